This is an optimization exercise on Yosys and OpenROAD, whose aim is small area, not a production implementation. Where RTL was checked, it was by simulation tests only, not by an equivalence proof against the original. The runs stand in the order in which they began. Some may have run side by side, so a run need not build on the results above it, and the first need not be the original design. Some runs may be left out. An edit can pass the tests and still lose a function that they never use. The RTL of runs 1 to 4 was laid out without a check of its function. No activity file was given, so power comes from the tool's default toggle rates.

==> flow/config.mk <==
export PLATFORM = sky130hd
export DESIGN_NAME = fsk_decoder
export DESIGN_NICKNAME = fsk_decoder
export VERILOG_FILES = /design/flow/design.v
export SDC_FILE = /design/flow/constraint.sdc
export NUM_CORES = 4
export LEC_CHECK = 0
export ABC_AREA = 1
export CAP_MARGIN = 20
export CORE_MARGIN = 2
export CORE_UTILIZATION = 70
export CTS_BUF_LIST = sky130_fd_sc_hd__clkbuf_4
export SLEW_MARGIN = 20
==> flow/constraint.sdc <==
create_clock -name core_clock -period 45.0 [get_ports {clk}]
set_input_delay 9.0000 -clock core_clock [delete_from_list [all_inputs] [get_ports {clk}]]
set_output_delay 9.0000 -clock core_clock [all_outputs]
set_load 0.01 [all_outputs]
==> flow/design.v <==
module tone_bpf #(
    parameter MARK = 1
) (
    input  wire        clk,
    input  wire [4:0]  p,
    input  wire        first,     
    input  wire        last,      
    input  wire        act,       
    input  wire        clr,       
    input  wire [12:0] rx,        
    output wire        yb,        
    output reg  [21:0] y1         
);
    function [24:0] u_mark;
        input [2:0] a;
        begin
            case (a)
                3'd0: u_mark = 25'h03ffb90;   
                3'd1: u_mark = 25'h1e04892;   
                3'd2: u_mark = 25'h07f7fe2;   
                3'd3: u_mark = 25'h01fcce4;   
                3'd4: u_mark = 25'h02358c0;   
                3'd5: u_mark = 25'h1c3a5c2;   
                3'd6: u_mark = 25'h062dd12;   
                3'd7: u_mark = 25'h0032a14;   
                default: u_mark = 25'h0;
            endcase
        end
    endfunction
    function [24:0] u_space;
        input [2:0] a;
        begin
            case (a)
                3'd0: u_space = 25'h038c60f;   
                3'd1: u_space = 25'h1e6b489;   
                3'd2: u_space = 25'h06a843b;   
                3'd3: u_space = 25'h01872b5;   
                3'd4: u_space = 25'h01c233f;   
                3'd5: u_space = 25'h1ca11b9;   
                3'd6: u_space = 25'h04de16b;   
                3'd7: u_space = 25'h1fbcfe5;   
                default: u_space = 25'h0;
            endcase
        end
    endfunction
    localparam [24:0] T0M = -25'sd76308;
    localparam [24:0] T0S = 25'sd405531;
    reg  [24:0] y2, y3, y4;
    reg  [24:0] acc;
    reg  [2:0]  tail;
    wire [4:0]  ps = (p > 5'd21) ? 5'd21 : p;
    assign yb = y1[ps];
    wire        g  = ~clr;
    wire        b1 = yb & g;
    wire        b2 = y2[0] & g;
    wire        b3 = y3[0] & g;
    wire        b4 = y4[0] & g;
    wire        s  = ~(b1 ^ last);
    wire [2:0]  u  = {~(b4 ^ b1), ~(b3 ^ b1), ~(b2 ^ b1)};
    wire [24:0] uu = MARK ? u_mark(u) : u_space(u);
    wire [25:0] opa = first ? {MARK ? T0M[24] : T0S[24], MARK ? T0M : T0S} : {acc[24], acc};
    wire [25:0] opb = {26{s}} ^ {uu[24], uu};
    wire [25:0] opc = {8'd0, rx, 5'd0};
    wire [25:0] bc;
    assign bc[4:0] = opb[4:0];
    rca #(.W(21)) u_bc  (.a(opb[25:5]), .b(opc[25:5]), .ci(1'b0), .s(bc[25:5]));
    wire [25:0] sum;
    rca #(.W(26)) u_acc (.a(opa), .b(bc), .ci(s), .s(sum));
    always @(posedge clk) begin
        acc  <= sum[25:1];
        tail <= {sum[0], tail[2:1]};
        if (last && (act || clr))
            y1 <= {~sum[18], sum[17:1], sum[0], tail};
        y2 <= {clr ? 1'b0 : act ? yb    : y2[0], y2[24:1]};
        y3 <= {clr ? 1'b0 : act ? y2[0] : y3[0], y3[24:1]};
        y4 <= {clr ? 1'b0 : act ? y3[0] : y4[0], y4[24:1]};
    end
endmodule
module tone_xpart (
    input  wire        clk,
    input  wire        load,      
    input  wire [15:0] s_data,
    input  wire        last,
    input  wire        act,
    input  wire        clr,
    output wire [12:0] rx
);
    function [12:0] t_x;
        input [3:0] a;
        begin
            case (a)
                4'd0: t_x = 13'h1000;   
                4'd1: t_x = 13'h15fb;   
                4'd2: t_x = 13'h0409;   
                4'd3: t_x = 13'h0a04;   
                4'd4: t_x = 13'h15fb;   
                4'd5: t_x = 13'h1bf6;   
                4'd6: t_x = 13'h0a04;   
                4'd7: t_x = 13'h0fff;   
                4'd8: t_x = 13'h1000;   
                4'd9: t_x = 13'h0a05;   
                4'd10: t_x = 13'h1bf7;   
                4'd11: t_x = 13'h15fc;   
                4'd12: t_x = 13'h0a05;   
                4'd13: t_x = 13'h040a;   
                4'd14: t_x = 13'h15fc;   
                4'd15: t_x = 13'h1001;   
                default: t_x = 13'h0;
            endcase
        end
    endfunction
    reg [15:0] x0;
    reg [24:0] x1, x2, x3, x4;
    wire g = ~clr;
    assign rx = t_x({last, x4[0] & g, x2[0] & g, x0[0] & g});
    always @(posedge clk) begin
        x0 <= load ? s_data : {x0[15], x0[15:1]};
        x1 <= {clr ? 1'b0 : act ? x0[0] : x1[0], x1[24:1]};
        x2 <= {clr ? 1'b0 : act ? x1[0] : x2[0], x2[24:1]};
        x3 <= {clr ? 1'b0 : act ? x2[0] : x3[0], x3[24:1]};
        x4 <= {clr ? 1'b0 : act ? x3[0] : x4[0], x4[24:1]};
    end
endmodule
module env_sq (
    input  wire        clk,
    input  wire        first,
    input  wire        last,
    input  wire [21:0] ym,
    input  wire [21:0] ys,
    input  wire        ybm,
    input  wire        ybs,
    output wire        dlow,      
    output wire        dhigh      
);
    wire [22:0] pp;
    rca #(.W(23)) u_p (.a({ym[21], ym}), .b({ys[21], ys}), .ci(1'b0), .s(pp));
    reg         bor;
    reg  [22:0] acc;
    reg  [18:0] dh;
    wire        b0   = ~first & bor;
    wire        q    = ybm ^ ybs ^ b0;
    wire        bor1 = (~ybm & ybs) | (~(ybm ^ ybs) & b0);
    wire [23:0] addend = ({pp[22], pp} ^ {24{last}}) & {24{q}};
    wire [23:0] opa    = first ? 24'd0 : {acc[22], acc};
    wire [23:0] sum;
    rca #(.W(24)) u_add (.a(opa), .b(addend), .ci(last & q), .s(sum));
    assign dlow  = sum[0];
    assign dhigh = dh[0];
    always @(posedge clk) begin
        bor <= bor1;
        acc <= sum[23:1];
        dh  <= last ? sum[19:1] : {1'b0, dh[18:1]};
    end
endmodule
module env_lpf (
    input  wire        clk,
    input  wire        first,     
    input  wire        last,      
    input  wire        act,       
    input  wire        clr,
    input  wire        dbit,      
    output wire [24:0] v_new,     
    output reg  [24:0] v1         
);
    function [22:0] u_lpf;
        input [3:0] a;
        begin
            case (a)
                4'd0: u_lpf = 23'h2e392a;   
                4'd1: u_lpf = 23'h2e3c3c;   
                4'd2: u_lpf = 23'h2e3f50;   
                4'd3: u_lpf = 23'h2e4262;   
                4'd4: u_lpf = 23'h2e3c3c;   
                4'd5: u_lpf = 23'h2e3f4e;   
                4'd6: u_lpf = 23'h2e4262;   
                4'd7: u_lpf = 23'h2e4574;   
                4'd8: u_lpf = 23'h0ff3b6;   
                4'd9: u_lpf = 23'h0ff6c8;   
                4'd10: u_lpf = 23'h0ff9dc;   
                4'd11: u_lpf = 23'h0ffcee;   
                4'd12: u_lpf = 23'h0ff6c8;   
                4'd13: u_lpf = 23'h0ff9da;   
                4'd14: u_lpf = 23'h0ffcee;   
                4'd15: u_lpf = 23'h100000;   
                default: u_lpf = 23'h0;
            endcase
        end
    endfunction
    localparam [22:0] T0 = -23'sd1048576;
    reg  [24:0] d1, d2, v2;
    reg  [22:0] acc;
    reg  [2:0]  tail;
    wire        s   = ~(v1[0] ^ last);
    wire [3:0]  u   = {~(v2[0] ^ v1[0]), ~(d2[0] ^ v1[0]), ~(d1[0] ^ v1[0]), ~(dbit ^ v1[0])};
    wire [22:0] uu  = u_lpf(u);
    wire [23:0] opa = first ? {T0[22], T0} : {acc[22], acc};
    wire [23:0] opb = {24{s}} ^ {uu[22], uu};
    wire [23:0] sum;
    rca #(.W(24)) u_add (.a(opa), .b(opb), .ci(s), .s(sum));
    assign v_new = {sum[21:1], sum[0], tail};
    always @(posedge clk) begin
        acc  <= sum[23:1];
        tail <= {sum[0], tail[2:1]};
        d1 <= {clr ? 1'b0 : act ? dbit  : d1[0], d1[24:1]};
        d2 <= {clr ? 1'b0 : act ? d1[0] : d2[0], d2[24:1]};
        v1 <= (last && act) ? v_new : {clr ? 1'b0 : v1[0], v1[24:1]};
        v2 <= {clr ? 1'b0 : act ? v1[0] : v2[0], v2[24:1]};
    end
endmodule
module edge_timer (
    input  wire       clk,
    input  wire       rst,
    input  wire       en,
    input  wire       b,
    output wire       pulse,      
    output wire [9:0] h,          
    output reg        last_bit,   
    output reg        z,          
    output reg  [9:0] q           
);
    reg [6:0] r;
    assign pulse = b ^ last_bit;
    assign h     = z ? 10'd0 : q;
    wire sat = (q == 10'd819) && (r == 7'd55);
    always @(posedge clk) begin
        if (rst) begin
            last_bit <= 1'b0;
            z        <= 1'b1;
        end else if (en) begin
            last_bit <= b;
            z        <= pulse;
            if (z) begin
                q <= 10'd0;
                r <= 7'd41;
            end else if (!pulse && !sat) begin
                if (r == 7'd79) begin
                    r <= 7'd0;
                    q <= q + 10'd1;
                end else begin
                    r <= r + 7'd1;
                end
            end
        end
    end
endmodule
module frame_assembler (
    input  wire       clk,
    input  wire       rst,
    input  wire       en,
    input  wire       pulse,
    input  wire       pb,
    input  wire [9:0] h,
    output reg        dispatch,     
    output reg  [4:0] code,
    output reg        zsb,          
    output wire [1:0] state         
);
    reg [6:0] total;
    reg       sync;
    reg [3:0] off;
    reg [5:1] acc;
    wire       warm    = (total != 7'd100);
    wire       is_stop = h[0];
    wire [8:0] whole   = h[9:1];
    wire [9:0] tsum  = {3'd0, total} + {1'b0, whole};
    wire [6:0] tnext = (tsum > 10'd100) ? 7'd100 : tsum[6:0];
    wire [9:0] osum  = {6'd0, off} + {1'b0, whole};
    wire [3:0] e     = (osum > 10'd8) ? 4'd8 : osum[3:0];
    reg [5:1] acc_n;
    integer i;
    always @(*) begin
        for (i = 1; i <= 5; i = i + 1)
            acc_n[i] = acc[i] | (pb && (i >= off) && (i < e));
        code     = acc_n;
        dispatch = pulse && !warm && sync && !(is_stop && !pb) && is_stop && (e == 4'd7);
    end
    assign state = warm ? 2'd0 : (sync ? 2'd2 : 2'd1);
    always @(posedge clk) begin
        if (rst) begin
            total <= 7'd0;
            sync  <= 1'b0;
            off   <= 4'd0;
            acc   <= 5'd0;
        end else if (en) begin
            zsb <= 1'b0;
            if (pulse) begin
                if (warm) begin
                    total <= tnext;
                end else if (!sync) begin
                    if (is_stop)
                        sync <= 1'b1;
                end else if (is_stop && !pb) begin
                    zsb  <= 1'b1;
                    sync <= 1'b0;
                    acc  <= 5'd0;
                    off  <= 4'd0;
                end else if (is_stop) begin
                    acc  <= 5'd0;
                    off  <= 4'd0;
                end else begin
                    acc  <= acc_n;
                    off  <= e;
                end
            end
        end
    end
endmodule
module code_translator (
    input  wire       clk,
    input  wire       rst,
    input  wire       en,
    input  wire       dispatch,
    input  wire [4:0] code,
    output reg        ch_valid,
    output wire [6:0] ch_data,
    output wire       ch_flush,
    output reg        shift
);
    reg [4:0] cr;
    reg [6:0] ch;
    always @(*) begin
        case ({shift, cr})
            6'h00: ch = 7'h20; 6'h01: ch = "E";   6'h02: ch = 7'h0a; 6'h03: ch = "A";
            6'h04: ch = 7'h20; 6'h05: ch = "S";   6'h06: ch = "I";   6'h07: ch = "U";
            6'h08: ch = 7'h0d; 6'h09: ch = "D";   6'h0a: ch = "R";   6'h0b: ch = "J";
            6'h0c: ch = "N";   6'h0d: ch = "F";   6'h0e: ch = "C";   6'h0f: ch = "K";
            6'h10: ch = "T";   6'h11: ch = "Z";   6'h12: ch = "L";   6'h13: ch = "W";
            6'h14: ch = "H";   6'h15: ch = "Y";   6'h16: ch = "P";   6'h17: ch = "Q";
            6'h18: ch = "O";   6'h19: ch = "B";   6'h1a: ch = "G";   6'h1b: ch = 7'h20;
            6'h1c: ch = "M";   6'h1d: ch = "X";   6'h1e: ch = "V";   6'h1f: ch = 7'h20;
            6'h20: ch = 7'h20; 6'h21: ch = "3";   6'h22: ch = 7'h0a; 6'h23: ch = "-";
            6'h24: ch = 7'h20; 6'h25: ch = "'";   6'h26: ch = "8";   6'h27: ch = "7";
            6'h28: ch = 7'h0d; 6'h29: ch = 7'h20; 6'h2a: ch = "4";   6'h2b: ch = 7'h20;
            6'h2c: ch = ",";   6'h2d: ch = 7'h20; 6'h2e: ch = ":";   6'h2f: ch = "(";
            6'h30: ch = "5";   6'h31: ch = "+";   6'h32: ch = ")";   6'h33: ch = "2";
            6'h34: ch = 7'h20; 6'h35: ch = "6";   6'h36: ch = "0";   6'h37: ch = "1";
            6'h38: ch = "9";   6'h39: ch = "?";   6'h3a: ch = 7'h20; 6'h3b: ch = 7'h20;
            6'h3c: ch = ".";   6'h3d: ch = "/";   6'h3e: ch = "=";   6'h3f: ch = 7'h20;
            default: ch = 7'h20;
        endcase
    end
    assign ch_data  = ch;
    assign ch_flush = ch_valid && (cr == 5'h02);
    always @(posedge clk) begin
        if (rst) begin
            shift <= 1'b0;
        end else if (en) begin
            ch_valid <= 1'b0;
            if (dispatch) begin
                if (code == 5'h1f)
                    shift <= 1'b0;
                else if (code == 5'h1b)
                    shift <= 1'b1;
                else begin
                    ch_valid <= 1'b1;
                    cr       <= code;
                end
            end
        end
    end
endmodule
module fsk_decoder (
    input  wire               clk,
    input  wire               rst,         
    input  wire               s_valid,
    input  wire signed [15:0] s_data,      
    output wire               s_ready,
    output reg                o_valid,     
    output wire signed [24:0] o_v,         
    output wire               o_bit,       
    output wire               o_pulse,     
    output wire               o_pulse_bit,
    output wire        [9:0]  o_pulse_h,
    output wire               o_zsb,       
    output wire               ch_valid,
    output wire        [6:0]  ch_data,
    output wire               ch_flush,
    output wire        [1:0]  st_state,    
    output wire               st_shift     
);
    reg  [4:0] p;
    reg        clr;        
    reg        fa;         
    reg        ma;         
    reg        la;         
    wire first  = (p == 5'd0);
    wire last   = (p == 5'd24);
    wire firstl = (p == 5'd19);    
    wire lastl  = (p == 5'd18);
    assign s_ready = last;
    always @(posedge clk) begin
        if (rst) begin
            p       <= 5'd0;
            clr     <= 1'b1;
            fa      <= 1'b0;
            ma      <= 1'b0;
            la      <= 1'b0;
            o_valid <= 1'b0;
        end else begin
            p       <= last ? 5'd0 : p + 5'd1;
            o_valid <= lastl && la;
            if (last) begin
                clr <= 1'b0;
                fa  <= s_valid;
                ma  <= fa;
            end
            if (lastl)
                la  <= ma;
        end
    end
    wire [12:0] rx;
    tone_xpart u_x (
        .clk(clk), .load(last), .s_data(s_data), .last(last), .act(fa), .clr(clr),
        .rx(rx)
    );
    wire        ybm, ybs;
    wire [21:0] ym1, ys1;
    tone_bpf #(.MARK(1)) u_mark (
        .clk(clk), .p(p), .first(first), .last(last), .act(fa), .clr(clr), .rx(rx),
        .yb(ybm), .y1(ym1)
    );
    tone_bpf #(.MARK(0)) u_space (
        .clk(clk), .p(p), .first(first), .last(last), .act(fa), .clr(clr), .rx(rx),
        .yb(ybs), .y1(ys1)
    );
    wire dlow, dhigh;
    env_sq u_sq (
        .clk(clk), .first(first), .last(last), .ym(ym1), .ys(ys1), .ybm(ybm), .ybs(ybs),
        .dlow(dlow), .dhigh(dhigh)
    );
    wire dbit = (p >= 5'd19) ? dlow : dhigh;
    wire [24:0] v_new, v1;
    env_lpf u_lpf (
        .clk(clk), .first(firstl), .last(lastl), .act(la), .clr(clr), .dbit(dbit),
        .v_new(v_new), .v1(v1)
    );
    assign o_v = v1;
    wire step = lastl && la;
    wire b    = !v_new[24] && (v_new != 25'd0);
    wire       pulse, last_bit, z;
    wire [9:0] h, q;
    edge_timer u_edge (
        .clk(clk), .rst(rst), .en(step), .b(b),
        .pulse(pulse), .h(h), .last_bit(last_bit), .z(z), .q(q)
    );
    assign o_bit       = last_bit;
    assign o_pulse     = z;
    assign o_pulse_bit = !last_bit;
    assign o_pulse_h   = q;
    wire       dispatch;
    wire [4:0] code;
    frame_assembler u_frame (
        .clk(clk), .rst(rst), .en(step),
        .pulse(pulse), .pb(last_bit), .h(h),
        .dispatch(dispatch), .code(code), .zsb(o_zsb), .state(st_state)
    );
    code_translator u_ct (
        .clk(clk), .rst(rst), .en(step),
        .dispatch(dispatch), .code(code),
        .ch_valid(ch_valid), .ch_data(ch_data), .ch_flush(ch_flush), .shift(st_shift)
    );
endmodule
module rca #(
    parameter W = 8
) (
    input  wire [W-1:0] a,
    input  wire [W-1:0] b,
    input  wire         ci,
    output wire [W-1:0] s
);
    wire [W:0] c;
    assign c[0] = ci;
    genvar i;
    generate
        for (i = 0; i < W; i = i + 1) begin : g_bit
            assign s[i]   = a[i] ^ b[i] ^ c[i];
            assign c[i+1] = (a[i] & b[i]) | (a[i] & c[i]) | (b[i] & c[i]);
        end
    endgenerate
endmodule
==> flow/run.sh <==
#!/bin/bash
# synth_recipe.tcl (not shown) runs the flow's synth.tcl, then flattens the netlist and writes it again
# the make line also repeats each setting of config.mk as NAME=value (left out here)
make -C /OpenROAD-flow-scripts/flow DESIGN_CONFIG=/design/flow/config.mk WORK_HOME=/design/flow/orfs CLKGATE_MAP_FILE= SYNTH_SCRIPT=/design/flow/synth_recipe.tcl finish
==> impl_metrics.csv, run 1 <==
group,metric,value,unit
outcome,status,"no timing/DRC/antenna violations",
cells_and_area,synthToLayoutAreaGrowth,13.1,%
grt,grt_pass1_vias,15900,
critical_path,cp.required,45.46,ns
logic_synthesis,syn_avg_cell_area,10.3,um2
route,first_pass_iters,6,
cts,clockRootBuffer,"clkbuf_4",
floorplanning,start_util,70.7,%
worst_hold_path,holdPathStages,0,
grt,grt_pass1_wl,78.5,mm
power_and_ir_drop,power.density,42.5,nW/um2
floorplanning,die_w,185,um
placed_design,port_buffers,71,
logic_synthesis,synth_seq_cells,589,
logic_synthesis,synth.top_cells.by_area,"dfxtp_1, fa_1, edfxtp_1",
sta,slew_violations,0,
floorplanning,die-height,185,um
floorplanning,rows,66,
critical_path,r2r-start,"p[0]",
critical_path,cpMaxStageDelayCell,"nor3_2",
logic_synthesis,synthArstFlopShare,0,%
worst_hold_path,hold_end,"u_x.x1[10]",
logic_synthesis,yosysSeqAreaShare,54.7,%
grt,grt_overflow_total,0,
route,vias,15300,
floorplanning,design.core.area,32300,um2
critical_path,crit_type,"reg -> reg",
critical_path,cp.arrival,15.82,ns
cts,numCtsBuffers,142,
grt,grt_util_all_layers,29.8,%
power_and_ir_drop,power.leakage,11.6,nW
critical_path,max_stage_delay,0.61,ns
placed_design,place.gp.congestion,0.889,
cts,clockBufferDepth,3,
grt,grt_antenna_before_repair,2,
route,drt-vias-per-instance,5.20,
cells_and_area,layout.nets,2608,
critical_path,r2r-end,"u_edge.q[7]",
critical_path,r2r_cells,58,
logic_synthesis,synthesis.instances,2216,
placed_design,dp.final_hpwl,32.9,mm
route,ant_nets,0,
power_and_ir_drop,vdd_drop_max,42.9,uV
worst_hold_path,worstHoldStart,"u_x.x1[11]",
job,max_cap_viol_count,0,
worst_hold_path,hold_class,"reg -> reg",
logic_synthesis,yosysTopAreaCell,"dfxtp_1",
route,wl,48.5,mm
logic_synthesis,synth-edff-count,69,
cts,hold_buffers,0,
sta,finalSetupViolations,0,
critical_path,startpoint_type,"register",
sta,worst_pin_slew,1.17,ns
logic_synthesis,yosys_warnings,9,
route,drt-initial-drc-count,1108,
sta,max-slew-margin-rel,21.6,%
floorplanning,ioPinCount,72,
cts,cts_setup_buffers,0,
logic_synthesis,synth.top_cell.area_share,45.6,%
route,wl_per_cell,16.5,um
critical_path,critPathMaxFanout,26,
sta,fin_crit,15.36,ns
sta,clock-skew-final,0.0817,ns
sta,tns,0,ns
cts,clkSlewWorstSetupHoldPaths,0.08,ns
cts,clock_sinks,589,
cts,htree_levels,4,
sta,hold_viol,0,
logic_synthesis,synth.net_count,2441,
cells_and_area,final_util,79.9,%
route,route.detailed.drc,0,
sta,max_freq,65.1,MHz
cts,clk_latency,0.90,ns
cts,cts_resized,0,
logic_synthesis,synthFlopType,"dfxtp_1",
logic_synthesis,synth_area,22800,um2
grt,grt_max_degree,57,
critical_path,ff2ff_setup_slack,29.64,ns
cells_and_area,fillerInstances,1921,
logic_synthesis,yosysUniqueCellTypes,52,
sta,grt_setup_unrepaired,"false",
sta,post-route-period-util,34.1,%
cells_and_area,drive_gt1_share,12.7,%
cts,cts_tree,"done",
critical_path,cpMostUsedCell,"fa_1",
floorplanning,die_area,34100,um2
critical_path,cp-end-kind,"register",
==> cell usage after synthesis, types with 3 or more instances <==
library cell and count:
a21oi_1 66, a31oi_1 7, buf_1 7, buf_2 6
buf_4 3, buf_6 4, clkbuf_1 36, clkinv_1 5
dfxtp_1 520, edfxtp_1 69, fa_1 142, ha_1 64
inv_1 316, inv_2 10, nand2_1 408, nand2_2 11
nand2_4 6, nand3_1 109, nand3_2 4, nand3_4 4
nand4_1 17, nor2_1 146, nor3_1 21, nor4_1 3
o211ai_1 6, o21a_1 4, o21ai_0 91, o21ai_1 3
o22ai_1 5, or2_2 21, xnor2_1 11, xor2_1 51
xor2_2 12
==> per-stage QoR <==
stage               cells  total power [W]  setup slack [ns]  cell area [um2]  hold WS (ns)
floorplan            2216         0.000634             31.16            22800         0.310
global placement     2681         0.000653             29.80            23900         0.310
detailed placement   2681         0.000658             29.76            23900         0.312
CTS                  2934          0.00111             29.69            25800         0.283
global route         2936          0.00115             28.55            25800         0.294
finish               2936          0.00110             29.64            25800         0.289
==> power by group <==
group / total (W) / internal [W] / switching, W
combinational: 0.0000854 / 0.0000303 / 0.0000551
clock: 0.000450 / 0.000240 / 0.000209
sequential: 0.000561 / 0.000553 / 0.00000740
total: 0.00110 / 0.000824 / 0.000272
==> cell type report <==
cell class	instances	area, um2	area share, %
Antenna cell	2	5.00	0.0194
Clock buffer	211	1580	6.14
Clock inverter	42	315	1.22
Inverter	331	1240	4.82
Multi-Input combinational cell	1238	8830	34.2
Sequential cell	589	12500	48.4
Tap cell	442	553	2.14
Timing Repair Buffer	81	786	3.05
==> worst max-delay path: cells and delay by family (launching register included) <==
family / cells / cell delay, ns
AND/OR/NAND/NOR: 20 / 2.88
flip-flops: 1 / 0.35
buffers and inverters: 11 / 1.70
XOR/XNOR: 1 / 0.38
adder cells (fa/ha/maj): 22 / 8.81
AO/OA/AOI/OAI: 4 / 0.82
==> metal layers <==
| metal | up-vias | track usage (%) | wire [um] |
|---|---|---|---|
| met5 | - | 0 | 0 |
| met4 | 0 | 15.8 | 2200 |
| met3 | 188 | 6.62 | 2810 |
| met2 | 599 | 50.4 | 23900 |
| met1 | 7181 | 35.7 | 19600 |
| li1 | 7302 | - | - |
==> logic make-up (layout without fill, tap and decap cells) <==
family | count (synthesis) | after routing | synth area share [%]
and+or+nand+nor | 756 | 756 | 14.3
buffers and inverters | 389 | 665 | 6.71
AOI/OAI and AO/OA | 200 | 200 | 4.82
DFF | 589 | 589 | 54.7
adders and majority gates | 206 | 206 | 16.0
other | 0 | 2 | 0
xor gates and xnor gates | 76 | 76 | 3.45
==> worst max path at each step <==
stage / from / slack (ns) / cells past startpoint / endpoint
2_1_floorplan: p[0] / 31.16 / 55 / u_edge.q[0]
3_3_place_gp: p[4] / 29.80 / 56 / u_edge.q[6]
3_5_place_dp: p[0] / 29.76 / 57 / u_edge.q[6]
4_1_cts: p[0] / 29.69 / 57 / u_edge.q[3]
5_1_grt: p[0] / 28.55 / 58 / u_edge.q[6]
6_report: p[0] / 29.64 / 58 / u_edge.q[7]
==> cell usage in the layout (no fill, tap or decap), types with 17 or more instances in the layout <==
master	count
dfxtp_1	520
nand2_1	408
inv_1	316
clkbuf_4	211
nor2_1	144
fa_1	142
nand3_1	109
o21ai_0	91
clkdlybuf4s50_1	71
edfxtp_1	69
a21oi_1	66
ha_1	64
xor2_1	51
clkinv_1	28
or2_2	21
nor3_1	19
nand4_1	17
==> inputs of run 2 (changes only) <==
--- a/flow/config.mk
+++ b/flow/config.mk
@@ -9,5 +9,5 @@
 export CAP_MARGIN = 20
 export CORE_MARGIN = 2
-export CORE_UTILIZATION = 70
-export CTS_BUF_LIST = sky130_fd_sc_hd__clkbuf_4
+export CORE_UTILIZATION = 60
+export CTS_BUF_LIST = sky130_fd_sc_hd__clkbuf_2
 export SLEW_MARGIN = 20
==> run 2 against run 1 <==
Still clean. Non-clock buffer count rose by 1. First-iteration DRC count shrank 21%. Power down 11%. Utilization decreased by 13 points. Synthesized cell count unchanged. Setup slack better by 0.060 ns. Clock power decreased by 27%. Via count fell by 4.7%. Wire length decreased by 11%. Global-route usage decreased by 6.5 points. Area after synthesis is the same. Largest power group unchanged.
==> impl_metrics.csv, run 2 <==
group,metric,value,unit
logic_synthesis,yosys_warnings,9,
cts,hold_buffers,0,
route,first_pass_iters,6,
cts,cts_tree,"done",
power_and_ir_drop,power.leakage,11.4,nW
critical_path,cpMostUsedCell,"fa_1",
cts,clk_latency,1.08,ns
power_and_ir_drop,power.density,38.6,nW/um2
grt,grt_antenna_before_repair,1,
floorplanning,die-height,199,um
sta,clock-skew-final,0.100,ns
floorplanning,ioPinCount,72,
sta,fin_crit,15.30,ns
power_and_ir_drop,p_switching,0.000262,W
logic_synthesis,synthArstFlopShare,0,%
floorplanning,design.core.area,37600,um2
critical_path,r2r_cells,57,
cts,cts_setup_buffers,0,
critical_path,r2r-start,"p[0]",
floorplanning,start_util,60.7,%
logic_synthesis,yosysTopAreaCell,"dfxtp_1",
route,wl,43.3,mm
route,ant_nets,0,
logic_synthesis,synth_area,22800,um2
grt,grt_overflow_total,0,
placed_design,place.gp.congestion,0.847,
cells_and_area,fin_area,25200,um2
cts,numCtsBuffers,141,
logic_synthesis,synth.top_cell.area_share,45.6,%
logic_synthesis,synth_seq_cells,589,
power_and_ir_drop,seqPwrFrac,57.4,%
route,drt-initial-drc-count,875,
placed_design,place_inst,2751,
critical_path,cp.arrival,15.93,ns
logic_synthesis,yosysSeqAreaShare,54.7,%
worst_hold_path,worstHoldStart,"u_x.x1[17]",
critical_path,worst-path-buf-inv,10,
sta,worst_pin_slew,1.11,ns
cts,htree_levels,4,
route,drt-vias-per-instance,4.86,
critical_path,cp.required,45.63,ns
cells_and_area,synthToLayoutAreaGrowth,10.6,%
logic_synthesis,synth-edff-count,69,
placed_design,dpl-instance-area,24000,um2
sta,slew_violations,0,
cts,clockBufferDepth,3,
power_and_ir_drop,vdd_drop_max,30.3,uV
power_and_ir_drop,p_comb_share,8.7,%
placed_design,port_buffers,71,
sta,max-slew-margin-rel,25.9,%
sta,tns,0,ns
critical_path,cp-end-kind,"register",
logic_synthesis,syn_avg_cell_area,10.3,um2
critical_path,cpMaxStageDelayCell,"fa_1",
route,vias,14500,
critical_path,r2r-end,"u_edge.q[9]",
placed_design,dp.final_hpwl,30.7,mm
outcome,status,"no timing/DRC/antenna violations",
cts,clkSlewWorstSetupHoldPaths,0.10,ns
floorplanning,die_area,39600,um2
logic_synthesis,synth.top_cells.by_area,"dfxtp_1, fa_1, edfxtp_1",
floorplanning,die_w,199,um
critical_path,max_stage_delay,0.64,ns
critical_path,worst_path_dominant_cell_family,"adder cells",
cells_and_area,fin_cells,2994,
sta,hold_viol,0,
logic_synthesis,synth_common_cells,"dfxtp_1, nand2_1, inv_1",
cells_and_area,mostFrequentLayoutCell,"dfxtp_1",
power_and_ir_drop,finalPower,0.000974,W
grt,grt_max_degree,57,
logic_synthesis,synth_most_common_cell,"dfxtp_1",
grt,grt_pass1_vias,14900,
cells_and_area,layout.nets,2608,
cts,cts_resized,0,
logic_synthesis,synthFlopType,"dfxtp_1",
critical_path,critPathMaxFanout,26,
cells_and_area,drive_gt1_share,12.5,%
cells_and_area,layout_common_cells,"dfxtp_1, nand2_1, inv_1",
sta,max_freq,65.4,MHz
grt,grt_pass1_wl,72.5,mm
sta,finalSetupViolations,0,
worst_hold_path,holdPathStages,0,
cts,clockRootBuffer,"clkbuf_2",
route,wl_per_cell,14.5,um
worst_hold_path,hold_end,"u_x.x1[16]",
logic_synthesis,synth.net_count,2441,
cts,clock_sinks,589,
power_and_ir_drop,power.internal,0.000712,W
critical_path,startpoint_type,"register",
power_and_ir_drop,clkPwrFrac,33.9,%
power_and_ir_drop,p_sw_share,26.9,%
placed_design,pre_cts_ws,29.76,ns
floorplanning,rows,71,
logic_synthesis,synthesis.instances,2216,
logic_synthesis,yosysUniqueCellTypes,52,
sta,post-route-period-util,34.0,%
grt,grt_util_all_layers,23.3,%
route,route.detailed.drc,0,
sta,worst_slack,29.70,ns
worst_hold_path,hold_class,"reg -> reg",
critical_path,ff2ff_setup_slack,29.70,ns
sta,grt_setup_unrepaired,"false",
job,max_cap_viol_count,0,
critical_path,crit_type,"reg -> reg",
[run 2: cells by family (layout without fill, tap and decap cells)]
family	after synthesis	after routing	share of synthesized area, %
compound gates	200	200	4.82
xor+xnor	76	76	3.45
fa+ha+maj	206	206	16.0
buf+inv	389	655	6.71
flops	589	589	54.7
other cells	0	1	0
simple gates	756	756	14.3
[run 2: metal layers]
metal,global-route usage (%),routed length [um],vias up
li1,-,-,7285
met1,30.3,19500,6771
met2,37.3,20200,388
met3,5.44,2290,101
met4,10.6,1340,0
met5,0,0,-
[run 2: layout make-up]
class / count / area [um2]
timing repair buffer: 82 / 793
tap: 511 / 639
antenna: 1 / 2.50
fill: 3033 / 12300
clock inverter: 39 / 235
sequential: 589 / 12500
multi-input combinational: 1238 / 8830
clock buffer: 203 / 1020
inverter: 331 / 1240
[run 2: power by group through the flow]
stage	combinational [W]	sequential, W	clock (W)
floorplan	0.0000646	0.000569	0
global placement	0.0000832	0.000571	0
detailed placement	0.0000867	0.000571	0
CTS	0.0000865	0.000560	0.000346
global route	0.0000993	0.000562	0.000372
finish	0.0000844	0.000559	0.000330
[run 2: how the worst max path moves through the flow]
stage	startpoint	cells past startpoint	end	slack [ns]
6_report	p[0]	57	u_edge.q[9]	29.70
5_1_grt	p[0]	57	u_edge.q[4]	28.54
4_1_cts	p[0]	57	u_edge.q[7]	29.67
3_5_place_dp	p[0]	57	u_edge.q[7]	29.76
3_3_place_gp	p[4]	56	u_edge.q[5]	29.70
2_1_floorplan	p[0]	55	u_edge.q[0]	31.16
[run 2: per-stage QoR]
step,util [%],hold slack [ns]
finish,67.2,0.289
global route,67.2,0.297
CTS,67.2,0.309
detailed placement,63.8,0.312
global placement,63.8,0.310
floorplan,-,0.310
==> inputs of run 3 (changes only) <==
--- a/flow/design.v
+++ b/flow/design.v
@@ -49,5 +49,5 @@
     reg  [24:0] acc;
     reg  [2:0]  tail;
-    wire [4:0]  ps = (p > 5'd21) ? 5'd21 : p;
+    wire [4:0]  ps = (p[4] & (p[3] | (p[2] & p[1]))) ? 5'd21 : p;    
     assign yb = y1[ps];
     wire        g  = ~clr;
@@ -81,4 +81,5 @@
     input  wire        load,      
     input  wire [15:0] s_data,
+    input  wire [4:0]  p,
     input  wire        last,
     input  wire        act,
@@ -110,14 +111,22 @@
         end
     endfunction
-    reg [15:0] x0;
-    reg [24:0] x1, x2, x3, x4;
-    wire g = ~clr;
-    assign rx = t_x({last, x4[0] & g, x2[0] & g, x0[0] & g});
+    reg [15:0] x0, x1, x2, x3, x4;
+    reg        x4s;              
+    wire g   = ~clr;
+    wire lo  = ~p[4];            
+    wire sh  = (act | clr) & lo;
+    wire a2 = lo ? x2[0] : x3[15];
+    wire a4 = lo ? x4[0] : x4s;
+    assign rx = t_x({last, a4 & g, a2 & g, x0[0] & g});
     always @(posedge clk) begin
         x0 <= load ? s_data : {x0[15], x0[15:1]};
-        x1 <= {clr ? 1'b0 : act ? x0[0] : x1[0], x1[24:1]};
-        x2 <= {clr ? 1'b0 : act ? x1[0] : x2[0], x2[24:1]};
-        x3 <= {clr ? 1'b0 : act ? x2[0] : x3[0], x3[24:1]};
-        x4 <= {clr ? 1'b0 : act ? x3[0] : x4[0], x4[24:1]};
+        if (sh) begin
+            x1 <= {x0[0] & g, x1[15:1]};
+            x2 <= {x1[0] & g, x2[15:1]};
+            x3 <= {x2[0] & g, x3[15:1]};
+            x4 <= {x3[0] & g, x4[15:1]};
+        end
+        if (p == 5'd15)
+            x4s <= x4[0];
     end
 endmodule
@@ -141,8 +150,17 @@
     wire        q    = ybm ^ ybs ^ b0;
     wire        bor1 = (~ybm & ybs) | (~(ybm ^ ybs) & b0);
-    wire [23:0] addend = ({pp[22], pp} ^ {24{last}}) & {24{q}};
+    wire        gp = q & ~last;
+    wire        gn = q & last;
+    wire [23:0] pe = {pp[22], pp};
+    wire [23:0] addend;
+    genvar j;
+    generate
+        for (j = 0; j < 24; j = j + 1) begin : g_pp
+            assign addend[j] = pe[j] ? gp : gn;
+        end
+    endgenerate
     wire [23:0] opa    = first ? 24'd0 : {acc[22], acc};
     wire [23:0] sum;
-    rca #(.W(24)) u_add (.a(opa), .b(addend), .ci(last & q), .s(sum));
+    rca #(.W(24)) u_add (.a(opa), .b(addend), .ci(gn), .s(sum));
     assign dlow  = sum[0];
     assign dhigh = dh[0];
@@ -167,18 +185,18 @@
         begin
             case (a)
-                4'd0: u_lpf = 23'h2e392a;   
-                4'd1: u_lpf = 23'h2e3c3c;   
-                4'd2: u_lpf = 23'h2e3f50;   
-                4'd3: u_lpf = 23'h2e4262;   
-                4'd4: u_lpf = 23'h2e3c3c;   
-                4'd5: u_lpf = 23'h2e3f4e;   
+                4'd0: u_lpf = 23'h700626;   
+                4'd1: u_lpf = 23'h700938;   
+                4'd2: u_lpf = 23'h700938;   
+                4'd3: u_lpf = 23'h700c4a;   
+                4'd4: u_lpf = 23'h2e3f50;   
+                4'd5: u_lpf = 23'h2e4262;   
                 4'd6: u_lpf = 23'h2e4262;   
                 4'd7: u_lpf = 23'h2e4574;   
-                4'd8: u_lpf = 23'h0ff3b6;   
-                4'd9: u_lpf = 23'h0ff6c8;   
-                4'd10: u_lpf = 23'h0ff9dc;   
-                4'd11: u_lpf = 23'h0ffcee;   
-                4'd12: u_lpf = 23'h0ff6c8;   
-                4'd13: u_lpf = 23'h0ff9da;   
+                4'd8: u_lpf = 23'h51c0b2;   
+                4'd9: u_lpf = 23'h51c3c4;   
+                4'd10: u_lpf = 23'h51c3c4;   
+                4'd11: u_lpf = 23'h51c6d6;   
+                4'd12: u_lpf = 23'h0ff9dc;   
+                4'd13: u_lpf = 23'h0ffcee;   
                 4'd14: u_lpf = 23'h0ffcee;   
                 4'd15: u_lpf = 23'h100000;   
@@ -191,6 +209,6 @@
     reg  [22:0] acc;
     reg  [2:0]  tail;
-    wire        s   = ~(v1[0] ^ last);
-    wire [3:0]  u   = {~(v2[0] ^ v1[0]), ~(d2[0] ^ v1[0]), ~(d1[0] ^ v1[0]), ~(dbit ^ v1[0])};
+    wire        s   = ~(d1[0] ^ last);
+    wire [3:0]  u   = {~(v2[0] ^ d1[0]), ~(v1[0] ^ d1[0]), ~(d2[0] ^ d1[0]), ~(dbit ^ d1[0])};
     wire [22:0] uu  = u_lpf(u);
     wire [23:0] opa = first ? {T0[22], T0} : {acc[22], acc};
@@ -221,6 +239,25 @@
     reg [6:0] r;
     assign pulse = b ^ last_bit;
-    assign h     = z ? 10'd0 : q;
-    wire sat = (q == 10'd819) && (r == 7'd55);
+    assign h     = q & {10{~z}};
+    wire wrap = r[6] & ~r[5] & ~r[4] & r[3] & r[2] & r[1] & r[0];                  
+    wire sat  = q[9] & q[8] & ~q[7] & ~q[6] & q[5] & q[4] & ~q[3] & ~q[2] & q[1] & q[0]
+              & ~r[6] & r[5] & r[4] & ~r[3] & r[2] & r[1] & r[0];                  
+    wire [10:0] qc;
+    wire [9:0]  qi;
+    wire [7:0]  rc;
+    wire [6:0]  ri;
+    assign qc[0] = wrap;
+    assign rc[0] = 1'b1;
+    genvar i;
+    generate
+        for (i = 0; i < 10; i = i + 1) begin : g_q
+            assign qi[i]   = q[i] ^ qc[i];
+            assign qc[i+1] = q[i] & qc[i];
+        end
+        for (i = 0; i < 7; i = i + 1) begin : g_r
+            assign ri[i]   = r[i] ^ rc[i];
+            assign rc[i+1] = r[i] & rc[i];
+        end
+    endgenerate
     always @(posedge clk) begin
         if (rst) begin
@@ -230,15 +267,8 @@
             last_bit <= b;
             z        <= pulse;
-            if (z) begin
-                q <= 10'd0;
-                r <= 7'd41;
-            end else if (!pulse && !sat) begin
-                if (r == 7'd79) begin
-                    r <= 7'd0;
-                    q <= q + 10'd1;
-                end else begin
-                    r <= r + 7'd1;
-                end
-            end
+        end
+        if (en && (z || !(pulse || sat))) begin
+            q <= qi & {10{~z}};
+            r <= z ? 7'd41 : (ri & {7{~wrap}});
         end
     end
@@ -251,49 +281,55 @@
     input  wire       pb,
     input  wire [9:0] h,
-    output reg        dispatch,     
-    output reg  [4:0] code,
+    output wire       dispatch,     
+    output wire [4:0] code,
     output reg        zsb,          
     output wire [1:0] state         
 );
-    reg [6:0] total;
+    reg [6:0] rem;
     reg       sync;
     reg [3:0] off;
     reg [5:1] acc;
-    wire       warm    = (total != 7'd100);
+    wire       warm    = |rem;
     wire       is_stop = h[0];
-    wire [8:0] whole   = h[9:1];
-    wire [9:0] tsum  = {3'd0, total} + {1'b0, whole};
-    wire [6:0] tnext = (tsum > 10'd100) ? 7'd100 : tsum[6:0];
-    wire [9:0] osum  = {6'd0, off} + {1'b0, whole};
-    wire [3:0] e     = (osum > 10'd8) ? 4'd8 : osum[3:0];
-    reg [5:1] acc_n;
-    integer i;
-    always @(*) begin
-        for (i = 1; i <= 5; i = i + 1)
-            acc_n[i] = acc[i] | (pb && (i >= off) && (i < e));
-        code     = acc_n;
-        dispatch = pulse && !warm && sync && !(is_stop && !pb) && is_stop && (e == 4'd7);
-    end
-    assign state = warm ? 2'd0 : (sync ? 2'd2 : 2'd1);
+    wire [8:0] w       = h[9:1];
+    wire       wbig    = |w[8:3];                    
+    wire [7:0] rd;
+    rca #(.W(8)) u_rd (.a({1'b0, rem}), .b({1'b1, ~w[6:0]}), .ci(1'b1), .s(rd));
+    wire       rzero = rd[7] | w[8] | w[7];
+    wire [3:0] os;
+    rca #(.W(4)) u_os (.a(off), .b({1'b0, w[2:0]}), .ci(1'b0), .s(os));
+    wire       esat = wbig | (os[3] & (os[2] | os[1] | os[0]));    
+    wire [3:0] e    = esat ? 4'd8 : os;
+    wire [5:1] ge_off = {~off[3] & ~(off[2] & off[1]),                       
+                         ~off[3] & ~(off[2] & (off[1] | off[0])),            
+                         ~off[3] & ~off[2],                                  
+                         ~off[3] & ~off[2] & ~(off[1] & off[0]),             
+                         ~off[3] & ~off[2] & ~off[1]};                       
+    wire [5:1] lt_e   = {esat | os[3] | (os[2] & os[1]),                     
+                         esat | os[3] | (os[2] & (os[1] | os[0])),           
+                         esat | os[3] | os[2],                               
+                         esat | os[3] | os[2] | (os[1] & os[0]),             
+                         esat | os[3] | os[2] | os[1]};                      
+    wire [5:1] acc_n  = acc | ({5{pb}} & ge_off & lt_e);
+    wire sy = pulse & ~warm & sync;                  
+    assign code     = acc_n;
+    assign dispatch = sy & is_stop & pb & ~esat & ~os[3] & os[2] & os[1] & os[0];
+    assign state = {~warm & sync, ~warm & ~sync};
+    always @(posedge clk)
+        zsb <= en & sy & is_stop & ~pb;
     always @(posedge clk) begin
         if (rst) begin
-            total <= 7'd0;
-            sync  <= 1'b0;
-            off   <= 4'd0;
-            acc   <= 5'd0;
+            rem  <= 7'd100;
+            sync <= 1'b0;
+            off  <= 4'd0;
+            acc  <= 5'd0;
         end else if (en) begin
-            zsb <= 1'b0;
             if (pulse) begin
-                if (warm) begin
-                    total <= tnext;
-                end else if (!sync) begin
-                    if (is_stop)
-                        sync <= 1'b1;
-                end else if (is_stop && !pb) begin
-                    zsb  <= 1'b1;
-                    sync <= 1'b0;
-                    acc  <= 5'd0;
-                    off  <= 4'd0;
-                end else if (is_stop) begin
+                if (warm)
+                    rem <= rd[6:0] & {7{~rzero}};
+                else if (!sync)
+                    sync <= is_stop;
+                else if (is_stop) begin
+                    sync <= pb;
                     acc  <= 5'd0;
                     off  <= 4'd0;
@@ -342,20 +378,13 @@
     assign ch_data  = ch;
     assign ch_flush = ch_valid && (cr == 5'h02);
+    wire isltr = (code == 5'h1f);
+    wire isfig = (code == 5'h1b);
     always @(posedge clk) begin
-        if (rst) begin
+        ch_valid <= en && dispatch && !isltr && !isfig;
+        cr       <= code;
+        if (rst)
             shift <= 1'b0;
-        end else if (en) begin
-            ch_valid <= 1'b0;
-            if (dispatch) begin
-                if (code == 5'h1f)
-                    shift <= 1'b0;
-                else if (code == 5'h1b)
-                    shift <= 1'b1;
-                else begin
-                    ch_valid <= 1'b1;
-                    cr       <= code;
-                end
-            end
-        end
+        else if (en && dispatch && (isltr || isfig))
+            shift <= isfig;
     end
 endmodule
@@ -388,4 +417,14 @@
     wire firstl = (p == 5'd19);    
     wire lastl  = (p == 5'd18);
+    wire [5:0] pc;
+    wire [4:0] pi;
+    assign pc[0] = 1'b1;
+    genvar k;
+    generate
+        for (k = 0; k < 5; k = k + 1) begin : g_p
+            assign pi[k]   = p[k] ^ pc[k];
+            assign pc[k+1] = p[k] & pc[k];
+        end
+    endgenerate
     assign s_ready = last;
     always @(posedge clk) begin
@@ -398,5 +437,5 @@
             o_valid <= 1'b0;
         end else begin
-            p       <= last ? 5'd0 : p + 5'd1;
+            p       <= pi & {5{~last}};
             o_valid <= lastl && la;
             if (last) begin
@@ -411,5 +450,5 @@
     wire [12:0] rx;
     tone_xpart u_x (
-        .clk(clk), .load(last), .s_data(s_data), .last(last), .act(fa), .clr(clr),
+        .clk(clk), .load(last), .s_data(s_data), .p(p), .last(last), .act(fa), .clr(clr),
         .rx(rx)
     );
@@ -429,5 +468,5 @@
         .dlow(dlow), .dhigh(dhigh)
     );
-    wire dbit = (p >= 5'd19) ? dlow : dhigh;
+    wire dbit = (p[4] & (p[3] | p[2] | (p[1] & p[0]))) ? dlow : dhigh;    
     wire [24:0] v_new, v1;
     env_lpf u_lpf (
==> flow/flow/run.sh (new file) <==
#!/bin/bash
# The standard layout with four changes:
#  - synthesis skips the early ABC pass of Yosys's synth (synth -noabc), so the
#    full adders it extracts from the RTL's ripple-carry adders keep their
#    polarity, and maps the logic with an area-only ABC script
#    (flow/abc_area.script: no buffering or upsizing for speed; the clock period
#    is 45 ns, far above what the logic needs). The registers are the standard
#    synthesis's, in the same cells; flow/rename_regs.py gives the few whose
#    Yosys type suffix differs the standard synthesis's instance names.
#  - the port buffers are the smallest buffer cell;
#  - clock tree synthesis inserts no dummy loads.
# Each step's full output goes to a log of its own here and ORFS keeps each
# tool's log under orfs/logs.
set -euo pipefail
R="orfs/results/$FLOW_PLATFORM/fsk_decoder/base"
rm -rf scripts_area
cp -r "$FLOW_HOME/scripts" scripts_area
cp flow/abc_area.script scripts_area/abc_area.script
# the standard synthesis, kept for its register names
bash standard.sh synth > synth_standard.log 2>&1
cp "$R/1_2_yosys.v" standard_1_2_yosys.v
rm -rf orfs
# the synthesis the layout uses
SYNTH_ARGS=-noabc SCRIPTS_DIR="$PWD/scripts_area" bash standard.sh synth > synth.log 2>&1
python3 flow/rename_regs.py standard_1_2_yosys.v "$R/1_2_yosys.v" > rename_regs.log 2>&1
# the layout (remakes 1_synth.odb from the renamed netlist)
export BUFFER_PORTS_ARGS="-buffer_cell sky130_fd_sc_hd__buf_1"
export CTS_ARGS="-sink_clustering_enable -repair_clock_nets -dont_use_dummy_load -buf_list sky130_fd_sc_hd__clkbuf_4 -sink_clustering_size 12 -sink_clustering_max_diameter 45"
bash standard.sh > layout.log 2>&1
==> flow/flow/abc_area.script (new file) <==
strash
balance
rewrite
refactor
balance
rewrite
rewrite -z
balance
refactor -z
rewrite -z
balance
&get -n
&dch -f
&nf -R 1000
&put
==> flow/flow/rename_regs.py (new file) <==
#!/usr/bin/env python3
"""Give the registers of a Yosys netlist the instance names that bench's standard
synthesis gave the same registers.

Yosys names a register instance after its RTL register and the internal flip-flop
type it had when it was named, e.g. "\\u_x.x0[15]$_DFFE_PP_". Mapping the logic
differently can change only that type suffix (for instance the polarity of an
enable). Registers are matched on the name without the suffix; every register
must match exactly one standard register with the same library cell.

usage: rename_regs.py STANDARD_NETLIST NETLIST  (NETLIST is rewritten in place)
"""
import re
import sys

CELL = re.compile(r'^(\s*)(sky130_fd_sc_hd__\w+)\s+(\S+)\s*\(', re.M)
SEQ = re.compile(r'sky130_fd_sc_hd__(e?dfxtp|dfrtp|dfstp|dfxbp|sdfxtp|edfxbp|dfrbp|dfsbp)_\d+$')


def regs(text):
    out = {}
    for m in CELL.finditer(text):
        typ, name = m.group(2), m.group(3)
        if SEQ.match(typ):
            out[name] = typ
    return out


def base(name):
    return name.split('$_', 1)[0] if '$_' in name else name


def main():
    std_text = open(sys.argv[1]).read()
    text = open(sys.argv[2]).read()
    std = regs(std_text)
    new = regs(text)
    if len(std) != len(new):
        sys.exit(f"register count differs: {len(std)} standard, {len(new)} here")
    by_base = {}
    for n, t in std.items():
        if base(n) in by_base:
            sys.exit(f"two standard registers share the base name {base(n)}")
        by_base[base(n)] = (n, t)
    rename = {}
    for n, t in new.items():
        b = base(n)
        if b not in by_base:
            sys.exit(f"no standard register for {n}")
        sn, st = by_base[b]
        if st.rsplit('_', 1)[0] != t.rsplit('_', 1)[0]:
            sys.exit(f"{n} is a {t}, the standard register {sn} a {st}")
        if sn != n:
            rename[n] = sn
    if len(set(rename.values()) | (set(new) - set(rename))) != len(new):
        sys.exit("renaming would merge registers")

    def sub(m):
        name = m.group(3)
        if name in rename:
            return f"{m.group(1)}{m.group(2)} {rename[name]} ("
        return m.group(0)

    text = CELL.sub(sub, text)
    open(sys.argv[2], 'w').write(text)
    print(f"{len(new)} registers, {len(rename)} renamed")
    for a, b in sorted(rename.items()):
        print(f"  {a} -> {b}")


if __name__ == '__main__':
    main()
==> flow/standard.sh (new file) <==
#!/bin/bash
# synth_recipe.tcl (not shown) runs the flow's synth.tcl, then flattens the netlist and writes it again
# the make line also repeats each setting of config.mk as NAME=value (left out here)
make -C /OpenROAD-flow-scripts/flow DESIGN_CONFIG=/design/flow/config.mk WORK_HOME=/design/flow/orfs CLKGATE_MAP_FILE= SYNTH_SCRIPT=/design/flow/synth_recipe.tcl "${@:-finish}"
--- a/flow/config.mk
+++ b/flow/config.mk
@@ -10,4 +10,3 @@
 export CORE_MARGIN = 2
 export CORE_UTILIZATION = 60
-export CTS_BUF_LIST = sky130_fd_sc_hd__clkbuf_2
 export SLEW_MARGIN = 20
removed: flow/run.sh
==> run 3 against run 2 <==
Still clean on timing, DRC and antenna. Non-clock buffer count up 6. Hold slack about the same. Sequential cell count down 35. Clock skew up 0.0052 ns. Largest cell class unchanged. Largest power group unchanged. Highest routed layer unchanged.
==> impl_metrics.csv, run 3 <==
group,metric,value,unit
worst_hold_path,hold_end,"u_mark.y2[7]",
route,wl_met1,16.5,mm
placed_design,port_buffers,71,
logic_synthesis,yosysUniqueCellTypes,47,
route,wl,35.2,mm
cts,cts_tree,"done",
grt,grt_util_all_layers,20.8,%
cells_and_area,synthToLayoutAreaGrowth,6.89,%
sta,worst_pin_slew,1.05,ns
power_and_ir_drop,power.density,37.8,nW/um2
logic_synthesis,synth.top_cell.area_share,41.8,%
cells_and_area,fin_area,21900,um2
route,ant_nets,0,
placed_design,place.gp.congestion,0.891,
power_and_ir_drop,vdd_drop_max,34.5,uV
sta,slew_violations,0,
critical_path,max_stage_delay,0.90,ns
sta,max_freq,55.2,MHz
critical_path,cp.required,45.69,ns
logic_synthesis,yosysSeqAreaShare,60.4,%
cts,hold_buffers,0,
floorplanning,design.core.area,33500,um2
sta,max-slew-margin-rel,30.0,%
logic_synthesis,synthFlopType,"dfxtp_1",
cells_and_area,mostFrequentLayoutCell,"dfxtp_1",
floorplanning,start_util,61.0,%
worst_hold_path,holdPathStages,0,
logic_synthesis,syn_avg_cell_area,13.0,um2
logic_synthesis,synth_seq_cells,554,
critical_path,cp-end-kind,"register",
critical_path,cpMostUsedCell,"fa_1",
critical_path,cp.arrival,18.81,ns
critical_path,crit_type,"reg -> reg",
cts,htree_levels,2,
cts,clockRootBuffer,"clkbuf_4",
critical_path,ff2ff_setup_slack,26.88,ns
critical_path,cpMaxStageDelayCell,"o32ai_1",
grt,grt_max_degree,72,
job,max_cap_viol_count,0,
critical_path,r2r-end,"u_ct.shift",
logic_synthesis,yosysTopAreaCell,"dfxtp_1",
sta,worst_slack,26.88,ns
route,top_layer_used,"met4",
grt,grt_pass1_wl,58.9,mm
route,drt-initial-drc-count,450,
cells_and_area,layout_common_cells,"dfxtp_1, nand2_1, fa_1",
sta,clock-skew-final,0.105,ns
cts,clkSlewWorstSetupHoldPaths,0.12,ns
critical_path,crit_start,"p[4]",
sta,fin_crit,18.12,ns
cts,clk_latency,0.81,ns
logic_synthesis,synthArstFlopShare,0,%
grt,grt_overflow_total,0,
cts,numCtsBuffers,58,
placed_design,dpl-instance-area,21400,um2
logic_synthesis,synth.net_count,1777,
worst_hold_path,hold_class,"reg -> reg",
floorplanning,die-height,189,um
logic_synthesis,synth_area,20500,um2
critical_path,critPathMaxFanout,23,
power_and_ir_drop,power.leakage,8.40,nW
logic_synthesis,synth.top_cells.by_area,"dfxtp_1, edfxtp_1, fa_1",
sta,tns,0,ns
sta,hold_viol,0,
cells_and_area,layout.nets,1925,
logic_synthesis,synthesis.instances,1570,
floorplanning,ioPinCount,72,
cts,clock_sinks,554,
critical_path,r2r_cells,46,
floorplanning,rows,67,
logic_synthesis,synth_most_common_cell,"dfxtp_1",
sta,post-route-period-util,40.3,%
floorplanning,die_w,189,um
power_and_ir_drop,finalPower,0.000826,W
critical_path,startpoint_type,"register",
route,vias,11400,
sta,holdWs,0.290,ns
logic_synthesis,synth-edff-count,127,
floorplanning,die_area,35600,um2
cts,cts_setup_buffers,0,
grt,grt_pass1_vias,11500,
route,drt-vias-per-instance,5.25,
logic_synthesis,yosys_warnings,9,
route,route.detailed.drc,0,
placed_design,dp.final_hpwl,24.2,mm
sta,grt_setup_unrepaired,"false",
outcome,status,"no timing/DRC/antenna violations",
route,met2_length,16.6,mm
route,first_pass_iters,4,
cts,cts_resized,0,
critical_path,r2r-start,"p[4]",
route,wl_per_cell,16.2,um
grt,grt_antenna_before_repair,1,
cts,clockBufferDepth,3,
route,routed-wl-met3,1.43,mm
worst_hold_path,worstHoldStart,"u_mark.y2[8]",
placed_design,pre_cts_ws,26.84,ns
logic_synthesis,synth_common_cells,"dfxtp_1, nand2_1, fa_1",
sta,finalSetupViolations,0,
cells_and_area,drive_gt1_share,4.55,%
-- run 3: cell count changes after synthesis, moves of 36 or more --
| cell | change |
|---|---|
| clkinv_1 | +43 |
| inv_1 | -316 |
| xor2_1 | -40 |
| clkbuf_1 | -36 |
| nand3_1 | -95 |
| edfxtp_1 | +58 |
| nand2_1 | -249 |
| xnor2_1 | +38 |
| dfxtp_1 | -93 |
| nor2b_1 | +96 |
| o21ai_0 | -48 |
-- run 3: worst max-delay path by stage --
stage,to,slack [ns],cells after the start
final,u_ct.shift,26.88,46
after global routing,u_ct.shift,25.63,46
after floorplan,u_edge.q[0],27.90,45
after detailed placement,u_ct.shift,26.84,46
after global placement,u_ct.shift,27.34,46
after CTS,u_ct.shift,26.75,46
-- run 3: critical path, delay by kind of cell, from the launching register on --
| family | cells | cell delay (ns) |
|---|---|---|
| fa+ha+maj | 22 | 10.33 |
| simple gates | 11 | 3.06 |
| compound gates | 8 | 2.82 |
| xor+xnor | 4 | 0.86 |
| flops | 1 | 0.75 |
| mux | 1 | 0.23 |
-- run 3: power breakdown --
part / internal [W] / total [W] / switching [W]
clock: 0.0000590 / 0.000199 / 0.000140
combinational: 0.0000377 / 0.0000868 / 0.0000491
sequential: 0.000534 / 0.000540 / 0.00000621
total: 0.000631 / 0.000826 / 0.000196
-- run 3: kinds of logic (layout without fill, tap and decap cells) --
| logic type | after synthesis | after routing | synth area share [%] |
|---|---|---|---|
| xor+xnor | 60 | 60 | 2.57 |
| buf+inv | 48 | 194 | 0.880 |
| flops | 554 | 554 | 60.4 |
| simple gates | 500 | 500 | 11.7 |
| mux | 45 | 45 | 2.37 |
| compound gates | 175 | 175 | 5.20 |
| other cells | 0 | 2 | 0 |
| fa+ha+maj | 188 | 188 | 16.9 |
-- run 3: cell type report --
cell class,count,area [um2]
Sequential cell,554,12400
Tap cell,448,561
Inverter,48,180
Antenna cell,2,5.00
Multi-Input combinational cell,968,7940
Clock buffer,58,435
Timing Repair Buffer,88,394
Fill cell,2613,11700
-- run 3: metrics by stage --
step | cells | util [%]
final | 2166 | 65.3
after CTS | 2164 | 65.2
after floorplan | 1570 | -
after global routing | 2165 | 65.2
after detailed placement | 2106 | 63.9
after global placement | 2106 | 63.9
-- run 3: per-layer routing --
metal,up-vias,GRT usage [%]
met5,-,0
met4,0,5.59
met3,44,4.36
met2,192,33.3
met1,5539,29.0
li1,5606,-
==> inputs of run 4 (changes only) <==
--- a/flow/flow/run.sh
+++ b/flow/flow/run.sh
@@ -26,4 +26,4 @@
 # the layout (remakes 1_synth.odb from the renamed netlist)
 export BUFFER_PORTS_ARGS="-buffer_cell sky130_fd_sc_hd__buf_1"
-export CTS_ARGS="-sink_clustering_enable -repair_clock_nets -dont_use_dummy_load -buf_list sky130_fd_sc_hd__clkbuf_4 -sink_clustering_size 12 -sink_clustering_max_diameter 45"
+export CTS_ARGS="-sink_clustering_enable -repair_clock_nets -dont_use_dummy_load -buf_list sky130_fd_sc_hd__clkbuf_8 -sink_clustering_size 20 -sink_clustering_max_diameter 60"
 bash standard.sh > layout.log 2>&1
==> run 4 against run 3 <==
Still clean. Register-to-register slack got worse by 0.03 ns. Sequential power barely moved. Cell count fell by 0.92%. Largest power group unchanged. Die area did not move.
==> impl_metrics.csv, run 4 <==
group,metric,value,unit
critical_path,max_stage_delay,0.91,ns
critical_path,cp.arrival,18.64,ns
logic_synthesis,synthArstFlopShare,0,%
power_and_ir_drop,vdd_drop_max,30.0,uV
critical_path,cpMostUsedCell,"fa_1",
cts,clockRootBuffer,"clkbuf_8",
logic_synthesis,synth.top_cells.by_area,"dfxtp_1, edfxtp_1, fa_1",
floorplanning,die_w,189,um
route,vias,11200,
route,wl,34.7,mm
placed_design,place_inst,2106,
critical_path,cp.depth,46,
grt,grt_util_all_layers,20.3,%
grt,grt_pass1_wl,58.0,mm
logic_synthesis,synth.net_count,1777,
route,ant_nets,0,
cells_and_area,drive_gt1_share,3.53,%
placed_design,port_buffers,71,
cells_and_area,mostFrequentLayoutCell,"dfxtp_1",
cells_and_area,synthToLayoutAreaGrowth,7.43,%
critical_path,crit_type,"reg -> reg",
outcome,status,"no timing/DRC/antenna violations",
grt,grt_pass1_vias,11300,
power_and_ir_drop,power.density,38.5,nW/um2
floorplanning,die-height,189,um
route,route.detailed.drc,0,
cells_and_area,fin_area,22000,um2
route,drt-vias-per-instance,5.24,
cells_and_area,multi_input_area,7940,um2
cts,clockBufferDepth,3,
floorplanning,design.core.area,33500,um2
cts,clkSlewWorstSetupHoldPaths,0.11,ns
job,max_cap_viol_count,0,
logic_synthesis,yosysSeqAreaShare,60.4,%
critical_path,crit_end,"u_ct.shift",
grt,grt_max_degree,72,
critical_path,startpoint_type,"register",
sta,max_freq,55.1,MHz
sta,grt_setup_unrepaired,"false",
sta,slew_violations,0,
critical_path,ff2ff_setup_slack,26.84,ns
floorplanning,die_area,35600,um2
route,drt-initial-drc-count,482,
logic_synthesis,synth_common_cells,"dfxtp_1, nand2_1, fa_1",
logic_synthesis,syn_avg_cell_area,13.0,um2
placed_design,dpl-instance-area,21400,um2
power_and_ir_drop,power.leakage,8.42,nW
critical_path,worst-path-buf-inv,0,
grt,grt_antenna_before_repair,0,
cts,clk_latency,0.61,ns
sta,clock-skew-final,0.104,ns
route,wl_per_cell,16.2,um
sta,worst_pin_slew,1.06,ns
sta,tns,0,ns
critical_path,worst_path_dominant_cell_family,"adder cells",
cts,cts_setup_buffers,0,
worst_hold_path,holdPathStages,0,
sta,max-slew-margin-rel,28.9,%
logic_synthesis,yosysTopAreaCell,"dfxtp_1",
critical_path,cp-end-kind,"register",
route,first_pass_iters,4,
critical_path,r2r-start,"p[4]",
cts,cts_resized,0,
cts,numCtsBuffers,40,
cts,clock_sinks,554,
logic_synthesis,synthesis.instances,1570,
critical_path,r2r_cells,46,
critical_path,cp.required,45.48,ns
cells_and_area,layout.nets,1907,
grt,grt_overflow_total,0,
logic_synthesis,synth-edff-count,127,
floorplanning,rows,67,
cells_and_area,layout_common_cells,"dfxtp_1, nand2_1, fa_1",
placed_design,place.gp.congestion,0.891,
logic_synthesis,synth_most_common_cell,"dfxtp_1",
cts,cts_tree,"done",
placed_design,dp.final_hpwl,24.2,mm
floorplanning,start_util,61.0,%
logic_synthesis,synth.top_cell.area_share,41.8,%
sta,hold_viol,0,
logic_synthesis,synth_seq_cells,554,
logic_synthesis,synthFlopType,"dfxtp_1",
floorplanning,ioPinCount,72,
critical_path,r2r-end,"u_ct.shift",
sta,fin_crit,18.16,ns
critical_path,critPathMaxFanout,23,
critical_path,crit_start,"p[4]",
cts,hold_buffers,0,
cells_and_area,antenna_cells,0,
cts,htree_levels,2,
cells_and_area,fillerInstances,2597,
logic_synthesis,yosys_warnings,9,
critical_path,cpMaxStageDelayCell,"o32ai_1",
logic_synthesis,synth_area,20500,um2
logic_synthesis,yosysUniqueCellTypes,47,
sta,post-route-period-util,40.3,%
worst_hold_path,hold_class,"reg -> reg",
sta,finalSetupViolations,0,
cells_and_area,register_area,12400,um2
cells_and_area,fin_cells,2146,
-- run 4: stage by stage --
| step | utilization [%] | hold slack (ns) | setup slack [ns] | total power [W] |
|---|---|---|---|---|
| after global placement | 63.9 | 0.311 | 27.34 | 0.000637 |
| after detailed placement | 63.9 | 0.312 | 26.84 | 0.000639 |
| after floorplan | - | 0.310 | 27.90 | 0.000614 |
| final | 65.6 | 0.303 | 26.84 | 0.000846 |
| after CTS | 65.6 | 0.279 | 26.73 | 0.000858 |
| after global routing | 65.6 | 0.281 | 25.62 | 0.000889 |
-- run 4: cells by family after synthesis --
group	after synthesis	share of synthesized area [%]
flops	554	60.4
simple gates	500	11.7
fa+ha+maj	188	16.9
compound gates	175	5.20
xor+xnor	60	2.57
buf+inv	48	0.880
mux	45	2.37
-- run 4: final cells by class --
class	instances	area share, %
clock buffer	40	2.50
multi-input combinational	968	36.1
inverter	48	0.819
tap	448	2.55
timing repair buffer	88	1.79
sequential	554	56.2
-- run 4: how the worst min path moves through the flow --
stage | to | from | slack [ns]
4_1_cts | u_mark.y2[11] | u_mark.y2[12] | 0.28
3_3_place_gp | u_mark.y2[15] | u_mark.y2[16] | 0.31
5_1_grt | u_mark.y2[11] | u_mark.y2[12] | 0.28
2_1_floorplan | u_lpf.d1[0] | u_lpf.d1[1] | 0.31
3_5_place_dp | u_lpf.d2[20] | u_lpf.d2[21] | 0.31
6_report | u_mark.y2[11] | u_mark.y2[12] | 0.30
-- run 4: routing by layer --
metal  wire [um]  vias up  part of all wire [%]  global-route usage (%)
met1       16500     5481                    48                    28.9
met5           0        -                     0                       0
met3        1240       43                   3.6                    3.13
met2       16300      178                    47                    33.3
met4         611        0                   1.8                    4.87
li1            -     5534                     -                       -
-- run 4: report_power, final --
group	total (W)	internal (W)	switching, W
clock	0.000219	0.0000801	0.000139
sequential	0.000540	0.000534	0.00000612
combinational	0.0000870	0.0000378	0.0000493
total	0.000846	0.000652	0.000195
==> inputs of run 5 (changes only) <==
--- a/flow/design.v
+++ b/flow/design.v
@@ -229,5 +229,7 @@
     input  wire       clk,
     input  wire       rst,
-    input  wire       en,
+    input  wire       clr,
+    input  wire [4:0] p,
+    input  wire       en,         
     input  wire       b,
     output wire       pulse,      
@@ -235,40 +237,59 @@
     output reg        last_bit,   
     output reg        z,          
-    output reg  [9:0] q           
+    output wire [9:0] q_out,      
+    output reg        wa          
 );
-    reg [6:0] r;
+    reg [24:0] c;                 
+    reg        f_inc, f_wrap, f_ld, f_rem, f_rz, cb;
+    wire [6:0] r18   = c[7:1];
+    wire [9:0] q18   = c[17:8];
+    wire [6:0] rem18 = c[24:18];
     assign pulse = b ^ last_bit;
-    assign h     = q & {10{~z}};
-    wire wrap = r[6] & ~r[5] & ~r[4] & r[3] & r[2] & r[1] & r[0];                  
-    wire sat  = q[9] & q[8] & ~q[7] & ~q[6] & q[5] & q[4] & ~q[3] & ~q[2] & q[1] & q[0]
-              & ~r[6] & r[5] & r[4] & ~r[3] & r[2] & r[1] & r[0];                  
-    wire [10:0] qc;
-    wire [9:0]  qi;
-    wire [7:0]  rc;
-    wire [6:0]  ri;
-    assign qc[0] = wrap;
-    assign rc[0] = 1'b1;
-    genvar i;
-    generate
-        for (i = 0; i < 10; i = i + 1) begin : g_q
-            assign qi[i]   = q[i] ^ qc[i];
-            assign qc[i+1] = q[i] & qc[i];
-        end
-        for (i = 0; i < 7; i = i + 1) begin : g_r
-            assign ri[i]   = r[i] ^ rc[i];
-            assign rc[i+1] = r[i] & rc[i];
-        end
-    endgenerate
+    assign h     = q18 & {10{~z}};
+    assign q_out = c[16:7] & {10{~f_ld}};
+    wire [8:0] w    = h[9:1];
+    wire       w79  = r18[6] & ~r18[5] & ~r18[4] & r18[3] & r18[2] & r18[1] & r18[0];
+    wire       sat  = q18[9] & q18[8] & ~q18[7] & ~q18[6] & q18[5] & q18[4] & ~q18[3] & ~q18[2]
+                    & q18[1] & q18[0] & ~r18[6] & r18[5] & r18[4] & ~r18[3] & r18[2] & r18[1] & r18[0];
+    wire [7:0] rdm;
+    rca #(.W(8)) u_rd (.a({1'b0, rem18}), .b({1'b1, ~w[6:0]}), .ci(1'b0), .s(rdm));
+    wire       rz   = rdm[7] | w[8] | w[7];
+    wire in_r   = (p[4] & (p[3] | p[2] | (p[1] & p[0]))) | (p == 5'd0);      
+    wire in_q   = (p != 5'd0) & (p <= 5'd10);
+    wire in_rem = (p >= 5'd11) & (p <= 5'd17);
+    wire k41    = (p == 5'd19) | (p == 5'd22) | (p == 5'd24);                
+    wire k100   = (p == 5'd13) | (p == 5'd16) | (p == 5'd17);                
+    wire cur    = (p == 5'd19) ? f_inc : (p == 5'd1) ? f_wrap : (p == 5'd11) ? 1'b0 : cb;
+    wire bit0   = c[0];
+    wire wb     = c[16];            
+    wire nb_r   = f_ld ? k41 : (~f_wrap & (bit0 ^ cur));
+    wire nb_q   = ~f_ld & (bit0 ^ cur);
+    wire nb_rem = f_rem ? (~f_rz & (bit0 ^ wb ^ cur)) : bit0;
+    wire nb     = clr ? (in_rem & k100) : in_r ? nb_r : in_q ? nb_q : in_rem ? nb_rem : bit0;
     always @(posedge clk) begin
+        c  <= {nb, c[24:1]};
+        cb <= in_rem ? ((~bit0 & wb) | (~(bit0 ^ wb) & cur)) : (bit0 & cur);
         if (rst) begin
             last_bit <= 1'b0;
             z        <= 1'b1;
-        end else if (en) begin
-            last_bit <= b;
-            z        <= pulse;
-        end
-        if (en && (z || !(pulse || sat))) begin
-            q <= qi & {10{~z}};
-            r <= z ? 7'd41 : (ri & {7{~wrap}});
+            wa       <= 1'b1;
+            f_inc    <= 1'b0;
+            f_wrap   <= 1'b0;
+            f_ld     <= 1'b0;
+            f_rem    <= 1'b0;
+            f_rz     <= 1'b0;
+        end else begin
+            if (en) begin
+                last_bit <= b;
+                z        <= pulse;
+                wa       <= wa & ~(pulse & rz);
+            end
+            if (p == 5'd18) begin
+                f_inc  <= en & ~pulse & ~sat & ~z;
+                f_wrap <= en & ~pulse & ~sat & ~z & w79;
+                f_ld   <= en & z;
+                f_rem  <= en & pulse & wa & ~z;
+                f_rz   <= rz;
+            end
         end
     end
@@ -281,4 +302,5 @@
     input  wire       pb,
     input  wire [9:0] h,
+    input  wire       warm,         
     output wire       dispatch,     
     output wire [4:0] code,
@@ -286,15 +308,10 @@
     output wire [1:0] state         
 );
-    reg [6:0] rem;
     reg       sync;
     reg [3:0] off;
     reg [5:1] acc;
-    wire       warm    = |rem;
     wire       is_stop = h[0];
     wire [8:0] w       = h[9:1];
     wire       wbig    = |w[8:3];                    
-    wire [7:0] rd;
-    rca #(.W(8)) u_rd (.a({1'b0, rem}), .b({1'b1, ~w[6:0]}), .ci(1'b1), .s(rd));
-    wire       rzero = rd[7] | w[8] | w[7];
     wire [3:0] os;
     rca #(.W(4)) u_os (.a(off), .b({1'b0, w[2:0]}), .ci(1'b0), .s(os));
@@ -320,5 +337,4 @@
     always @(posedge clk) begin
         if (rst) begin
-            rem  <= 7'd100;
             sync <= 1'b0;
             off  <= 4'd0;
@@ -327,5 +343,5 @@
             if (pulse) begin
                 if (warm)
-                    rem <= rd[6:0] & {7{~rzero}};
+                    ;
                 else if (!sync)
                     sync <= is_stop;
@@ -477,9 +493,9 @@
     wire step = lastl && la;
     wire b    = !v_new[24] && (v_new != 25'd0);
-    wire       pulse, last_bit, z;
+    wire       pulse, last_bit, z, warm;
     wire [9:0] h, q;
     edge_timer u_edge (
-        .clk(clk), .rst(rst), .en(step), .b(b),
-        .pulse(pulse), .h(h), .last_bit(last_bit), .z(z), .q(q)
+        .clk(clk), .rst(rst), .clr(clr), .p(p), .en(step), .b(b),
+        .pulse(pulse), .h(h), .last_bit(last_bit), .z(z), .q_out(q), .wa(warm)
     );
     assign o_bit       = last_bit;
@@ -491,5 +507,5 @@
     frame_assembler u_frame (
         .clk(clk), .rst(rst), .en(step),
-        .pulse(pulse), .pb(last_bit), .h(h),
+        .pulse(pulse), .pb(last_bit), .h(h), .warm(warm),
         .dispatch(dispatch), .code(code), .zsb(o_zsb), .state(st_state)
     );
--- a/flow/flow/run.sh
+++ b/flow/flow/run.sh
@@ -26,4 +26,4 @@
 # the layout (remakes 1_synth.odb from the renamed netlist)
 export BUFFER_PORTS_ARGS="-buffer_cell sky130_fd_sc_hd__buf_1"
-export CTS_ARGS="-sink_clustering_enable -repair_clock_nets -dont_use_dummy_load -buf_list sky130_fd_sc_hd__clkbuf_8 -sink_clustering_size 20 -sink_clustering_max_diameter 60"
+export CTS_ARGS="-sink_clustering_enable -repair_clock_nets -dont_use_dummy_load -buf_list sky130_fd_sc_hd__clkbuf_4 -sink_clustering_size 10 -sink_clustering_max_diameter 40"
 bash standard.sh > layout.log 2>&1
--- a/flow/config.mk
+++ b/flow/config.mk
@@ -9,4 +9,4 @@
 export CAP_MARGIN = 20
 export CORE_MARGIN = 2
-export CORE_UTILIZATION = 60
+export CORE_UTILIZATION = 75
 export SLEW_MARGIN = 20
==> run 5 against run 4 <==
Still clean on timing, DRC and antenna. Critical path depth unchanged. Die area down 20%. Global-route usage up 8.1 points. Wire length up 12%. Critical path type unchanged. Largest cell class unchanged. Highest routed layer unchanged.
==> impl_metrics.csv, run 5 <==
group,metric,value,unit
worst_hold_path,holdPathStages,0,
critical_path,cpMostUsedCell,"fa_1",
cells_and_area,fin_cells,2089,
cts,cts_tree,"done",
power_and_ir_drop,power.density,38.6,nW/um2
route,first_pass_iters,5,
logic_synthesis,yosysUniqueCellTypes,46,
logic_synthesis,synth.top_cell.area_share,44.6,%
logic_synthesis,synth_most_common_cell,"dfxtp_1",
route,route.detailed.drc,0,
worst_hold_path,hold_class,"reg -> reg",
logic_synthesis,synth_common_cells,"dfxtp_1, nand2_1, fa_1",
sta,max_freq,54.8,MHz
logic_synthesis,yosysSeqAreaShare,60.8,%
cells_and_area,mostFrequentLayoutCell,"dfxtp_1",
sta,max-slew-margin-rel,25.8,%
cts,cts_resized,0,
worst_hold_path,hold_end,"u_space.y4[5]",
critical_path,startpoint_type,"register",
logic_synthesis,synth_area,20300,um2
logic_synthesis,yosysTopAreaCell,"dfxtp_1",
sta,worst_pin_slew,1.11,ns
route,drt-vias-per-instance,5.73,
power_and_ir_drop,power.leakage,8.41,nW
critical_path,r2r_cells,46,
sta,holdWs,0.278,ns
sta,post-route-period-util,40.6,%
grt,grt_pass1_vias,12300,
floorplanning,start_util,75.8,%
route,wl_per_cell,18.6,um
logic_synthesis,synthesis.instances,1591,
floorplanning,rows,60,
sta,clock-skew-final,0.116,ns
critical_path,crit_type,"reg -> reg",
worst_hold_path,worstHoldStart,"u_space.y4[6]",
placed_design,port_buffers,71,
critical_path,ff2ff_setup_slack,26.74,ns
floorplanning,design.core.area,26800,um2
floorplanning,ioPinCount,72,
grt,grt_overflow_total,0,
critical_path,r2r-end,"u_ct.shift",
grt,grt_antenna_before_repair,1,
route,wl,38.9,mm
grt,grt_util_all_layers,28.4,%
placed_design,place.gp.congestion,0.914,
critical_path,cpMaxStageDelayCell,"dfxtp_1",
cells_and_area,layout_common_cells,"dfxtp_1, nand2_1, fa_1",
cts,clkSlewWorstSetupHoldPaths,0.09,ns
sta,slew_violations,0,
logic_synthesis,synth-edff-count,110,
logic_synthesis,synthFlopType,"dfxtp_1",
sta,tns,0,ns
floorplanning,die-height,169,um
outcome,status,"no timing/DRC/antenna violations",
sta,finalSetupViolations,0,
placed_design,place_inst,2017,
critical_path,critPathMaxFanout,23,
cells_and_area,layout.nets,1938,
cts,clockBufferDepth,3,
route,drt-initial-drc-count,1085,
critical_path,max_stage_delay,0.90,ns
placed_design,dp.final_hpwl,26.3,mm
floorplanning,die_w,169,um
logic_synthesis,yosys_warnings,9,
job,max_cap_viol_count,0,
critical_path,r2r-start,"p[4]",
grt,grt_pass1_wl,63.2,mm
cts,hold_buffers,0,
cts,htree_levels,3,
cts,clk_latency,0.74,ns
sta,fin_crit,18.26,ns
floorplanning,die_area,28400,um2
logic_synthesis,synth.net_count,1780,
sta,hold_viol,0,
cells_and_area,fillerInstances,1481,
cts,clockRootBuffer,"clkbuf_4",
cells_and_area,drive_gt1_share,5.09,%
critical_path,cp.arrival,18.84,ns
grt,grt_max_degree,76,
logic_synthesis,synth_seq_cells,562,
power_and_ir_drop,vdd_drop_max,33.2,uV
cells_and_area,synthToLayoutAreaGrowth,6.77,%
cts,clock_sinks,562,
cts,cts_setup_buffers,0,
sta,grt_setup_unrepaired,"false",
critical_path,cp-end-kind,"register",
route,vias,12000,
cells_and_area,final_util,80.9,%
logic_synthesis,syn_avg_cell_area,12.8,um2
logic_synthesis,synth.top_cells.by_area,"dfxtp_1, edfxtp_1, fa_1",
logic_synthesis,synthArstFlopShare,0,%
cts,numCtsBuffers,70,
critical_path,cp.required,45.58,ns
route,ant_nets,0,
[run 5: cell types whose count changed after synthesis, sizes merged, moves of 7 or more]
cell	delta
nor2b	-55
and2	+51
nand2b	+27
or2	-26
dfxtp	+25
nand2	+21
edfxtp	-17
o21ai	+14
ha	-13
xnor2	-11
xor2	+11
a21oi	+10
mux2i	-7
nor2	+7
[run 5: through the flow]
step,total power [W],cell area (um2),setup slack [ns]
after detailed placement,0.000629,21100,26.84
final,0.000836,21700,26.74
after CTS,0.000843,21600,26.76
after global placement,0.000625,21100,27.24
after global routing,0.000872,21700,25.71
after floorplan,0.000607,20300,28.26
[run 5: where the power goes]
part / switching, W / internal, W / leakage (nW)
Combinational: 0.0000454 / 0.0000327 / 3.22
Clock: 0.000145 / 0.0000720 / 0.322
Sequential: 0.00000614 / 0.000534 / 4.87
[run 5: area by class of cell]
class / count / area, um2 / area share (%)
Sequential cell: 562 / 12400 / 57.0
Multi-Input combinational cell: 986 / 7820 / 36.1
Clock buffer: 70 / 526 / 2.42
Tap cell: 341 / 427 / 1.97
Timing Repair Buffer: 86 / 392 / 1.81
Inverter: 43 / 161 / 0.745
Antenna cell: 1 / 2.50 / 0.0115
[run 5: cell families after synthesis]
group                      count (synthesis)  synth area share (%)
DFF                                      562                  60.8
and+or+nand+nor                          513                  11.9
AOI/OAI and AO/OA                        202                  5.98
adders and majority gates                174                  15.9
xor gates and xnor gates                  60                  2.59
buffers and inverters                     43                 0.795
muxes                                     37                  1.98
[run 5: worst max-delay path by stage]
stage	start	end	slack (ns)	cells past startpoint
6_report	p[4]	u_ct.shift	26.74	46
5_1_grt	p[4]	u_ct.shift	25.71	46
4_1_cts	p[4]	u_ct.shift	26.76	46
3_5_place_dp	p[4]	u_ct.shift	26.84	46
3_3_place_gp	p[4]	u_ct.shift	27.24	46
2_1_floorplan	p[3]	u_ct.shift	28.26	46
[run 5: layer usage]
layer  wire length, um  part of all wire (%)  track usage, %  up-vias
met3              1890                   4.8            4.82      107
met1             16800                    43            38.2     5800
li1                  -                     -               -     5656
met4              1420                   3.7            12.0        0
met2             18900                    48            46.8      409
met5                 0                     0               0        -
[run 5: critical path, delay by kind of cell (launching register included)]
family	cells	cell delay [ns]
AOI/OAI and AO/OA	8	2.40
xor gates and xnor gates	4	0.75
adders and majority gates	23	10.82
buffers and inverters	1	0.24
DFF	1	0.90
muxes	1	0.30
and+or+nand+nor	9	2.77
==> inputs of run 6 (changes only) <==
==> flow/flow/abc_area.script (replaced) <==
strash
balance
rewrite
refactor
balance
rewrite
rewrite -z
balance
refactor -z
rewrite -z
balance
dch -f
map -a
strash
dch -f
amap
--- a/flow/config.mk
+++ b/flow/config.mk
@@ -9,4 +9,4 @@
 export CAP_MARGIN = 20
 export CORE_MARGIN = 2
-export CORE_UTILIZATION = 75
+export CORE_UTILIZATION = 60
 export SLEW_MARGIN = 20
==> run 6 against run 5 <==
Global-route usage is 6.4 points lower. Critical path depth is 5 higher. Still clean. Critical endpoint is now u_frame.off[1]. Clock-buffer cell count grew 3. Fmax fell by 3.5%.
==> impl_metrics.csv, run 6 <==
group,metric,value,unit
job,max_cap_viol_count,0,
grt,grt_pass1_vias,11800,
floorplanning,design.core.area,32700,um2
critical_path,crit_type,"reg -> reg",
critical_path,cpMaxStageDelayCell,"nor2_1",
cts,cts_setup_buffers,0,
power_and_ir_drop,power.density,37.5,nW/um2
cells_and_area,drive_gt1_share,5.30,%
placed_design,place.gp.congestion,0.874,
cts,clockRootBuffer,"clkbuf_4",
sta,slew_violations,0,
route,wl_per_cell,16.7,um
critical_path,worst-path-buf-inv,4,
cells_and_area,layout.nets,1945,
power_and_ir_drop,vdd_drop_max,35.0,uV
logic_synthesis,synth_common_cells,"dfxtp_1, nor2_1, fa_1",
sta,fin_crit,18.92,ns
cts,htree_levels,3,
critical_path,startpoint_type,"register",
power_and_ir_drop,p_switching,0.000187,W
cts,clockBufferDepth,3,
grt,grt_overflow_total,0,
cts,clkSlewWorstSetupHoldPaths,0.10,ns
cts,cts_tree,"done",
critical_path,cp.depth,51,
critical_path,cpMostUsedCell,"fa_1",
logic_synthesis,yosysSeqAreaShare,61.5,%
logic_synthesis,synth_area,20100,um2
logic_synthesis,synthArstFlopShare,0,%
cts,numCtsBuffers,73,
sta,hold_viol,0,
sta,clock-skew-final,0.0855,ns
cells_and_area,layout_common_cells,"dfxtp_1, nor2_1, fa_1",
cts,cts_resized,0,
logic_synthesis,syn_avg_cell_area,12.6,um2
floorplanning,die_area,34900,um2
worst_hold_path,holdPathStages,0,
sta,finalSetupViolations,0,
sta,post-route-period-util,42.0,%
cells_and_area,synthToLayoutAreaGrowth,7.53,%
worst_hold_path,hold_class,"reg -> reg",
sta,tns,0,ns
logic_synthesis,synth-edff-count,110,
sta,holdWs,0.272,ns
critical_path,max_stage_delay,0.83,ns
floorplanning,rows,66,
route,drt-initial-drc-count,673,
placed_design,port_buffers,71,
cts,hold_buffers,0,
logic_synthesis,synthesis.instances,1595,
sta,grt_setup_unrepaired,"false",
cells_and_area,fin_cells,2198,
cts,clock_sinks,562,
power_and_ir_drop,seqPwrFrac,64.7,%
route,drt-vias-per-instance,5.41,
logic_synthesis,synth.top_cells.by_area,"dfxtp_1, edfxtp_1, fa_1",
critical_path,cp.required,45.62,ns
sta,worst_pin_slew,1.07,ns
logic_synthesis,yosysUniqueCellTypes,41,
critical_path,cp.arrival,19.53,ns
logic_synthesis,synthFlopType,"dfxtp_1",
logic_synthesis,yosys_warnings,9,
floorplanning,die_w,187,um
logic_synthesis,synth_most_common_cell,"dfxtp_1",
power_and_ir_drop,p_sw_share,23.1,%
logic_synthesis,synth_seq_cells,562,
critical_path,r2r_cells,51,
placed_design,dp.final_hpwl,25.6,mm
route,first_pass_iters,5,
route,route.detailed.drc,0,
critical_path,cp-end-kind,"register",
route,wl,36.8,mm
grt,grt_util_all_layers,22.0,%
power_and_ir_drop,p_comb_share,7.7,%
floorplanning,die-height,187,um
route,vias,11900,
critical_path,critPathMaxFanout,23,
logic_synthesis,synth.top_cell.area_share,45.1,%
power_and_ir_drop,finalPower,0.000810,W
cells_and_area,final_util,66.0,%
floorplanning,start_util,61.4,%
power_and_ir_drop,power.leakage,8.30,nW
critical_path,worst_path_dominant_cell_family,"adder cells",
power_and_ir_drop,clkPwrFrac,27.6,%
cells_and_area,mostFrequentLayoutCell,"dfxtp_1",
grt,grt_pass1_wl,61.4,mm
power_and_ir_drop,power.internal,0.000623,W
sta,max_freq,52.9,MHz
cts,clk_latency,0.75,ns
logic_synthesis,synth.net_count,1784,
floorplanning,ioPinCount,72,
logic_synthesis,yosysTopAreaCell,"dfxtp_1",
placed_design,place_inst,2123,
grt,grt_max_degree,70,
route,ant_nets,0,
grt,grt_antenna_before_repair,2,
outcome,status,"no timing/DRC/antenna violations",
sta,max-slew-margin-rel,28.2,%
-- run 6: cells by family after synthesis --
family	synth area share (%)
compound gates	10.8
fa+ha+maj	15.9
buf+inv	2.39
flops	61.5
simple gates	9.39
-- run 6: routing by layer --
metal | track usage (%) | wire (um) | vias to the layer above
met5 | 0 | 0 | -
met3 | 4.47 | 1780 | 86
met1 | 31.4 | 17300 | 5670
met2 | 33.2 | 16500 | 329
met4 | 9.16 | 1260 | 0
li1 | - | - | 5805
-- run 6: stage by stage --
stage | worst slack [ns] | instance area (um2)
4_1_cts | 26.09 | 21600
5_1_grt | 24.86 | 21600
6_report | 26.08 | 21600
2_1_floorplan | 23.86 | 20100
3_3_place_gp | 26.78 | 21000
3_5_place_dp | 26.25 | 21000
-- run 6: cell type report --
cell class                 instances  area, um2
antenna                            2       5.00
clock buffer                      73        548
fill                            2582      11100
inverter                         128        480
multi-input combinational        905       7270
sequential                       562      12400
tap                              442        553
timing repair buffer              86        379
-- run 6: worst register-to-register path: cells and delay by family (launching register included) --
kind / cells / cell delay, ns
adder cells (fa/ha/maj): 22 / 10.38
AND/OR/NAND/NOR: 15 / 4.30
AO/OA/AOI/OAI: 10 / 2.74
buffers and inverters: 4 / 0.98
flip-flops: 1 / 0.40
-- run 6: power by group through the flow --
stage / clock (W) / combinational [W] / sequential (W)
2_1_floorplan: 0 / 0.0000459 / 0.000535
3_5_place_dp: 0 / 0.0000633 / 0.000536
6_report: 0.000223 / 0.0000625 / 0.000524
3_3_place_gp: 0 / 0.0000607 / 0.000536
5_1_grt: 0.000255 / 0.0000721 / 0.000526
4_1_cts: 0.000234 / 0.0000636 / 0.000525
-- run 6: worst paths after layout --
check | startpoint | end | slack [ns]
worst max-delay path | p[2] | u_frame.off[1] | 26.08
worst min-delay path | u_lpf.d2[9] | u_lpf.d2[8] | 0.27
worst max register to register | p[2] | u_frame.off[1] | 26.08
worst min register to register | u_lpf.d2[9] | u_lpf.d2[8] | 0.27
==> inputs of run 7 (changes only) <==
==> flow/flow/abc_area.script (replaced) <==
strash
balance
rewrite
refactor
balance
rewrite
rewrite -z
balance
refactor -z
rewrite -z
balance
dch -f
amap
==> run 7 against run 6 <==
Still clean. Sequential share of layout area hardly changed. Clock power hardly changed. Design area hardly changed. Register-to-register slack hardly changed. Power is 1.7% lower. Clock skew is 0.026 ns higher. Critical endpoint is now u_ct.shift. Global-route usage is 0.16 points lower. Via count is 0.45% higher.
==> impl_metrics.csv, run 7 <==
group,metric,value,unit
cts,hold_buffers,0,
floorplanning,die_area,35000,um2
worst_hold_path,hold_class,"reg -> reg",
logic_synthesis,synthSimpleGateAreaFrac,9.51,%
critical_path,worst-path-buf-inv,7,
sta,max_freq,52.9,MHz
floorplanning,die_w,187,um
critical_path,worst_path_dominant_cell_family,"adder cells",
logic_synthesis,synth-compound-area-share,10.9,%
logic_synthesis,yosys_warnings,9,
cts,clock_sinks,562,
sta,grt_setup_unrepaired,"false",
cts,htree_levels,3,
logic_synthesis,synth_area,20100,um2
logic_synthesis,synth_seq_cells,562,
cells_and_area,mostFrequentLayoutCell,"dfxtp_1",
placed_design,dp.final_hpwl,25.4,mm
logic_synthesis,synth-edff-count,110,
cts,cts_resized,0,
cells_and_area,synthToLayoutAreaGrowth,7.48,%
critical_path,cp.arrival,19.50,ns
critical_path,crit_type,"reg -> reg",
critical_path,startpoint_type,"register",
cts,clkSlewWorstSetupHoldPaths,0.11,ns
logic_synthesis,synthArstFlopShare,0,%
critical_path,cp.required,45.59,ns
critical_path,crit_start,"p[4]",
critical_path,cpMostUsedCell,"fa_1",
route,wl,36.4,mm
logic_synthesis,synth.top_cell.area_share,45.0,%
placed_design,port_buffers,71,
sta,clock-skew-final,0.111,ns
logic_synthesis,syn_avg_cell_area,12.7,um2
sta,slew_violations,0,
placed_design,place_inst,2110,
cts,numCtsBuffers,73,
grt,grt_overflow_total,0,
critical_path,cp-end-kind,"register",
placed_design,place.gp.congestion,0.871,
logic_synthesis,synth.top_cells.by_area,"dfxtp_1, edfxtp_1, fa_1",
route,vias,11900,
critical_path,critPathMaxFanout,23,
power_and_ir_drop,finalPower,0.000797,W
critical_path,r2r-start,"p[4]",
sta,hold_viol,0,
grt,grt_pass1_vias,11900,
logic_synthesis,synth_comb_area_leader,"adder cells",
sta,max-slew-margin-rel,30.0,%
critical_path,cpMaxStageDelayCell,"dfxtp_1",
floorplanning,design.core.area,33300,um2
grt,grt_pass1_wl,61.1,mm
cts,cts_setup_buffers,0,
sta,tns,0,ns
sta,post-route-period-util,42.0,%
cells_and_area,layout_common_cells,"dfxtp_1, nor2_1, fa_1",
logic_synthesis,yosysSeqAreaShare,61.5,%
logic_synthesis,yosysUniqueCellTypes,45,
floorplanning,rows,67,
cells_and_area,drive_gt1_share,5.24,%
job,max_cap_viol_count,0,
power_and_ir_drop,power.leakage,8.41,nW
power_and_ir_drop,power.density,36.9,nW/um2
cts,clockRootBuffer,"clkbuf_4",
logic_synthesis,synth.net_count,1767,
route,first_pass_iters,6,
outcome,status,"no timing/DRC/antenna violations",
floorplanning,start_util,60.4,%
cts,clockBufferDepth,3,
logic_synthesis,synthAdderAreaFrac,15.9,%
cts,cts_tree,"done",
worst_hold_path,worstHoldStart,"u_lpf.d2[9]",
logic_synthesis,yosysTopAreaCell,"dfxtp_1",
route,wl_per_cell,16.7,um
route,drt-vias-per-instance,5.47,
floorplanning,die-height,187,um
cts,clk_latency,0.76,ns
logic_synthesis,synth_common_cells,"dfxtp_1, nor2_1, fa_1",
grt,grt_antenna_before_repair,1,
critical_path,max_stage_delay,0.71,ns
cells_and_area,fin_area,21600,um2
sta,worst_pin_slew,1.05,ns
logic_synthesis,synth_most_common_cell,"dfxtp_1",
grt,grt_util_all_layers,21.8,%
logic_synthesis,synthMuxAreaShare,0,%
logic_synthesis,synthFlopType,"dfxtp_1",
logic_synthesis,synthesis.instances,1578,
logic_synthesis,synth-xor-area-share,0,%
sta,finalSetupViolations,0,
power_and_ir_drop,vdd_drop_max,33.5,uV
route,ant_nets,0,
cells_and_area,fin_cells,2184,
grt,grt_max_degree,73,
sta,fin_crit,18.91,ns
route,drt-initial-drc-count,789,
placed_design,dpl-instance-area,21100,um2
cells_and_area,layout.nets,1926,
route,route.detailed.drc,0,
floorplanning,ioPinCount,72,
run 7: changes by cell type after synthesis, moves of 4 or more:
cell,before,now
a21oi_1,58,81
nor2b_1,80,76
nand2_1,80,51
o221ai_1,9,15
nor2_1,160,183
o22ai_1,46,31
o21ai_0,102,60
o311ai_0,4,0
o22a_1,46,26
clkinv_1,128,119
o32ai_1,4,8
a22o_1,0,34
or4_1,3,8
run 7: where the power goes:
group          switching, W  internal, W
registers        0.00000232     0.000521
clock network      0.000145    0.0000749
logic             0.0000314    0.0000222
run 7: area by class of cell:
cell class                      count  area [um2]
Clock buffer                       73         548
Multi-Input combinational cell    897        7330
Antenna cell                        1        2.50
Tap cell                          448         561
Sequential cell                   562       12400
Fill cell                        2614       11700
Inverter                          119         447
Timing Repair Buffer               84         364
run 7: cells by family (layout without fill, tap and decap cells):
kind of cell,count (synthesis),count (layout)
adder cells (fa/ha/maj),170,170
AO/OA/AOI/OAI,325,325
AND/OR/NAND/NOR,402,402
flip-flops,562,562
buffers and inverters,119,276
other,0,1
run 7: per-stage QoR:
| step | util [%] | hold slack (ns) | worst slack (ns) |
|---|---|---|---|
| final | 64.9 | 0.304 | 26.09 |
| after global routing | 64.9 | 0.292 | 24.72 |
| after CTS | 64.9 | 0.300 | 25.73 |
| after detailed placement | 63.3 | 0.312 | 25.95 |
| after global placement | 63.3 | 0.311 | 26.27 |
| after floorplan | - | 0.310 | 23.34 |
run 7: routing by layer:
| metal | share of wire [%] | vias up | global-route usage (%) |
|---|---|---|---|
| li1 | - | 5791 | - |
| met1 | 49 | 5758 | 32.4 |
| met2 | 44 | 326 | 31.9 |
| met3 | 5.3 | 69 | 5.05 |
| met4 | 2.4 | 0 | 7.51 |
| met5 | 0 | - | 0 |
run 7: worst paths after layout:
kind / end / slack [ns] / depth (start not counted)
worst max-delay path: u_ct.shift / 26.09 / 52
worst min-delay path: u_lpf.d2[8] / 0.30 / 0
worst max register to register: u_ct.shift / 26.09 / 52
worst min register to register: u_lpf.d2[8] / 0.30 / 0

[separate check: timing with driven ports]
In the flow no input, the clock included, has a driving cell. The finished layouts below were timed again as built, in two steps. Step 1: set_driving_cell puts a clkbuf_16 on clk and a buf_2 on each other input, an assumption about the parent block. Step 2 moves the port delays by t, midway between the first and last clock arrival at a register: inputs arrive t later, outputs are due t later. That takes back most of the time a late clock gives input paths. a / b / c = no drivers / after step 1 / after step 2; a / b = the first two.
run | t, ns | setup slack, ns | cell pins on the clock port's net
run 1 | 0.901 | 29.639 / 29.639 / 29.639 | 1
run 2 | 1.074 | 29.699 / 29.699 / 29.699 | 1
run 3 | 0.806 | 26.876 / 26.876 / 26.876 | 1
run 4 | 0.608 | 26.843 / 26.843 / 26.843 | 1
run 5 | 0.721 | 26.741 / 26.741 / 26.741 | 1
run 6 | 0.748 | 26.083 / 26.083 / 26.083 | 1
run 7 | 0.750 | 26.090 / 26.090 / 26.090 | 1
After both steps every run listed still meets setup and hold.
